What follows belongs to an exercise in optimizing a design on an open flow for small area, a short achievable clock period and few clock cycles; a production flow would make more cautious choices. RTL that was checked went through simulation tests only; none was proved equivalent to the original. The runs stand in the order in which they began. Some may have run side by side, so a run need not build on the results above it, and the first need not be the original design. Some runs may be left out. An edit can pass the tests and still lose a function that they never use. No functional check of the RTL was part of run 2. No activity file was given, so power comes from the tool's default toggle rates.

$ cat flow/design.v
module pscb (
    input  wire        clk,
    input  wire        rst,           
    input  wire        req_valid,
    output wire        req_ready,
    input  wire        req_write,
    input  wire [2:0]  req_addr,      
    input  wire [31:0] req_wdata,
    output reg         rsp_valid,
    output reg  [31:0] rsp_rdata,
    output reg         pk_valid,
    output reg  [7:0]  pk_data,
    output reg         up_valid,
    output reg  [7:0]  up_data
);
    localparam [11:0] BUF_BITS = 12'd2048;    
    localparam [1:0] MODE_IDLE   = 2'd0;
    localparam [1:0] MODE_WRITER = 2'd1;
    localparam [1:0] MODE_READER = 2'd2;
    localparam [3:0] F_NONE        = 4'd0;
    localparam [3:0] F_ILLEGAL_CMD = 4'd1;
    localparam [3:0] F_BS_MODE     = 4'd2;
    localparam [3:0] F_BS_OOB      = 4'd3;
    localparam [3:0] F_BS_OVERFLOW = 4'd4;
    localparam [3:0] F_UP_DOMAIN   = 4'd5;
    localparam [7:0] OP_PKPUSH  = 8'h10;
    localparam [7:0] OP_PKFLUSH = 8'h11;
    localparam [7:0] OP_UPPUSH  = 8'h12;
    localparam [7:0] OP_UPEND   = 8'h13;
    localparam [7:0] OP_WROPEN  = 8'h20;
    localparam [7:0] OP_RDOPEN  = 8'h21;
    localparam [7:0] OP_RD      = 8'h24;
    localparam [7:0] OP_WR      = 8'h25;
    localparam [7:0] OP_SKIP    = 8'h26;
    localparam [7:0] OP_ALIGN   = 8'h27;
    localparam [7:0] OP_BIASD   = 8'h30;
    localparam [7:0] OP_BIASE   = 8'h31;
    localparam [7:0] OP_ENUMD   = 8'h32;
    localparam [7:0] OP_ENUME   = 8'h33;
    localparam [1:0] S_IDLE = 2'd0;    
    localparam [1:0] S_RD   = 2'd1;    
    localparam [1:0] S_WR   = 2'd2;    
    localparam [1:0] S_PK   = 2'd3;    
    reg [1:0]  state;
    reg [31:0] acc;
    reg [0:2047] bits;          
    reg [8:0]  len;             
    reg [11:0] off;             
    reg [1:0]  mode;
    reg [3:0]  fault;
    reg [7:0]  pk_buf [0:6];
    reg [2:0]  pk_k;            
    reg [6:0]  up_msb;
    reg [2:0]  up_j;
    reg [5:0]  cnt;             
    reg [2:0]  em_k;            
    reg [2:0]  em_i;            
    wire        halted = (fault != F_NONE);
    wire        accept = req_valid && req_ready;
    wire [7:0]  op     = req_wdata[15:8];
    wire [7:0]  arg    = req_wdata[7:0];
    wire        hi_set = (req_wdata[31:16] != 16'd0);
    wire [12:0] off_plus_n = {1'b0, off} + {5'd0, arg};
    wire [12:0] len_bits   = {1'b0, len, 3'b000};
    wire        past_len   = (off_plus_n > len_bits);
    wire        past_cap   = (off_plus_n > {1'b0, BUF_BITS});
    reg illegal;
    always @(*) begin
        case (op)
            OP_PKPUSH, OP_UPPUSH, OP_SKIP:                     illegal = 1'b0;
            OP_PKFLUSH, OP_UPEND, OP_WROPEN, OP_RDOPEN,
            OP_ALIGN, OP_BIASD, OP_BIASE:                      illegal = (arg != 8'd0);
            OP_RD, OP_WR:                                      illegal = (arg > 8'd32);
            OP_ENUMD, OP_ENUME:                                illegal = (arg > 8'd9);
            default:                                           illegal = 1'b1;
        endcase
        if (hi_set)
            illegal = 1'b1;
    end
    reg [3:0] cmd_fault;
    always @(*) begin
        cmd_fault = F_NONE;
        if (illegal)
            cmd_fault = F_ILLEGAL_CMD;
        else begin
            case (op)
                OP_RDOPEN, OP_ALIGN:
                    if (mode == MODE_IDLE) cmd_fault = F_BS_MODE;
                OP_RD:
                    if (mode != MODE_READER) cmd_fault = F_BS_MODE;
                    else if (past_len)       cmd_fault = F_BS_OOB;
                OP_WR:
                    if (mode != MODE_WRITER) cmd_fault = F_BS_MODE;
                    else if (past_cap)       cmd_fault = F_BS_OVERFLOW;
                OP_SKIP:
                    if (mode == MODE_IDLE)                      cmd_fault = F_BS_MODE;
                    else if (mode == MODE_READER && past_len)   cmd_fault = F_BS_OOB;
                    else if (mode == MODE_WRITER && past_cap)   cmd_fault = F_BS_OVERFLOW;
                OP_UPPUSH:
                    if (arg[7]) cmd_fault = F_UP_DOMAIN;
                default: ;
            endcase
        end
    end
    wire [31:0] biasd_val = acc - 32'd64;
    reg [31:0] biase_val;
    always @(*) begin
        if ($signed(acc) < -32'sd64)
            biase_val = 32'd0;
        else if ($signed(acc) > 32'sd63)
            biase_val = 32'd127;
        else
            biase_val = acc + 32'd64;
    end
    reg [3:0] enum_size;
    always @(*) begin
        case (arg[3:0])
            4'd0: enum_size = 4'd3;    
            4'd1: enum_size = 4'd3;    
            4'd2: enum_size = 4'd8;    
            4'd3: enum_size = 4'd3;    
            4'd4: enum_size = 4'd4;    
            4'd5: enum_size = 4'd4;    
            4'd6: enum_size = 4'd4;    
            4'd7: enum_size = 4'd6;    
            4'd8: enum_size = 4'd8;    
            default: enum_size = 4'd8;  
        endcase
    end
    wire [31:0] enum_val = (acc < {28'd0, enum_size}) ? acc : 32'd0;    
    wire [11:0] wr_bytes = (off + 12'd7) >> 3;    
    reg [31:0] rd_val;
    always @(*) begin
        case (req_addr)
            3'd1: rd_val = acc;
            3'd2: rd_val = {24'd0, fault, 2'b00, mode};
            3'd3: rd_val = {20'd0, off};
            3'd4: rd_val = (mode == MODE_READER) ? {23'd0, len} :
                           (mode == MODE_WRITER) ? {20'd0, wr_bytes} : 32'd0;
            3'd5: rd_val = {17'd0, up_msb, 1'b0, up_j, 1'b0, pk_k};
            default: rd_val = 32'd0;
        endcase
    end
    reg [6:0] msb_byte;
    integer i;
    always @(*) begin
        for (i = 0; i < 7; i = i + 1)
            msb_byte[i] = (i < em_k) ? pk_buf[i][7] : 1'b0;
    end
    wire [7:0] em_byte = (em_i == 3'd0) ? {1'b0, msb_byte} : {1'b0, pk_buf[em_i - 3'd1][6:0]};
    assign req_ready = (state == S_IDLE);
    always @(posedge clk) begin
        if (!rst) begin
            if (state == S_IDLE && accept && req_write && req_addr == 3'd0 &&
                !halted && cmd_fault == F_NONE && op == OP_WROPEN)
                bits <= {2048{1'b0}};
            else if (state == S_WR)
                bits[off[10:0]] <= acc[cnt - 6'd1];
        end
    end
    always @(posedge clk) begin
        if (!rst && state == S_IDLE && accept && req_write && req_addr == 3'd0 &&
            !halted && cmd_fault == F_NONE) begin
            if (op == OP_PKPUSH)
                pk_buf[pk_k] <= arg;
        end
    end
    always @(posedge clk) begin
        if (rst) begin
            state     <= S_IDLE;
            acc       <= 32'd0;
            len       <= 9'd0;
            off       <= 12'd0;
            mode      <= MODE_IDLE;
            fault     <= F_NONE;
            pk_k      <= 3'd0;
            up_msb    <= 7'd0;
            up_j      <= 3'd0;
            cnt       <= 6'd0;
            em_k      <= 3'd0;
            em_i      <= 3'd0;
            rsp_valid <= 1'b0;
            rsp_rdata <= 32'd0;
            pk_valid  <= 1'b0;
            pk_data   <= 8'd0;
            up_valid  <= 1'b0;
            up_data   <= 8'd0;
        end else begin
            rsp_valid <= 1'b0;
            pk_valid  <= 1'b0;
            up_valid  <= 1'b0;
            case (state)
            S_IDLE: begin
                if (accept && !req_write) begin
                    rsp_valid <= 1'b1;
                    rsp_rdata <= rd_val;
                end else if (accept && req_write && !halted) begin
                    if (req_addr == 3'd1)
                        acc <= req_wdata;
                    else if (req_addr == 3'd0) begin
                        if (cmd_fault != F_NONE)
                            fault <= cmd_fault;
                        else begin
                            case (op)
                            OP_PKPUSH: begin
                                if (pk_k == 3'd6) begin
                                    em_k  <= 3'd7;
                                    em_i  <= 3'd0;
                                    state <= S_PK;
                                end else
                                    pk_k <= pk_k + 3'd1;
                            end
                            OP_PKFLUSH: begin
                                if (pk_k != 3'd0) begin
                                    em_k  <= pk_k;
                                    em_i  <= 3'd0;
                                    state <= S_PK;
                                end
                            end
                            OP_UPPUSH: begin
                                if (up_j == 3'd0) begin
                                    up_msb <= arg[6:0];
                                    up_j   <= 3'd1;
                                end else begin
                                    up_valid <= 1'b1;
                                    up_data  <= {up_msb[up_j - 3'd1], arg[6:0]};
                                    up_j     <= up_j + 3'd1;    
                                end
                            end
                            OP_UPEND:
                                up_j <= 3'd0;
                            OP_WROPEN: begin
                                len  <= 9'd0;
                                off  <= 12'd0;
                                mode <= MODE_WRITER;
                            end
                            OP_RDOPEN: begin
                                if (mode == MODE_WRITER)
                                    len <= wr_bytes[8:0];
                                off  <= 12'd0;
                                mode <= MODE_READER;
                            end
                            OP_RD: begin
                                acc <= 32'd0;
                                if (arg != 8'd0) begin
                                    cnt   <= arg[5:0];
                                    state <= S_RD;
                                end
                            end
                            OP_WR: begin
                                if (arg != 8'd0) begin
                                    cnt   <= arg[5:0];
                                    state <= S_WR;
                                end
                            end
                            OP_SKIP:
                                off <= off_plus_n[11:0];
                            OP_ALIGN:
                                off <= (off + 12'd7) & ~12'd7;
                            OP_BIASD:
                                acc <= biasd_val;
                            OP_BIASE:
                                acc <= biase_val;
                            OP_ENUMD, OP_ENUME:
                                acc <= enum_val;
                            default: ;
                            endcase
                        end
                    end
                end
            end
            S_RD: begin
                acc   <= {acc[30:0], bits[off[10:0]]};
                off   <= off + 12'd1;
                cnt   <= cnt - 6'd1;
                if (cnt == 6'd1)
                    state <= S_IDLE;
            end
            S_WR: begin
                off   <= off + 12'd1;
                cnt   <= cnt - 6'd1;
                if (cnt == 6'd1)
                    state <= S_IDLE;
            end
            S_PK: begin
                pk_valid <= 1'b1;
                pk_data  <= em_byte;
                em_i     <= em_i + 3'd1;
                if (em_i == em_k) begin
                    pk_k  <= 3'd0;
                    state <= S_IDLE;
                end
            end
            endcase
        end
    end
endmodule
$ cat flow/run.sh
#!/bin/bash
# synth_recipe.tcl (not shown) runs the flow's synth.tcl, then flattens the netlist and writes it again
# the make line also repeats each setting of config.mk as NAME=value (left out here)
make -C /OpenROAD-flow-scripts/flow DESIGN_CONFIG=/design/flow/config.mk WORK_HOME=/design/flow/orfs CLKGATE_MAP_FILE= SYNTH_SCRIPT=/design/flow/synth_recipe.tcl finish
$ cat flow/config.mk
export PLATFORM = sky130hd
export DESIGN_NAME = pscb
export DESIGN_NICKNAME = pscb
export VERILOG_FILES = /design/flow/design.v
export SDC_FILE = /design/flow/constraint.sdc
export NUM_CORES = 4
export LEC_CHECK = 0
export CAP_MARGIN = 20
export CORE_MARGIN = 2
export CORE_UTILIZATION = 40
export SLEW_MARGIN = 20
$ cat flow/constraint.sdc
create_clock -name core_clock -period 8.0 [get_ports {clk}]
set_input_delay 1.6000 -clock core_clock [delete_from_list [all_inputs] [get_ports {clk}]]
set_output_delay 1.6000 -clock core_clock [all_outputs]
set_load 0.01 [all_outputs]
==> results of run 1 <==
-- placed cells by master (no fill, tap or decap), types with 76 or more instances in the layout --
master              n
a21oi_1          1472
a22oi_1            76
buf_4             315
clkbuf_16         280
clkdlybuf4s50_1    88
dfxtp_1           127
edfxtp_1         2111
mux2i_1           226
mux4_2            537
nand2_1          1089
nand4_1           439
nor2_1           2474
nor3_1           1490
o21ai_0          1372
-- area by class of cell --
cell class | count | share of cell area
well taps | 4346 | 0.0377
repair buffers | 473 | 0.0321
flip-flops and latches | 2246 | 0.458
clock inverters | 109 | 0.00547
clock buffers | 345 | 0.0505
multi-input cells | 10017 | 0.415
diodes | 11 | 0.000191
inverters | 54 | 0.00142
-- flip-flops by register name, indices dropped and copies added (netlist names) --
name,count
acc,32
bits,2048
cnt,6
em_i,3
em_k,3
fault,3
len,9
mode,2
off,12
pk_buf,63
pk_data,7
pk_k,3
pk_valid,1
rsp_rdata,32
rsp_valid,1
state,2
up_data,8
up_j,3
up_msb,7
up_valid,1
-- cell families after synthesis --
kind of cell / share of synthesized area
other cells: 0.0000285
compound gates: 0.133
flops: 0.502
simple gates: 0.196
fa+ha+maj: 0.00395
buf+inv: 0.0505
xor+xnor: 0.00293
mux: 0.112
-- synth_stat cells, types with 17 or more instances --
master,instances
and2_1,17
o211ai_1,22
xnor2_1,24
a221oi_1,43
a21oi_1,1476
xor2_1,20
buf_1,127
mux4_2,537
nand2_1,1174
edfxtp_1,2111
dfxtp_1,135
nand3_1,71
ha_1,40
mux2_2,30
o21ai_0,1374
mux2i_1,226
a22oi_1,76
buf_2,92
inv_1,51
clkbuf_1,1398
buf_4,27
a32oi_1,17
a22o_1,23
nand4_1,439
nor2b_1,40
nand2b_1,19
nor3_1,1501
a211oi_1,24
a31oi_1,32
nor4_1,30
o22ai_1,33
nor2_1,2507
-- critical path, delay by kind of cell --
family | cells | cell delay (ns)
AO/OA/AOI/OAI | 5 | 1.09
XOR/XNOR | 1 | 0.16
adder cells (fa/ha/maj) | 3 | 0.85
buffers and inverters | 5 | 1.81
AND/OR/NAND/NOR | 7 | 1.41
-- per-stage QoR --
| stage | hold WS (ns) | worst slack (ns) | cell area [um2] | std cells | util |
|---|---|---|---|---|---|
| finish | 0.463 | 1.38 | 144000 | 17601 | 0.441 |
| CTS | 0.468 | 1.58 | 144000 | 17586 | 0.441 |
| global placement | 0.460 | 0.687 | 136000 | 17129 | 0.416 |
| global route | 0.486 | 1.25 | 144000 | 17592 | 0.441 |
| detailed placement | 0.460 | 0.682 | 136000 | 17132 | 0.416 |
| floorplan | 0.445 | -27.55 | 132000 | 13966 | - |
-- per-layer routing --
metal  global-route usage  share of wire
met2                0.418           0.44
met5                    0        0.00016
met4                0.123          0.049
met3               0.0543           0.12
met1                0.385           0.39
-- worst max path at each step --
| stage | to | cells past startpoint | slack [ns] |
|---|---|---|---|
| floorplan | bits[0]$_SDFFCE_PP0P_ | 21 | -27.55 |
| global placement | bits[438]$_SDFFCE_PP0P_ | 21 | 0.69 |
| detailed placement | bits[508]$_SDFFCE_PP0P_ | 21 | 0.68 |
| CTS | bits[1008]$_SDFFCE_PP0P_ | 21 | 1.58 |
| global route | bits[1017]$_SDFFCE_PP0P_ | 21 | 1.25 |
| finish | bits[1008]$_SDFFCE_PP0P_ | 21 | 1.38 |
==> flow_summary.yaml, run 1 <==
run:
  maxCapViolations: 0
setup_path:
  end_kind: "flip-flop"
  crit_arrival_ns: 7.19
  crit_slowest_cell: "clkdlybuf4s50_1"
  r2r-end: "bits[1008]$_SDFFCE_PP0P_"
  worstPathRequired_ns: 8.57
  crit_path_max_incr_delay_ns: 0.66
  reg2reg_slack_ns: 2.01
  cp-startpoint: "req_wdata[0]"
  cp-start-kind: "input pin"
  reg2reg_from: "off[1]$_SDFFE_PP0P_"
  worstSetupPathType: "in -> reg"
  r2r_cells: 19
  worstPathMaxFanout: 127
  worstPathCellList: "clkdlybuf4s50_1 > ha_4 > inv_2 > fa_2 > and2b_1 > o211ai_2 > a21o_1 > a21oi_2 > xnor2_1 > ha_1 > and3_1 > nor2b_4 > nor3_1 > a211oi_1 > o211ai_1 > nand3_1 > nor3_4 > buf_4 > buf_12 > buf_12 > nor3_1"
route:
  dr.pass1.iters: 9
  vias_per_cell: 6.37
  vias: 112179
  antenna_left: 0
  drtIter0Drc: 19032
  drc_errors: 0
  avgRoutedWirePerCell_um: 27.2
  drt-total-wl_um: 478000
synthesis:
  synth_flop_cell: "edfxtp_1"
  ys_seq_elements: 2246
  yosysUniqueCellTypes: 102
  synth.avg_cell_area_um2: 9.43
  ys_top_cells_by_area: "edfxtp_1 (48%), mux4_2 (9.2%), nor2_1 (7.1%), nor3_1 (5.7%), a21oi_1 (5.6%)"
  yosysTopAreaCell: "edfxtp_1"
  synth_area_um2: 132000
  synth_edf_count: 2111
  syn_nets: 14046
  synthCells: 13966
  synth_top_cell_area_share: 0.481
  yosysSeqAreaShare: 0.502
  synth_warnings: 1
  synthArstFlopShare: 0
placement:
  io_buffer_count: 89
  gp_congestion: 0.923
  post-dp-hpwl_um: 272000
sta:
  slew_viol_final: 0
  setup_viol: 0
  rsz0062_at_grt: "no"
  timing.slew.headroom: 0.161
  hold_viol_final: 0
  fmax_ghz: 0.151
  final_min_period_over_clock_period: 0.828
  setup_tns_ns: 0
  min_period_ns: 6.62
  skew_ns: 0.0500
  worstMarginPinSlew_ns: 1.25
cells_and_area:
  multi_input_comb_area_um2: 59900
  syn2layout_area_growth_pct: 9.65
  seqCellArea_um2: 66100
  final_layout_size_suffix_gt1_frac: 0.114
  nFillCells: 31047
  nets: 13140
clock_network:
  cts.path.max_buffers: 4
  cts_setup_buffers: 0
  cts_buffers: 268
  cts_tree: "done"
  path_clk_slew_ns: 0.06
  cts_resized: 0
  worstSkewPairLatency_ns: 0.89
  cts-hold-fix-buffers: 0
  root_buffer: "clkbuf_16"
  htreeDepth: 5
  cts_sinks: 2246
floorplanning:
  core-area_um2: 327000
  fp-row-count: 210
  die_area_um2: 334000
  io_pins: 91
  start_util: 0.402
  die_h_um: 578
  die_w_um: 578
global_routing:
  grt.overflow.total: 0
  grt_max_degree: 209
  antenna_found_initial: 16
  grt_pass1_vias: 103691
  grtUsageTotal: 0.277
  grt_pass1_wl_um: 707000
hold_path:
  min_delay_path_depth: 2
  holdPathEnd: "cnt[1]$_SDFFE_PP0P_"
  min_path_type: "reg -> reg"
  worstHoldStart: "cnt[1]$_SDFFE_PP0P_"
run_status:
  status: "timing/DRC/antenna clean"
Testbench counts, summed over its fixed seeds: cycles 177,067.
Power of run 1 is not shown: the default activity estimate is doubtful for this run.
==> inputs of run 2 (changes only) <==
==> flow/design.v (replaced) <==
module pscb (
    input  wire        clk,
    input  wire        rst,           
    input  wire        req_valid,
    output wire        req_ready,
    input  wire        req_write,
    input  wire [2:0]  req_addr,      
    input  wire [31:0] req_wdata,
    output reg         rsp_valid,
    output reg  [31:0] rsp_rdata,
    output reg         pk_valid,
    output reg  [7:0]  pk_data,
    output reg         up_valid,
    output reg  [7:0]  up_data
);
    localparam [1:0] MODE_IDLE   = 2'd0;
    localparam [1:0] MODE_WRITER = 2'd1;
    localparam [1:0] MODE_READER = 2'd2;
    localparam [3:0] F_NONE        = 4'd0;
    localparam [3:0] F_ILLEGAL_CMD = 4'd1;
    localparam [3:0] F_BS_MODE     = 4'd2;
    localparam [3:0] F_BS_OOB      = 4'd3;
    localparam [3:0] F_BS_OVERFLOW = 4'd4;
    localparam [3:0] F_UP_DOMAIN   = 4'd5;
    localparam [7:0] OP_PKPUSH  = 8'h10;
    localparam [7:0] OP_PKFLUSH = 8'h11;
    localparam [7:0] OP_UPPUSH  = 8'h12;
    localparam [7:0] OP_UPEND   = 8'h13;
    localparam [7:0] OP_WROPEN  = 8'h20;
    localparam [7:0] OP_RDOPEN  = 8'h21;
    localparam [7:0] OP_RD      = 8'h24;
    localparam [7:0] OP_WR      = 8'h25;
    localparam [7:0] OP_SKIP    = 8'h26;
    localparam [7:0] OP_ALIGN   = 8'h27;
    localparam [7:0] OP_BIASD   = 8'h30;
    localparam [7:0] OP_BIASE   = 8'h31;
    localparam [7:0] OP_ENUMD   = 8'h32;
    localparam [7:0] OP_ENUME   = 8'h33;
    reg [31:0] acc;
    reg [8:0]  len;             
    reg [11:0] off;             
    reg [1:0]  mode;
    reg [3:0]  fault;
    reg [7:0]  pk_buf [0:6];
    reg [2:0]  pk_k;
    reg [6:0]  up_msb;
    reg [2:0]  up_j;
    reg        q_v;             
    reg        q_w;
    reg [2:0]  q_a;
    reg [31:0] q_d;
    reg [2:0]  ph;              
    reg [3:0]  sw;              
    reg [63:0] win;             
    reg [1:0]  wv;              
    reg        pend;            
    reg [5:0]  pidx;            
    reg [2:0]  em_i;            
    reg [2:0]  em_n;            
    reg [31:0] ring [0:63];     
    wire        halted = (fault != F_NONE);
    wire        q_cmd  = q_v && q_w && (q_a == 3'd0);
    wire        q_rd   = q_v && !q_w;
    wire [7:0]  op     = q_d[15:8];
    wire [7:0]  arg    = q_d[7:0];
    wire        hi_set = (q_d[31:16] != 16'd0);
    wire [12:0] off_plus_n = {1'b0, off} + {5'd0, arg};
    wire        past_len   = (off_plus_n > {1'b0, len, 3'b000});
    wire        past_cap   = (off_plus_n > 13'd2048);
    reg illegal;
    always @(*) begin
        case (op)
            OP_PKPUSH, OP_UPPUSH, OP_SKIP:                     illegal = 1'b0;
            OP_PKFLUSH, OP_UPEND, OP_WROPEN, OP_RDOPEN,
            OP_ALIGN, OP_BIASD, OP_BIASE:                      illegal = (arg != 8'd0);
            OP_RD, OP_WR:                                      illegal = (arg > 8'd32);
            OP_ENUMD, OP_ENUME:                                illegal = (arg > 8'd9);
            default:                                           illegal = 1'b1;
        endcase
        if (hi_set)
            illegal = 1'b1;
    end
    reg [3:0] cmd_fault;
    always @(*) begin
        cmd_fault = F_NONE;
        if (illegal)
            cmd_fault = F_ILLEGAL_CMD;
        else begin
            case (op)
                OP_RDOPEN, OP_ALIGN:
                    if (mode == MODE_IDLE) cmd_fault = F_BS_MODE;
                OP_RD:
                    if (mode != MODE_READER) cmd_fault = F_BS_MODE;
                    else if (past_len)       cmd_fault = F_BS_OOB;
                OP_WR:
                    if (mode != MODE_WRITER) cmd_fault = F_BS_MODE;
                    else if (past_cap)       cmd_fault = F_BS_OVERFLOW;
                OP_SKIP:
                    if (mode == MODE_IDLE)                      cmd_fault = F_BS_MODE;
                    else if (mode == MODE_READER && past_len)   cmd_fault = F_BS_OOB;
                    else if (mode == MODE_WRITER && past_cap)   cmd_fault = F_BS_OVERFLOW;
                OP_UPPUSH:
                    if (arg[7]) cmd_fault = F_UP_DOMAIN;
                default: ;
            endcase
        end
    end
    wire do_cmd = q_cmd && !halted;                  
    wire ok_cmd = do_cmd && (cmd_fault == F_NONE);   
    wire [6:0]  cw      = off[11:5];                 
    wire [6:0]  cw1     = cw + 7'd1;
    wire [11:0] off_aln = (off + 12'd7) & ~12'd7;
    wire        is_move = (op == OP_RD) || (op == OP_WR) || (op == OP_SKIP);
    wire [11:0] off_mv  = (op == OP_ALIGN) ? off_aln : off_plus_n[11:0];
    wire        mover   = is_move || (op == OP_ALIGN);
    wire [6:0]  cw_new  = off_mv[11:5];
    wire        xing   = mover && (cw_new != cw);
    wire        xing1  = (cw_new == cw1);
    wire [5:0]  low_end = {1'b0, off[4:0]} + arg[5:0];
    wire        span    = (low_end > 6'd32);         
    wire [5:0]  e_end = off[5:0] + arg[5:0] - 6'd1;
    reg [31:0] therm;
    integer t;
    always @(*) begin
        for (t = 0; t < 32; t = t + 1)
            therm[t] = (t < arg[5:0]);
    end
    wire [63:0] rot_in = (mode == MODE_READER) ? win : {32'd0, acc & therm};
    wire [63:0] rot_rev;
    genvar g;
    generate
        for (g = 0; g < 64; g = g + 1) begin : g_rev
            assign rot_rev[g] = rot_in[63 - g];
        end
    endgenerate
    wire [5:0]  rs = ~e_end;
    wire [63:0] r0 = rs[0] ? {rot_rev[0],    rot_rev[63:1]}  : rot_rev;
    wire [63:0] r1 = rs[1] ? {r0[1:0],       r0[63:2]}       : r0;
    wire [63:0] r2 = rs[2] ? {r1[3:0],       r1[63:4]}       : r1;
    wire [63:0] r3 = rs[3] ? {r2[7:0],       r2[63:8]}       : r2;
    wire [63:0] r4 = rs[4] ? {r3[15:0],      r3[63:16]}      : r3;
    wire [63:0] rot = rs[5] ? {r4[31:0],     r4[63:32]}      : r4;
    wire [31:0] rd_field = rot[31:0] & therm;
    wire [31:0] port_out [0:7];
    generate
        for (g = 0; g < 8; g = g + 1) begin : g_port
            assign port_out[g] = ring[56 + g];
        end
    endgenerate
    wire        commit = pend && (sw == 4'd0) && (pidx[5:3] == ph);
    wire [31:0] cdata  = pidx[0] ? win[63:32] : win[31:0];
    wire em_busy = (em_i != em_n);
    wire [2:0] em_left = em_n - em_i;
    wire pk_trig = ((op == OP_PKPUSH) && (pk_k == 3'd6)) || ((op == OP_PKFLUSH) && (pk_k != 3'd0));
    wire rd_need = (op == OP_RD) && (arg != 8'd0) &&
                   (!wv[cw[0]] || (span && !wv[~cw[0]]));
    wire wr_need = (mode == MODE_WRITER) && pend &&
                   ((mover && xing) || ((op == OP_WR) && (arg != 8'd0) && (cw[0] == pidx[0])) ||
                    (op == OP_RDOPEN));
    wire stall_cmd = ok_cmd && ((pk_trig && em_busy) || rd_need || wr_need);
    wire stall_rd  = q_rd && (em_left > 3'd1);
    wire stall     = stall_cmd || stall_rd;
    wire go        = q_v && !stall;
    wire ex        = go && ok_cmd;                   
    assign req_ready = !q_v || !stall;
    wire [31:0] biasd_val = acc - 32'd64;
    reg [31:0] biase_val;
    always @(*) begin
        if ($signed(acc) < -32'sd64)
            biase_val = 32'd0;
        else if ($signed(acc) > 32'sd63)
            biase_val = 32'd127;
        else
            biase_val = acc + 32'd64;
    end
    reg [3:0] enum_size;
    always @(*) begin
        case (arg[3:0])
            4'd0: enum_size = 4'd3;
            4'd1: enum_size = 4'd3;
            4'd2: enum_size = 4'd8;
            4'd3: enum_size = 4'd3;
            4'd4: enum_size = 4'd4;
            4'd5: enum_size = 4'd4;
            4'd6: enum_size = 4'd4;
            4'd7: enum_size = 4'd6;
            4'd8: enum_size = 4'd8;
            default: enum_size = 4'd8;
        endcase
    end
    wire [31:0] enum_val = (acc < {28'd0, enum_size}) ? acc : 32'd0;
    wire [11:0] wr_bytes = (off + 12'd7) >> 3;
    reg [31:0] rd_val;
    always @(*) begin
        case (q_a)
            3'd1: rd_val = acc;
            3'd2: rd_val = {24'd0, fault, 2'b00, mode};
            3'd3: rd_val = {20'd0, off};
            3'd4: rd_val = (mode == MODE_READER) ? {23'd0, len} :
                           (mode == MODE_WRITER) ? {20'd0, wr_bytes} : 32'd0;
            3'd5: rd_val = {17'd0, up_msb, 1'b0, up_j, 1'b0, pk_k};
            default: rd_val = 32'd0;
        endcase
    end
    reg [6:0] msb_byte;
    integer i;
    always @(*) begin
        for (i = 0; i < 6; i = i + 1)
            msb_byte[i] = (i < pk_k) && pk_buf[i][7];
        msb_byte[6] = (op == OP_PKPUSH) && arg[7];
    end
    always @(posedge clk) begin
        if (ex && op == OP_PKPUSH)
            pk_buf[pk_k] <= arg;
    end
    integer r, j;
    always @(posedge clk) begin
        for (r = 0; r < 8; r = r + 1) begin
            for (j = 7; j > 0; j = j - 1)
                ring[r + 8 * j] <= ring[r + 8 * (j - 1)];
            if (sw != 4'd0)
                ring[r] <= 32'd0;
            else if (commit && pidx[2:0] == r)
                ring[r] <= cdata;
            else
                ring[r] <= port_out[r];
        end
    end
    wire [6:0] fw0 = cw[0] ? cw1 : cw;               
    wire [6:0] fw1 = cw[0] ? cw : cw1;               
    wire       no_fetch = ex && (xing || op == OP_RDOPEN || op == OP_WROPEN);
    wire       fetch0 = (mode == MODE_READER) && !wv[0] && !(pend && !pidx[0]) && (sw == 4'd0) &&
                        !fw0[6] && (fw0[5:3] == ph) && !no_fetch;
    wire       fetch1 = (mode == MODE_READER) && !wv[1] && !(pend && pidx[0]) && (sw == 4'd0) &&
                        !fw1[6] && (fw1[5:3] == ph) && !no_fetch;
    always @(posedge clk) begin
        if (ex && op == OP_WROPEN)
            win <= 64'd0;
        else begin
            if (fetch0)
                win[31:0] <= port_out[{fw0[2:1], 1'b0}];
            else if (commit && !pidx[0])
                win[31:0] <= 32'd0;
            else if (ex && op == OP_WR)
                win[31:0] <= win[31:0] | rot[31:0];
            if (fetch1)
                win[63:32] <= port_out[{fw1[2:1], 1'b1}];
            else if (commit && pidx[0])
                win[63:32] <= 32'd0;
            else if (ex && op == OP_WR)
                win[63:32] <= win[63:32] | rot[63:32];
        end
    end
    always @(posedge clk) begin
        if (rst) begin
            q_v       <= 1'b0;
            acc       <= 32'd0;
            len       <= 9'd0;
            off       <= 12'd0;
            mode      <= MODE_IDLE;
            fault     <= F_NONE;
            pk_k      <= 3'd0;
            up_msb    <= 7'd0;
            up_j      <= 3'd0;
            ph        <= 3'd0;
            sw        <= 4'd0;
            wv        <= 2'b00;
            pend      <= 1'b0;
            em_i      <= 3'd0;
            em_n      <= 3'd0;
            rsp_valid <= 1'b0;
            pk_valid  <= 1'b0;
            up_valid  <= 1'b0;
        end else begin
            ph        <= ph + 3'd1;
            rsp_valid <= 1'b0;
            pk_valid  <= 1'b0;
            up_valid  <= 1'b0;
            if (req_valid && req_ready) begin
                q_v <= 1'b1;
                q_w <= req_write;
                q_a <= req_addr;
                q_d <= req_wdata;
            end else if (go)
                q_v <= 1'b0;
            if (sw != 4'd0)
                sw <= sw - 4'd1;
            if (commit)
                pend <= 1'b0;
            if (fetch0)
                wv[0] <= 1'b1;
            if (fetch1)
                wv[1] <= 1'b1;
            if (em_busy) begin
                pk_valid <= 1'b1;
                pk_data  <= {1'b0, pk_buf[em_i][6:0]};
                em_i     <= em_i + 3'd1;
            end
            if (go && !q_w) begin
                rsp_valid <= 1'b1;
                rsp_rdata <= rd_val;
            end
            if (go && q_w && q_a == 3'd1 && !halted)
                acc <= q_d;
            if (go && do_cmd && cmd_fault != F_NONE)
                fault <= cmd_fault;
            if (ex) begin
                case (op)
                OP_PKPUSH: begin
                    if (pk_k == 3'd6) begin
                        pk_valid <= 1'b1;
                        pk_data  <= {1'b0, msb_byte};
                        em_i     <= 3'd0;
                        em_n     <= 3'd7;
                        pk_k     <= 3'd0;
                    end else
                        pk_k <= pk_k + 3'd1;
                end
                OP_PKFLUSH: begin
                    if (pk_k != 3'd0) begin
                        pk_valid <= 1'b1;
                        pk_data  <= {1'b0, msb_byte};
                        em_i     <= 3'd0;
                        em_n     <= pk_k;
                        pk_k     <= 3'd0;
                    end
                end
                OP_UPPUSH: begin
                    if (up_j == 3'd0) begin
                        up_msb <= arg[6:0];
                        up_j   <= 3'd1;
                    end else begin
                        up_valid <= 1'b1;
                        up_data  <= {up_msb[up_j - 3'd1], arg[6:0]};
                        up_j     <= up_j + 3'd1;
                    end
                end
                OP_UPEND:
                    up_j <= 3'd0;
                OP_WROPEN: begin
                    len  <= 9'd0;
                    off  <= 12'd0;
                    mode <= MODE_WRITER;
                    sw   <= 4'd8;
                    pend <= 1'b0;
                    wv   <= 2'b00;
                end
                OP_RDOPEN: begin
                    if (mode == MODE_WRITER) begin
                        len <= wr_bytes[8:0];
                        if (!cw[6]) begin
                            pend <= 1'b1;
                            pidx <= cw[5:0];
                        end
                    end
                    off  <= 12'd0;
                    mode <= MODE_READER;
                    wv   <= 2'b00;
                end
                OP_RD, OP_WR, OP_SKIP, OP_ALIGN: begin
                    off <= off_mv;
                    if (op == OP_RD)
                        acc <= rd_field;
                    if (xing) begin
                        if (mode == MODE_WRITER) begin
                            pend <= 1'b1;
                            pidx <= cw[5:0];
                        end else if (xing1)
                            wv[cw[0]] <= 1'b0;
                        else
                            wv <= 2'b00;
                    end
                end
                OP_BIASD:
                    acc <= biasd_val;
                OP_BIASE:
                    acc <= biase_val;
                OP_ENUMD, OP_ENUME:
                    acc <= enum_val;
                default: ;
                endcase
            end
        end
    end
endmodule
==> run 2 against run 1 <==
  * Fmax decreased by 13%
  * Synthesized area decreased by 47%
  * Global-route usage decreased by 7.1 points
  * Sequential share of layout area increased by 14 points
  * Clock-buffer cell count decreased by 63
  * Cell area decreased by 44%
  * Synthesized cell count decreased by 60%
  * Highest routed layer unchanged
  * Core utilization increased by 2.5 points
  * Hold slack got worse by 0.19 ns
==> flow_summary.yaml, run 2 <==
clock_network:
  path_clk_slew_ns: 0.06
  worstSkewPairLatency_ns: 0.88
  htreeDepth: 4
  cts_buffers: 209
  root_buffer: "clkbuf_16"
  cts_tree: "done"
  cts-hold-fix-buffers: 0
  cts_sinks: 2359
  cts.path.max_buffers: 3
synthesis:
  synth_top_cell_area_share: 0.629
  ys_top_cells_by_area: "dfxtp_1 (63%), edfxtp_1 (6.5%), mux4_2 (4.2%), a211oi_1 (3.3%), nor2_1 (2.7%)"
  synth_flop_cell: "dfxtp_1"
  post-synth-top-count-cell: "dfxtp_1"
  synthCells: 5606
  ys_seq_elements: 2359
  synth_edf_count: 152
  synth_warnings: 2
  yosysTopAreaCell: "dfxtp_1"
  syn_nets: 5688
  yosysSeqAreaShare: 0.694
  synth_common_cells: "dfxtp_1 (2,207), nor2_1 (501), a211oi_1 (311)"
  synth_area_um2: 70200
  yosysUniqueCellTypes: 101
  synth.avg_cell_area_um2: 12.5
  synthArstFlopShare: 0
cells_and_area:
  nets: 5740
  largest_register_ffs: 2048
  final_layout_size_suffix_gt1_frac: 0.120
  syn2layout_area_growth_pct: 15.7
  design_area_um2: 81200
  layout_common_cells: "dfxtp_1 (2,204), nor2_1 (497), a211oi_1 (310)"
  regMostFlops: "ring"
  nFillCells: 15563
  reg_top3: "ring: 2048 flops, win: 64 flops, pk_buf: 62 flops"
  utilization: 0.466
  num_antenna_cells: 0
  layout_commonest_cell: "dfxtp_1"
setup_path:
  worstSetupPathType: "reg -> out"
  cp-start-kind: "flip-flop"
  worstPathRequired_ns: 6.40
  crit_arrival_ns: 6.02
  end_kind: "output pin"
  worstPathMaxFanout: 6
sta:
  worstMarginPinSlew_ns: 1.30
  min_period_ns: 7.62
  setup_tns_ns: 0
  skew_ns: 0.0804
  setup_viol: 0
  timing.slew.headroom: 0.131
  final_min_period_over_clock_period: 0.952
  setup_ws_ns: 0.382
  slew_viol_final: 0
  hold_viol_final: 0
  fmax_ghz: 0.131
run:
  maxCapViolations: 0
floorplanning:
  core-area_um2: 174000
  die_h_um: 423
  die_area_um2: 179000
  die_w_um: 423
  io_pins: 91
  fp-row-count: 153
  start_util: 0.403
power:
  ir_worst_vdd_mv: 0.267
  power_density_nw_per_um2: 301
  power.total_mw: 24.5
  leakagePower_nw: 29.8
route:
  avgRoutedWirePerCell_um: 22.9
  vias_per_cell: 5.33
  drtIter0Drc: 4090
  dr.pass1.iters: 8
  drt-total-wl_um: 187000
  vias: 43530
  drc_errors: 0
  antenna_left: 0
placement:
  io_buffer_count: 90
  post-dp-hpwl_um: 126000
  gp_congestion: 1.01
  dpl_worst_slack_ns: 0.775
  placed_area_um2: 73600
global_routing:
  antenna_found_initial: 3
  grt_pass1_vias: 42040
  grt.overflow.total: 0
  grt_pass1_wl_um: 279000
  grt_max_degree: 81
  grtUsageTotal: 0.206
run_status:
  status: "timing/DRC/antenna clean"
hold_path:
  min_path_type: "reg -> reg"
-- run 2: critical path, stage by stage, from the launching register on --
cell and delay (ns):
edfxtp_1 0.40, ha_1 0.27, fa_1 0.44, a211o_1 0.32, o2111ai_1 0.17, and2_2 0.30, xnor2_1 0.19, inv_1 0.09
ha_1 0.33, nand4_1 0.13, or4_4 0.54, a31oi_2 0.38, o21ai_2 0.20, nor4_4 0.27, buf_4 0.18, nand2_1 0.12
o21ai_4 0.29, inv_1 0.07, clkdlybuf4s50_1 0.48
-- run 2: area by class of cell --
| type | instances | area (um2) | share of cell area |
|---|---|---|---|
| clock buffers | 282 | 5940 | 0.0731 |
| clock inverters | 114 | 1580 | 0.0194 |
| inverters | 77 | 289 | 0.00356 |
| multi-input cells | 2822 | 20100 | 0.247 |
| flip-flops and latches | 2359 | 48800 | 0.600 |
| well taps | 2325 | 2910 | 0.0358 |
| repair buffers | 189 | 1670 | 0.0206 |
-- run 2: repair_timing --
action | 4_1_cts | 5_1_grt
endpoints found under the setup margin | 1 | 1
setup buffers | 0 | 2
resized for setup | 1 | 4
-- run 2: cells by family after synthesis --
family	synth area share
AO/OA/AOI/OAI	0.115
XOR/XNOR	0.00768
adder cells (fa/ha/maj)	0.00799
buffers and inverters	0.0238
flip-flops	0.694
multiplexers	0.0637
AND/OR/NAND/NOR	0.0873
-- run 2: power by group --
group / switching, mW / internal [mW]
sequential: 0.0622 / 11.9
clock: 4.44 / 6.10
combinational: 1.38 / 0.550
-- run 2: final timing paths --
| kind | from | end | slack [ns] | cells after the start |
|---|---|---|---|---|
| max | q_d[0]$_DFFE_PP_ | req_ready | 0.38 | 18 |
| min reg2reg | ring[41][30]$_DFF_P_ | ring[49][30]$_DFF_P_ | 0.27 | 0 |
| max reg2reg | q_d[0]$_DFFE_PP_ | win[26]$_SDFFE_PP0P_ | 1.64 | 19 |
| min | ring[41][30]$_DFF_P_ | ring[49][30]$_DFF_P_ | 0.27 | 0 |
-- run 2: per-stage QoR --
| stage | hold WS (ns) | cells |
|---|---|---|
| 2_1_floorplan | 0.310 | 5606 |
| 3_3_place_gp | 0.310 | 7769 |
| 3_5_place_dp | 0.312 | 7770 |
| 4_1_cts | 0.272 | 8166 |
| 5_1_grt | 0.274 | 8168 |
| 6_report | 0.271 | 8168 |
-- run 2: routing by layer --
metal | share of wire | global-route usage | wire length (um) | vias up
li1 | - | - | - | 20154
met1 | 0.46 | 0.295 | 86400 | 21294
met2 | 0.43 | 0.308 | 80900 | 1702
met3 | 0.067 | 0.0379 | 12600 | 376
met4 | 0.038 | 0.0824 | 7070 | 4
met5 | 0.00020 | 0 | 38 | -
==> inputs of run 3 (changes only) <==
==> flow/design.v (replaced) <==
module pscb (
    input  wire        clk,
    input  wire        rst,           
    input  wire        req_valid,
    output reg         req_ready,
    input  wire        req_write,
    input  wire [2:0]  req_addr,      
    input  wire [31:0] req_wdata,
    output reg         rsp_valid,
    output reg  [31:0] rsp_rdata,
    output reg         pk_valid,
    output reg  [7:0]  pk_data,
    output reg         up_valid,
    output reg  [7:0]  up_data
);
    localparam [1:0] MODE_IDLE   = 2'd0;
    localparam [1:0] MODE_WRITER = 2'd1;
    localparam [1:0] MODE_READER = 2'd2;
    localparam [3:0] F_NONE        = 4'd0;
    localparam [3:0] F_ILLEGAL_CMD = 4'd1;
    localparam [3:0] F_BS_MODE     = 4'd2;
    localparam [3:0] F_BS_OOB      = 4'd3;
    localparam [3:0] F_BS_OVERFLOW = 4'd4;
    localparam [3:0] F_UP_DOMAIN   = 4'd5;
    localparam [7:0] OP_PKPUSH  = 8'h10;
    localparam [7:0] OP_PKFLUSH = 8'h11;
    localparam [7:0] OP_UPPUSH  = 8'h12;
    localparam [7:0] OP_UPEND   = 8'h13;
    localparam [7:0] OP_WROPEN  = 8'h20;
    localparam [7:0] OP_RDOPEN  = 8'h21;
    localparam [7:0] OP_RD      = 8'h24;
    localparam [7:0] OP_WR      = 8'h25;
    localparam [7:0] OP_SKIP    = 8'h26;
    localparam [7:0] OP_ALIGN   = 8'h27;
    localparam [7:0] OP_BIASD   = 8'h30;
    localparam [7:0] OP_BIASE   = 8'h31;
    localparam [7:0] OP_ENUMD   = 8'h32;
    localparam [7:0] OP_ENUME   = 8'h33;
    localparam integer K_READ   = 0;    
    localparam integer K_ACCW   = 1;    
    localparam integer K_CMD    = 2;    
    localparam integer K_ILL    = 3;    
    localparam integer K_PKPUSH = 4;
    localparam integer K_PKFL   = 5;
    localparam integer K_UPPUSH = 6;
    localparam integer K_UPEND  = 7;
    localparam integer K_WROPEN = 8;
    localparam integer K_RDOPEN = 9;
    localparam integer K_RD     = 10;
    localparam integer K_WR     = 11;
    localparam integer K_SKIP   = 12;
    localparam integer K_ALIGN  = 13;
    localparam integer K_BIASD  = 14;
    localparam integer K_BIASE  = 15;
    localparam integer K_ENUM   = 16;
    localparam integer NK       = 17;
    reg [31:0] acc;
    reg [8:0]  len;             
    reg [11:0] off;             
    reg [1:0]  mode;
    reg [3:0]  fault;
    reg [7:0]  pk_buf [0:6];
    reg [2:0]  pk_k;
    reg [6:0]  up_msb;
    reg [2:0]  up_j;
    reg          q_v;           
    reg [NK-1:0] q_k;
    reg [2:0]    q_a;
    reg [31:0]   q_d;
    reg          s_v;           
    reg          s_w;
    reg [2:0]    s_a;
    reg [31:0]   s_d;
    reg        halted;          
    reg [11:0] room;            
    reg [5:0]  lw;              
    reg [5:0]  offm1;           
    reg [5:0]  q_e;             
    reg [31:0] q_t;             
    reg [2:0]  ph;              
    reg [3:0]  sw;              
    reg [63:0] win;             
    reg [1:0]  wv;              
    reg        pend;            
    reg [5:0]  pidx;            
    reg [2:0]  em_i;            
    reg [2:0]  em_n;            
    reg        rh_v;            
    reg        rb_v;            
    reg [31:0] rsp_b;
    reg [31:0] ring [0:63];     
    function [NK-1:0] kind_of(input w, input [2:0] a, input [31:0] d);
        reg [7:0] o, g;
        reg       c, ill;
        begin
            o = d[15:8];
            g = d[7:0];
            c = w && (a == 3'd0);
            case (o)
                OP_PKPUSH, OP_UPPUSH, OP_SKIP:                     ill = 1'b0;
                OP_PKFLUSH, OP_UPEND, OP_WROPEN, OP_RDOPEN,
                OP_ALIGN, OP_BIASD, OP_BIASE:                      ill = (g != 8'd0);
                OP_RD, OP_WR:                                      ill = (g > 8'd32);
                OP_ENUMD, OP_ENUME:                                ill = (g > 8'd9);
                default:                                           ill = 1'b1;
            endcase
            if (d[31:16] != 16'd0)
                ill = 1'b1;
            kind_of           = {NK{1'b0}};
            kind_of[K_READ]   = !w;
            kind_of[K_ACCW]   = w && (a == 3'd1);
            kind_of[K_CMD]    = c;
            kind_of[K_ILL]    = c && ill;
            kind_of[K_PKPUSH] = c && (o == OP_PKPUSH);
            kind_of[K_PKFL]   = c && (o == OP_PKFLUSH);
            kind_of[K_UPPUSH] = c && (o == OP_UPPUSH);
            kind_of[K_UPEND]  = c && (o == OP_UPEND);
            kind_of[K_WROPEN] = c && (o == OP_WROPEN);
            kind_of[K_RDOPEN] = c && (o == OP_RDOPEN);
            kind_of[K_RD]     = c && (o == OP_RD);
            kind_of[K_WR]     = c && (o == OP_WR);
            kind_of[K_SKIP]   = c && (o == OP_SKIP);
            kind_of[K_ALIGN]  = c && (o == OP_ALIGN);
            kind_of[K_BIASD]  = c && (o == OP_BIASD);
            kind_of[K_BIASE]  = c && (o == OP_BIASE);
            kind_of[K_ENUM]   = c && ((o == OP_ENUMD) || (o == OP_ENUME));
        end
    endfunction
    wire          in_acc = req_valid && req_ready;
    wire          src_w  = s_v ? s_w : req_write;
    wire [2:0]    src_a  = s_v ? s_a : req_addr;
    wire [31:0]   src_d  = s_v ? s_d : req_wdata;
    wire [NK-1:0] src_k  = kind_of(src_w, src_a, src_d);
    wire [7:0]  arg = q_d[7:0];
    wire [5:0]  n6  = arg[5:0];
    wire        nz  = (n6 != 6'd0);
    wire k_read   = q_k[K_READ];
    wire k_accw   = q_k[K_ACCW];
    wire k_cmd    = q_k[K_CMD];
    wire k_ill    = q_k[K_ILL];
    wire k_pkpush = q_k[K_PKPUSH];
    wire k_pkfl   = q_k[K_PKFL];
    wire k_uppush = q_k[K_UPPUSH];
    wire k_upend  = q_k[K_UPEND];
    wire k_wropen = q_k[K_WROPEN];
    wire k_rdopen = q_k[K_RDOPEN];
    wire k_rd     = q_k[K_RD];
    wire k_wr     = q_k[K_WR];
    wire k_skip   = q_k[K_SKIP];
    wire k_align  = q_k[K_ALIGN];
    wire k_biasd  = q_k[K_BIASD];
    wire k_biase  = q_k[K_BIASE];
    wire k_enum   = q_k[K_ENUM];
    wire k_move   = k_rd || k_wr || k_skip;
    wire m_idle   = (mode == MODE_IDLE);
    wire m_writer = (mode == MODE_WRITER);
    wire m_reader = (mode == MODE_READER);
    function gt8(input [7:0] a, input [7:0] b);
        reg [7:0] g1, l1;
        reg [3:0] g2, l2;
        reg [1:0] g3, l3;
        integer u;
        begin
            for (u = 0; u < 8; u = u + 1) begin
                g1[u] = a[u] & ~b[u];
                l1[u] = ~a[u] & b[u];
            end
            for (u = 0; u < 4; u = u + 1) begin
                g2[u] = g1[2*u+1] | (~l1[2*u+1] & g1[2*u]);
                l2[u] = l1[2*u+1] | (~g1[2*u+1] & l1[2*u]);
            end
            for (u = 0; u < 2; u = u + 1) begin
                g3[u] = g2[2*u+1] | (~l2[2*u+1] & g2[2*u]);
                l3[u] = l2[2*u+1] | (~g2[2*u+1] & l2[2*u]);
            end
            gt8 = g3[1] | (~l3[1] & g3[0]);
        end
    endfunction
    wire past  = (room[11:8] == 4'd0) && gt8(arg, room[7:0]);    
    wire f_mode = ((k_rdopen || k_align || k_skip) && m_idle) ||
                  (k_rd && !m_reader) || (k_wr && !m_writer);
    wire f_past = k_move && past;
    wire f_dom  = k_uppush && arg[7];
    wire f_any  = k_ill || f_mode || f_past || f_dom;
    wire [3:0] f_code = k_ill  ? F_ILLEGAL_CMD :
                        f_mode ? F_BS_MODE :
                        f_past ? (m_reader ? F_BS_OOB : F_BS_OVERFLOW) :
                                 F_UP_DOMAIN;
    wire [6:0]  cw      = off[11:5];                 
    wire [6:0]  cw1     = cw + 7'd1;
    wire        al_x    = (lw < 6'd8);               
    wire        mv_x    = !gt8({2'd0, lw}, arg);          
    wire        xing    = (k_move && mv_x) || (k_align && al_x);
    wire        xing1   = k_align || (arg[7:5] == 3'd0) ||
                          ((arg[7:5] == 3'd1) && gt8({2'd0, lw}, {3'd0, arg[4:0]}));
    wire        span    = gt8({2'd0, n6}, {2'd0, lw});    
    wire [11:0] off_aln = (off + 12'd7) & ~12'd7;
    wire [11:0] off_mv  = k_align ? off_aln : (off + {4'd0, arg});
    wire [5:0]  offm1_mv = k_align ? (offm1 | 6'd7) : q_e;
    wire [5:0]  lw_mv   = 6'd32 - {1'b0, off_mv[4:0]};
    wire [5:0]  e_end = q_e;
    function [31:0] therm_of(input [5:0] n);
        integer t;
        begin
            for (t = 0; t < 32; t = t + 1)
                therm_of[t] = (t < n);
        end
    endfunction
    wire [31:0] therm = q_t;
    reg [31:0] hsel;
    integer hi;
    always @(*) begin
        for (hi = 0; hi < 32; hi = hi + 1)
            hsel[hi] = e_end[5] ^ (hi > e_end[4:0]);
    end
    wire [31:0] merged = (win[63:32] & hsel) | (win[31:0] & ~hsel);
    wire [31:0] rot_in = m_reader ? merged : (acc & therm);
    wire [31:0] rot_rev;
    genvar g;
    generate
        for (g = 0; g < 32; g = g + 1) begin : g_rev
            assign rot_rev[g] = rot_in[31 - g];
        end
    endgenerate
    wire [4:0]  rs = ~e_end[4:0];
    wire [31:0] r0 = rs[0] ? {rot_rev[0],    rot_rev[31:1]}  : rot_rev;
    wire [31:0] r1 = rs[1] ? {r0[1:0],       r0[31:2]}       : r0;
    wire [31:0] r2 = rs[2] ? {r1[3:0],       r1[31:4]}       : r1;
    wire [31:0] r3 = rs[3] ? {r2[7:0],       r2[31:8]}       : r2;
    wire [31:0] rot = rs[4] ? {r3[15:0],      r3[31:16]}      : r3;
    wire [31:0] rd_field = rot & therm;
    wire [31:0] port_out [0:7];
    generate
        for (g = 0; g < 8; g = g + 1) begin : g_port
            assign port_out[g] = ring[56 + g];
        end
    endgenerate
    wire        commit = pend && (sw == 4'd0) && (pidx[5:3] == ph);
    wire [31:0] cdata  = pidx[0] ? win[63:32] : win[31:0];
    wire em_busy = (em_i != em_n);
    wire [2:0] em_left = em_n - em_i;
    wire rel     = (em_left <= 3'd1);                
    wire st_pk = ((k_pkpush && (pk_k == 3'd6)) || (k_pkfl && (pk_k != 3'd0))) && em_busy;
    wire st_rd = k_rd && m_reader &&
                 ((nz && !cw[6] && !wv[cw[0]]) || (span && !cw1[6] && !wv[~cw[0]]));
    wire st_wr = m_writer && pend &&
                 (((k_wr || k_skip) && mv_x) || (k_align && al_x) ||
                  (k_wr && nz && (cw[0] == pidx[0])));
    wire st_ro = k_rdopen && m_writer && pend;
    wire st_rq = k_read && rh_v && rb_v;
    wire stall = st_pk || st_rd || st_wr || st_ro || st_rq;
    wire go    = q_v && !stall;
    wire run    = q_v && !halted;
    wire ex_pk  = run && (k_pkpush || k_pkfl) && !k_ill && !st_pk;
    wire ex_up  = run && (k_uppush || k_upend) && !k_ill && !f_dom;
    wire ex_wo  = run && k_wropen && !k_ill;
    wire ex_ro  = run && k_rdopen && !k_ill && !m_idle && !st_ro;
    wire ex_mv  = run && (k_move || k_align) && !k_ill && !f_mode && !f_past && !st_rd && !st_wr;
    wire mv_go  = q_v && (k_move || k_align) && !st_rd && !st_wr;
    wire op_go  = q_v && (k_wropen || k_rdopen);
    wire ex_fx  = run && (k_biasd || k_biase || k_enum) && !k_ill;
    wire ex_aw  = run && k_accw;
    wire ex_rd  = q_v && k_read && !st_rq;
    wire set_f  = go && k_cmd && !halted && f_any;
    wire [31:0] biasd_val = acc - 32'd64;
    reg [31:0] biase_val;
    always @(*) begin
        if (acc[31] && (acc[30:6] != {25{1'b1}}))           
            biase_val = 32'd0;
        else if (!acc[31] && (acc[30:6] != 25'd0))           
            biase_val = 32'd127;
        else
            biase_val = {25'd0, ~acc[6], acc[5:0]};          
    end
    reg [3:0] enum_size;
    always @(*) begin
        case (arg[3:0])
            4'd0: enum_size = 4'd3;
            4'd1: enum_size = 4'd3;
            4'd2: enum_size = 4'd8;
            4'd3: enum_size = 4'd3;
            4'd4: enum_size = 4'd4;
            4'd5: enum_size = 4'd4;
            4'd6: enum_size = 4'd4;
            4'd7: enum_size = 4'd6;
            4'd8: enum_size = 4'd8;
            default: enum_size = 4'd8;
        endcase
    end
    wire [31:0] enum_val = ((acc[31:4] == 28'd0) && gt8({4'd0, enum_size}, {4'd0, acc[3:0]})) ? acc : 32'd0;
    wire [11:0] wr_bytes = (off + 12'd7) >> 3;
    reg [31:0] rd_val;
    always @(*) begin
        case (q_a)
            3'd1: rd_val = acc;
            3'd2: rd_val = {24'd0, fault, 2'b00, mode};
            3'd3: rd_val = {20'd0, off};
            3'd4: rd_val = m_reader ? {23'd0, len} :
                           m_writer ? {20'd0, wr_bytes} : 32'd0;
            3'd5: rd_val = {17'd0, up_msb, 1'b0, up_j, 1'b0, pk_k};
            default: rd_val = 32'd0;
        endcase
    end
    reg [6:0] msb_byte;
    integer i;
    always @(*) begin
        for (i = 0; i < 6; i = i + 1)
            msb_byte[i] = (i < pk_k) && pk_buf[i][7];
        msb_byte[6] = k_pkpush && arg[7];
    end
    always @(posedge clk) begin
        if (ex_pk && k_pkpush)
            pk_buf[pk_k] <= arg;
    end
    integer r, j;
    always @(posedge clk) begin
        for (r = 0; r < 8; r = r + 1) begin
            for (j = 7; j > 0; j = j - 1)
                ring[r + 8 * j] <= ring[r + 8 * (j - 1)];
            if (sw != 4'd0)
                ring[r] <= 32'd0;
            else if (commit && pidx[2:0] == r)
                ring[r] <= cdata;
            else
                ring[r] <= port_out[r];
        end
    end
    wire [6:0] fw0 = cw[0] ? cw1 : cw;               
    wire [6:0] fw1 = cw[0] ? cw : cw1;               
    wire       fetch0 = m_reader && !wv[0] && !(pend && !pidx[0]) && (sw == 4'd0) &&
                        !fw0[6] && (fw0[5:3] == ph);
    wire       fetch1 = m_reader && !wv[1] && !(pend && pidx[0]) && (sw == 4'd0) &&
                        !fw1[6] && (fw1[5:3] == ph);
    wire       wr_or  = mv_go && k_wr;
    always @(posedge clk) begin
        if (ex_wo)
            win <= 64'd0;
        else begin
            if (fetch0)
                win[31:0] <= port_out[{fw0[2:1], 1'b0}];
            else if (commit && !pidx[0])
                win[31:0] <= 32'd0;
            else if (wr_or)
                win[31:0] <= win[31:0] | (rot & ~hsel);
            if (fetch1)
                win[63:32] <= port_out[{fw1[2:1], 1'b1}];
            else if (commit && pidx[0])
                win[63:32] <= 32'd0;
            else if (wr_or)
                win[63:32] <= win[63:32] | (rot & hsel);
        end
    end
    wire q_free = !q_v || go;
    wire [5:0] e_base = !q_v                      ? offm1 :
                        (k_wropen || k_rdopen)    ? 6'd63 :
                        k_align                   ? (offm1 | 6'd7) :
                        k_move                    ? q_e : offm1;
    always @(posedge clk) begin
        if (q_free) begin
            q_k <= src_k;
            q_a <= src_a;
            q_d <= src_d;
            q_e <= e_base + src_d[5:0];
            q_t <= therm_of(src_d[5:0]);
        end
        if (!s_v) begin
            s_w <= req_write;
            s_a <= req_addr;
            s_d <= req_wdata;
        end
    end
    always @(posedge clk) begin
        if (rst) begin
            q_v       <= 1'b0;
            s_v       <= 1'b0;
            req_ready <= 1'b1;
            acc       <= 32'd0;
            len       <= 9'd0;
            off       <= 12'd0;
            room      <= 12'd0;
            lw        <= 6'd32;
            offm1     <= 6'd63;
            mode      <= MODE_IDLE;
            fault     <= F_NONE;
            halted    <= 1'b0;
            pk_k      <= 3'd0;
            up_msb    <= 7'd0;
            up_j      <= 3'd0;
            ph        <= 3'd0;
            sw        <= 4'd0;
            wv        <= 2'b00;
            pend      <= 1'b0;
            em_i      <= 3'd0;
            em_n      <= 3'd0;
            rsp_valid <= 1'b0;
            rh_v      <= 1'b0;
            rb_v      <= 1'b0;
            pk_valid  <= 1'b0;
            up_valid  <= 1'b0;
        end else begin
            ph        <= ph + 3'd1;
            rsp_valid <= 1'b0;
            pk_valid  <= 1'b0;
            up_valid  <= 1'b0;
            if (q_free)
                q_v <= s_v || in_acc;
            if (s_v)
                s_v <= !q_free;
            else
                s_v <= in_acc && !q_free;
            req_ready <= !(s_v ? !q_free : (in_acc && !q_free));
            if (sw != 4'd0)
                sw <= sw - 4'd1;
            if (commit)
                pend <= 1'b0;
            if (fetch0)
                wv[0] <= 1'b1;
            if (fetch1)
                wv[1] <= 1'b1;
            if (em_busy) begin
                pk_valid <= 1'b1;
                pk_data  <= {1'b0, pk_buf[em_i][6:0]};
                em_i     <= em_i + 3'd1;
            end
            if (ex_rd) begin
                if (!rh_v && !rb_v) begin
                    rsp_rdata <= rd_val;
                    rsp_valid <= rel;
                    rh_v      <= !rel;
                end else if (!rh_v) begin
                    rsp_rdata <= rsp_b;
                    rsp_valid <= rel;
                    rh_v      <= !rel;
                    rsp_b     <= rd_val;
                end else begin
                    rsp_valid <= rel;
                    rh_v      <= !rel;
                    rsp_b     <= rd_val;
                    rb_v      <= 1'b1;
                end
            end else if (rh_v) begin
                rsp_valid <= rel;
                rh_v      <= !rel;
            end else if (rb_v) begin
                rsp_rdata <= rsp_b;
                rsp_valid <= rel;
                rh_v      <= !rel;
                rb_v      <= 1'b0;
            end
            if (set_f) begin
                fault  <= f_code;
                halted <= 1'b1;
            end
            if (ex_aw)
                acc <= q_d;
            else if (ex_mv && k_rd)
                acc <= rd_field;
            else if (ex_fx)
                acc <= k_biasd ? biasd_val : k_biase ? biase_val : enum_val;
            if (ex_pk) begin
                if (k_pkpush && (pk_k != 3'd6))
                    pk_k <= pk_k + 3'd1;
                else if (pk_k != 3'd0 || k_pkpush) begin
                    pk_valid <= 1'b1;
                    pk_data  <= {1'b0, msb_byte};
                    em_i     <= 3'd0;
                    em_n     <= k_pkpush ? 3'd7 : pk_k;
                    pk_k     <= 3'd0;
                end
            end
            if (ex_up) begin
                if (k_upend)
                    up_j <= 3'd0;
                else if (up_j == 3'd0) begin
                    up_msb <= arg[6:0];
                    up_j   <= 3'd1;
                end else begin
                    up_valid <= 1'b1;
                    up_data  <= {up_msb[up_j - 3'd1], arg[6:0]};
                    up_j     <= up_j + 3'd1;
                end
            end
            if (ex_wo) begin
                len   <= 9'd0;
                off   <= 12'd0;
                lw    <= 6'd32;
                offm1 <= 6'd63;
                room  <= 12'd2048;
                mode  <= MODE_WRITER;
                sw    <= 4'd8;
                pend  <= 1'b0;
                wv    <= 2'b00;
            end
            if (ex_ro) begin
                if (m_writer) begin
                    len  <= wr_bytes[8:0];
                    room <= off_aln;
                    if (!cw[6]) begin
                        pend <= 1'b1;
                        pidx <= cw[5:0];
                    end
                end else
                    room <= {len, 3'b000};
                off   <= 12'd0;
                lw    <= 6'd32;
                offm1 <= 6'd63;
                mode  <= MODE_READER;
                wv    <= 2'b00;
            end
            if (ex_mv)
                off   <= off_mv;
            if (mv_go) begin
                lw    <= lw_mv;
                offm1 <= offm1_mv;
                room  <= k_align ? (room & ~12'd7) : (room - {4'd0, arg});
                if (xing) begin
                    if (m_writer) begin
                        pend <= 1'b1;
                        pidx <= cw[5:0];
                    end else if (xing1)
                        wv[cw[0]] <= 1'b0;
                    else
                        wv <= 2'b00;
                end
            end
        end
    end
endmodule
--- a/flow/config.mk
+++ b/flow/config.mk
@@ -8,4 +8,7 @@
 export CAP_MARGIN = 20
 export CORE_MARGIN = 2
 export CORE_UTILIZATION = 40
+export CTS_CLUSTER_DIAMETER = 100
+export CTS_CLUSTER_SIZE = 25
+export SETUP_SLACK_MARGIN = 5
 export SLEW_MARGIN = 20
==> run 3 against run 2 <==
  * Still clean
  * Hold slack better by 0.011 ns
  * Via count up 8.1%
  * Power down 12%
  * Worst setup slack better by 4.0 ns
  * Clock skew down 0.011 ns
  * Critical endpoint is now win[29]$_SDFFE_PP0P_
  * Largest power group unchanged
==> flow_summary.yaml, run 3 <==
cells_and_area:
  regMostFlops: "ring"
  syn2layout_area_growth_pct: 22.5
  nFillCells: 15688
  utilization: 0.493
  nets: 6274
  reg_top3: "ring: 2048 flops, win: 64 flops, pk_buf: 62 flops"
  largest_register_ffs: 2048
  layout_commonest_cell: "dfxtp_1"
  final_layout_size_suffix_gt1_frac: 0.241
  layout_common_cells: "dfxtp_1 (2,251), nor2_1 (478), buf_4 (270)"
synthesis:
  synth_flop_cell: "dfxtp_1"
  yosysTopAreaCell: "dfxtp_1"
  synth_warnings: 2
  yosysSeqAreaShare: 0.715
  synth_area_um2: 73600
  synthCells: 5771
  synthXorXnorAreaFrac: 0.0103
  synthArstFlopShare: 0
  synth_edf_count: 237
  synth_common_cells: "dfxtp_1 (2,272), nor2_1 (516), a211oi_1 (291)"
  yosysUniqueCellTypes: 104
  post-synth-top-count-cell: "dfxtp_1"
  synth-simple-area-share: 0.0817
  muxShareOfSynthArea: 0.0553
  syn_nets: 5860
  synth-compound-area-share: 0.107
  ys_top_cells_by_area: "dfxtp_1 (62%), edfxtp_1 (9.7%), a211oi_1 (3.0%), mux4_2 (2.7%), nor2_1 (2.6%)"
  synth_top_cell_area_share: 0.618
  synth.avg_cell_area_um2: 12.7
  synth_comb_area_leader: "compound AO/OA/AOI/OAI gates"
  ys_seq_elements: 2509
  synthAdderAreaFrac: 0.00932
sta:
  rsz0062_at_grt: "yes"
  setup_tns_ns: 0
  setup_viol: 0
  fmax_ghz: 0.275
  hold_viol_final: 0
  slew_viol_final: 0
  final_min_period_over_clock_period: 0.454
  timing.slew.headroom: 0.0841
  min_period_ns: 3.63
  skew_ns: 0.0697
  setup_ws_ns: 4.37
  worstMarginPinSlew_ns: 1.34
global_routing:
  grtUsageTotal: 0.213
  grt_max_degree: 70
  antenna_found_initial: 3
  grt_pass1_vias: 44382
  grt_pass1_wl_um: 297000
  grt.overflow.total: 0
floorplanning:
  start_util: 0.402
  die_h_um: 433
  die_area_um2: 187000
  core-area_um2: 183000
  fp-row-count: 157
  die_w_um: 433
  io_pins: 91
placement:
  gp_congestion: 0.976
  io_buffer_count: 90
  dpl_worst_slack_ns: 3.27
  post-dp-hpwl_um: 122000
clock_network:
  path_clk_slew_ns: 0.11
  root_buffer: "clkbuf_16"
  htreeDepth: 3
  cts_sinks: 2509
  cts_buffers: 112
  cts-hold-fix-buffers: 0
  worstSkewPairLatency_ns: 0.84
  cts_tree: "done"
  cts.path.max_buffers: 3
route:
  vias_per_cell: 5.42
  dr.pass1.iters: 6
  antenna_left: 0
  drc_errors: 0
  avgRoutedWirePerCell_um: 25.3
  vias: 47041
  drt-total-wl_um: 220000
  drtIter0Drc: 5002
setup_path:
  cp-start-kind: "flip-flop"
  worstPathMaxFanout: 5
  end_kind: "flip-flop"
  worstPathRequired_ns: 8.76
  worstSetupPathType: "reg -> reg"
  crit_arrival_ns: 4.39
power:
  ir_worst_vdd_mv: 0.259
  power_density_nw_per_um2: 238
  power.total_mw: 21.5
  leakagePower_nw: 32.7
run:
  maxCapViolations: 0
run_status:
  status: "timing/DRC/antenna clean"
hold_path:
  min_path_type: "reg -> reg"
==> run 3: kinds of logic (layout without fill, tap and decap cells) <==
logic type	Yosys count	count (layout)
flip-flops	2509	2509
AND/OR/NAND/NOR	1298	1309
AO/OA/AOI/OAI	1135	1136
buffers and inverters	403	832
multiplexers	287	287
XOR/XNOR	86	86
adder cells (fa/ha/maj)	53	53
other	0	2
==> run 3: metrics by stage <==
step                      cell area [um2]  hold slack, ns  std cells
after floorplan                     73800           0.310       5771
after global placement              77200           0.310       8089
after detailed placement            77300           0.312       8089
after CTS                           86100           0.278       8497
after global routing                90100           0.278       8676
final                               90100           0.282       8678
==> run 3: area by class of cell <==
cell class	instances	area (um2)	area share
tap	2464	3080	0.0342
antenna	2	5.00	0.0000555
timing repair inverter	1	5.00	0.0000555
multi-input combinational	2871	23700	0.263
sequential	2509	52700	0.584
clock inverter	14	245	0.00272
inverter	87	369	0.00409
clock buffer	127	2880	0.0320
timing repair buffer	603	7190	0.0798
==> run 3: report_power, final <==
group	internal, mW	switching, mW	total (mW)
clock network	2.64	3.81	6.45
registers	12.7	0.0931	12.8
logic	0.800	1.39	2.19
total	16.2	5.29	21.5
==> run 3: timing repair <==
action | 4_1_cts | 5_1_grt
resized for setup | 875 | 408
endpoints found under the setup margin | 676 | 433
setup buffers | 230 | 136
pin swaps | 167 | 170
gates cloned | 37 | 41
==> run 3: path summary, 6_finish.rpt <==
kind / start / end / slack, ns / depth (start not counted)
worst max-delay path: q_e[5]$_DFFE_PP_ / win[29]$_SDFFE_PP0P_ / 4.37 / 11
worst min-delay path: ring[9][1]$_DFF_P_ / ring[17][1]$_DFF_P_ / 0.28 / 0
worst max register to register: q_e[5]$_DFFE_PP_ / win[29]$_SDFFE_PP0P_ / 4.37 / 11
worst min register to register: ring[9][1]$_DFF_P_ / ring[17][1]$_DFF_P_ / 0.28 / 0
==> run 3: per-layer routing <==
metal,vias to the layer above,GRT usage,share of wire
li1,21130,-,-
met1,23363,0.298,0.44
met2,2035,0.328,0.44
met3,511,0.0297,0.066
met4,2,0.0989,0.053
met5,-,0,0.000068
==> run 3: critical path: stages, from the launching register on <==
cell	delay [ns]
edfxtp_1	0.47
buf_12	0.18
buf_16	0.13
or3_4	0.36
o221a_4	0.24
mux2i_1	0.12
mux4_2	0.48
a221o_1	0.43
mux4_2	0.57
mux2i_4	0.31
nand3_1	0.13
a21oi_1	0.17
Testbench counts for the RTL of run 3, summed over its fixed seeds: cycles 45,850.
==> inputs of run 4 (changes only) <==
--- a/flow/design.v
+++ b/flow/design.v
@@ -77,6 +77,7 @@
     reg [5:0]  offm1;           
     reg [5:0]  q_e;             
     reg [31:0] q_t;             
+    reg [31:0] q_h;             
     reg [2:0]  ph;              
     reg [3:0]  sw;              
     reg [63:0] win;             
@@ -207,12 +208,14 @@
         end
     endfunction
     wire [31:0] therm = q_t;
-    reg [31:0] hsel;
-    integer hi;
-    always @(*) begin
-        for (hi = 0; hi < 32; hi = hi + 1)
-            hsel[hi] = e_end[5] ^ (hi > e_end[4:0]);
-    end
+    function [31:0] hsel_of(input [5:0] e);
+        integer hi;
+        begin
+            for (hi = 0; hi < 32; hi = hi + 1)
+                hsel_of[hi] = e[5] ^ (hi > e[4:0]);
+        end
+    endfunction
+    wire [31:0] hsel = q_h;
     wire [31:0] merged = (win[63:32] & hsel) | (win[31:0] & ~hsel);
     wire [31:0] rot_in = m_reader ? merged : (acc & therm);
     wire [31:0] rot_rev;
@@ -351,16 +354,19 @@
         end
     end
     wire q_free = !q_v || go;
+    wire [5:0] e_next;
     wire [5:0] e_base = !q_v                      ? offm1 :
                         (k_wropen || k_rdopen)    ? 6'd63 :
                         k_align                   ? (offm1 | 6'd7) :
                         k_move                    ? q_e : offm1;
+    assign e_next = e_base + src_d[5:0];
     always @(posedge clk) begin
         if (q_free) begin
             q_k <= src_k;
             q_a <= src_a;
             q_d <= src_d;
-            q_e <= e_base + src_d[5:0];
+            q_e <= e_next;
+            q_h <= hsel_of(e_next);
             q_t <= therm_of(src_d[5:0]);
         end
         if (!s_v) begin
==> run 4 against run 3 <==
  * Hold slack improved by 0.0057 ns
  * Largest power group unchanged
  * Sequential share of layout area rose by 4.6 points
  * Critical path type is now in -> reg
  * Core utilization fell by 2.8 points
  * Non-clock buffer count fell by 249
  * Clock skew fell by 0.018 ns
==> flow_summary.yaml, run 4 <==
setup_path:
  cp.buffers_inverters: 4
  worstPathCellList: "dlygate4sd2_1 > mux2_4 > ha_4 > inv_2 > fa_2 > buf_4 > xor2_4 > buf_4 > a21oi_2 > o21ai_1 > xnor2_2"
  reg2reg_slack_ns: 4.72
  crit_arrival_ns: 3.84
  crit_path_frequent_cell: "buf_4"
  crit_slowest_cell: "dlygate4sd2_1"
  crit_family: "buffers and inverters"
  worstPathMaxFanout: 7
  r2r-end: "q_h[16]$_DFFE_PP_"
  r2r_cells: 13
  worstSetupPathType: "in -> reg"
  end_kind: "flip-flop"
  cp-start-kind: "input pin"
  reg2reg_from: "q_k[10]$_DFFE_PP_"
  crit_path_max_incr_delay_ns: 0.34
  worstPathRequired_ns: 8.55
floorplanning:
  die_area_um2: 187000
  io_pins: 91
  core-area_um2: 183000
  die_h_um: 432
  start_util: 0.402
  fp-row-count: 157
  die_w_um: 432
sta:
  hold_ws_ns: 0.287
  setup_ws_ns: 4.71
  timing.slew.headroom: 0.215
  worstMarginPinSlew_ns: 1.14
  final_min_period_over_clock_period: 0.411
  setup_viol: 0
  slew_viol_final: 0
  hold_viol_final: 0
  fmax_ghz: 0.304
  min_period_ns: 3.29
  rsz0062_at_grt: "yes"
  setup_tns_ns: 0
  skew_ns: 0.0519
synthesis:
  synth.avg_cell_area_um2: 13.2
  synthXorXnorAreaFrac: 0.0116
  synth_comb_area_leader: "simple AND/OR/NAND/NOR gates"
  ys_top_cells_by_area: "dfxtp_1 (62%), edfxtp_1 (11%), mux4_2 (3.6%), nor2_1 (3.0%), a211oi_1 (2.1%)"
  synth_warnings: 2
  synth_flop_cell: "dfxtp_1"
  yosysUniqueCellTypes: 90
  synth-compound-area-share: 0.0776
  yosysTopAreaCell: "dfxtp_1"
  syn_nets: 5637
  muxShareOfSynthArea: 0.0744
  synth_edf_count: 269
  synth_top_cell_area_share: 0.620
  synth_common_cells: "dfxtp_1 (2,272), nor2_1 (581), a21oi_1 (287), nand2_1 (287), edfxtp_1 (269)"
  synthArstFlopShare: 0
  synthCells: 5547
  post-synth-top-count-cell: "dfxtp_1"
  synthAdderAreaFrac: 0.00951
  synth_area_um2: 73400
  yosysSeqAreaShare: 0.730
  synth-simple-area-share: 0.0778
  ys_seq_elements: 2541
cells_and_area:
  reg_top3: "ring: 2048 flops, win: 64 flops, pk_buf: 62 flops"
  regMostFlops: "ring"
  design_area_um2: 85000
  final_layout_size_suffix_gt1_frac: 0.186
  syn2layout_area_growth_pct: 15.8
  layout_common_cells: "dfxtp_1 (2,256), nor2_1 (560), edfxtp_1 (269)"
  utilization: 0.465
  final_cells: 8171
  layout_commonest_cell: "dfxtp_1"
  nets: 5843
  largest_register_ffs: 2048
power:
  ir_worst_vdd_mv: 0.185
  power_density_nw_per_um2: 244
  leakagePower_nw: 30.6
  power.total_mw: 20.7
clock_network:
  root_buffer: "clkbuf_16"
  cts-hold-fix-buffers: 0
  cts_buffers: 111
  cts_sinks: 2541
  cts.path.max_buffers: 3
  cts_tree: "done"
  path_clk_slew_ns: 0.10
  worstSkewPairLatency_ns: 0.80
  htreeDepth: 3
run:
  maxCapViolations: 0
hold_path:
  worstHoldStart: "ring[14][10]$_DFF_P_"
  holdPathEnd: "ring[22][10]$_DFF_P_"
  min_delay_path_depth: 0
  min_path_type: "reg -> reg"
route:
  avgRoutedWirePerCell_um: 22.2
  vias_per_cell: 5.12
  dr.pass1.iters: 6
  vias: 41861
  drtIter0Drc: 3620
  drt-total-wl_um: 182000
  antenna_left: 0
  drc_errors: 0
placement:
  gp_congestion: 0.903
  post-dp-hpwl_um: 103000
  placed_area_um2: 77000
  place_inst: 7804
  dpl_worst_slack_ns: 3.03
  io_buffer_count: 90
global_routing:
  grtUsageTotal: 0.189
  grt_max_degree: 73
  grt_pass1_wl_um: 265000
  grt_pass1_vias: 40106
  grt.overflow.total: 0
  antenna_found_initial: 3
run_status:
  status: "timing/DRC/antenna clean"
run 4: cell types whose count changed in the layout (fill, tap and decap cells not counted), sizes merged, moves of 29 or more:
cell,before,now
mux4,87,119
nor3,97,50
mux2,83,112
o21ai,177,83
o21a,23,75
o22ai,47,4
nand2b,44,87
nor2,518,584
a21oi,218,291
edfxtp,237,269
a211oi,293,208
a222oi,0,36
buf,528,303
run 4: layer usage:
metal	GRT usage	part of all wire	routed length [um]	vias to the layer above
met2	0.294	0.45	81200	1336
met1	0.268	0.46	83300	20717
li1	-	-	-	19510
met5	0	0.000072	13	-
met4	0.0685	0.035	6360	2
met3	0.0255	0.060	10900	296
run 4: cells by family after synthesis:
family,count (synthesis)
AOI/OAI and AO/OA,858
DFF,2541
and+or+nand+nor,1270
buffers and inverters,353
xor gates and xnor gates,97
adders and majority gates,54
muxes,374
run 4: layout make-up:
class,instances,area (um2)
sequential,2541,53600
tap,2385,2980
antenna,1,2.50
clock inverter,8,173
fill,15883,97700
clock buffer,137,2910
multi-input combinational,2665,21000
inverter,80,323
timing repair buffer,354,4030
run 4: where the power goes:
part	internal (mW)	switching, mW	total (mW)
Sequential	13.0	0.130	13.1
Combinational	0.447	0.798	1.24
Clock	2.61	3.78	6.39
run 4: timing repair:
item / CTS / global route
endpoints found under the setup margin: 736 / 476
gates resized for setup: 600 / 190
hold endpoints to repair: 0 / 0
pin swaps: 165 / 143
setup buffers: 134 / 43
gates cloned: 39 / 3
run 4: how the worst max path moves through the flow:
stage / startpoint / to / slack [ns] / cells past startpoint
after floorplan: req_wdata[0] / q_h[8]$_DFFE_PP_ / 4.39 / 11
after global placement: req_wdata[0] / q_h[29]$_DFFE_PP_ / 2.97 / 12
after detailed placement: req_wdata[0] / q_h[29]$_DFFE_PP_ / 3.03 / 12
after CTS: q_k[10]$_DFFE_PP_ / q_h[2]$_DFFE_PP_ / 4.74 / 15
after global routing: q_k[10]$_DFFE_PP_ / q_h[9]$_DFFE_PP_ / 4.65 / 13
final: req_wdata[0] / q_h[21]$_DFFE_PP_ / 4.71 / 11
Testbench counts for the RTL of run 4, summed over its fixed seeds: cycles 45,850.
==> inputs of run 5 (changes only) <==
==> flow/flow/run.sh (new file) <==
#!/bin/bash
# The standard layout (standard.sh), with the setup repair aimed high only up to
# clock tree synthesis; after global routing it only fixes real violations.
set -euo pipefail
bash standard.sh SETUP_SLACK_MARGIN=5 cts > stage_cts.log 2>&1
bash standard.sh SETUP_SLACK_MARGIN=0 finish > stage_finish.log 2>&1
test -f out/final.def
==> flow/standard.sh (new file) <==
#!/bin/bash
# synth_recipe.tcl (not shown) runs the flow's synth.tcl, then flattens the netlist and writes it again
# the make line also repeats each setting of config.mk as NAME=value (left out here)
make -C /OpenROAD-flow-scripts/flow DESIGN_CONFIG=/design/flow/config.mk WORK_HOME=/design/flow/orfs CLKGATE_MAP_FILE= SYNTH_SCRIPT=/design/flow/synth_recipe.tcl "${@:-finish}"
--- a/flow/config.mk
+++ b/flow/config.mk
@@ -7,8 +7,8 @@
 export LEC_CHECK = 0
 export CAP_MARGIN = 20
 export CORE_MARGIN = 2
-export CORE_UTILIZATION = 40
+export CORE_UTILIZATION = 55
 export CTS_CLUSTER_DIAMETER = 100
 export CTS_CLUSTER_SIZE = 25
-export SETUP_SLACK_MARGIN = 5
 export SLEW_MARGIN = 20
+export TNS_END_PERCENT = 10
removed: flow/run.sh
==> run 5 against run 4 <==
  * Still clean
  * Sequential share of layout area up 2.3 points
  * Clock skew down 0.018 ns
  * Power down 0.81%
  * Critical path type unchanged
  * Largest power group unchanged
==> flow_summary.yaml, run 5 <==
run_status:
  status: "timing/DRC/antenna clean"
global_routing:
  antenna_found_initial: 2
  grt.overflow.total: 0
  grt_max_degree: 138
  grt_pass1_vias: 39504
  grtUsageTotal: 0.253
  grt_pass1_wl_um: 258000
synthesis:
  muxShareOfSynthArea: 0.0744
  synthCells: 5547
  synth.avg_cell_area_um2: 13.2
  synthAdderAreaFrac: 0.00951
  synth_top_cell_area_share: 0.620
  syn_nets: 5637
  synth_flop_cell: "dfxtp_1"
  post-synth-top-count-cell: "dfxtp_1"
  yosysTopAreaCell: "dfxtp_1"
  synth_area_um2: 73400
  ys_top_cells_by_area: "dfxtp_1 (62%), edfxtp_1 (11%), mux4_2 (3.6%), nor2_1 (3.0%), a211oi_1 (2.1%)"
  synthXorXnorAreaFrac: 0.0116
  synth_edf_count: 269
  yosysSeqAreaShare: 0.730
  ys_seq_elements: 2541
  synth_common_cells: "dfxtp_1 (2,272), nor2_1 (581), a21oi_1 (287), nand2_1 (287), edfxtp_1 (269)"
  yosysUniqueCellTypes: 90
  synth-compound-area-share: 0.0776
  synth-simple-area-share: 0.0778
  synth_comb_area_leader: "simple AND/OR/NAND/NOR gates"
  synth_warnings: 2
  synthArstFlopShare: 0
cells_and_area:
  final_cells: 7466
  layout_common_cells: "dfxtp_1 (2,257), nor2_1 (570), a21oi_1 (278)"
  final_layout_size_suffix_gt1_frac: 0.132
  multi_input_comb_area_um2: 19800
  syn2layout_area_growth_pct: 11.7
  nFillCells: 10374
  design_area_um2: 82000
  seqCellArea_um2: 53600
  reg_top3: "ring: 2048 flops, win: 64 flops, pk_buf: 62 flops"
  largest_register_ffs: 2048
  nets: 5759
  layout_commonest_cell: "dfxtp_1"
  regMostFlops: "ring"
  num_antenna_cells: 0
route:
  vias: 41344
  dr.pass1.iters: 7
  avgRoutedWirePerCell_um: 23.4
  drtIter0Drc: 3638
  vias_per_cell: 5.54
  drc_errors: 0
  antenna_left: 0
  drt-total-wl_um: 174000
setup_path:
  crit_path_max_incr_delay_ns: 0.53
  worstSetupPathType: "in -> reg"
  worstPathMaxFanout: 16
  worstPathCellList: "clkdlybuf4s50_1 > mux2i_4 > clkinvlp_4 > ha_4 > inv_1 > o21bai_1 > a21oi_2 > xnor2_4 > buf_16 > xnor2_1"
  crit_arrival_ns: 3.86
  cp-start-kind: "input pin"
  worstPathRequired_ns: 8.53
  end_kind: "flip-flop"
  crit_slowest_cell: "clkdlybuf4s50_1"
clock_network:
  worstSkewPairLatency_ns: 0.78
  htreeDepth: 3
  root_buffer: "clkbuf_16"
  cts.path.max_buffers: 3
  cts_buffers: 112
  cts_sinks: 2541
  cts_tree: "done"
  path_clk_slew_ns: 0.11
floorplanning:
  die_w_um: 369
  fp-row-count: 134
  core-area_um2: 133000
  start_util: 0.552
  die_area_um2: 136000
  io_pins: 91
  die_h_um: 369
sta:
  setup_ws_ns: 4.68
  min_period_ns: 3.32
  rsz0062_at_grt: "no"
  final_min_period_over_clock_period: 0.415
  hold_viol_final: 0
  setup_tns_ns: 0
  worstMarginPinSlew_ns: 1.15
  timing.slew.headroom: 0.213
  slew_viol_final: 0
  setup_viol: 0
  skew_ns: 0.0334
  fmax_ghz: 0.301
power:
  power.total_mw: 20.6
  power_density_nw_per_um2: 251
  leakagePower_nw: 29.6
  ir_worst_vdd_mv: 0.304
placement:
  placed_area_um2: 76200
  gp_congestion: 0.923
  place_inst: 7197
  io_buffer_count: 90
  post-dp-hpwl_um: 102000
  dpl_worst_slack_ns: 3.20
hold_path:
  min_path_type: "reg -> reg"
run:
  maxCapViolations: 0
## run 5: cell counts after synthesis
Identical to the previous run, type by type.
## run 5: logic make-up after synthesis
logic type | Yosys count
fa+ha+maj | 54
simple gates | 1270
mux | 374
flops | 2541
xor+xnor | 97
compound gates | 858
buf+inv | 353
## run 5: what timing repair did
item                       4_1_cts  5_1_grt
setup endpoints to repair      737        0
setup buffers                   93        0
resized for setup              337        0
hold buffers                     0        0
## run 5: area by class of cell
type,instances,area share
clock buffer,136,0.0358
clock inverter,7,0.00150
inverter,80,0.00377
multi-input combinational,2665,0.242
sequential,2541,0.653
tap,1768,0.0270
timing repair buffer,269,0.0368
## run 5: layer usage
| layer | global-route usage | vias up | share of wire |
|---|---|---|---|
| met5 | 0 | - | 0.000075 |
| met4 | 0.0603 | 2 | 0.021 |
| met3 | 0.0366 | 226 | 0.057 |
| met2 | 0.386 | 1214 | 0.44 |
| met1 | 0.382 | 20570 | 0.48 |
| li1 | - | 19332 | - |
## run 5: worst paths after layout
path / from / end / slack [ns] / cells after the start
hold reg to reg: ring[17][5]$_DFF_P_ / ring[25][5]$_DFF_P_ / 0.32 / 0
setup / recovery: req_wdata[3] / q_h[20]$_DFFE_PP_ / 4.68 / 10
hold / removal: ring[17][5]$_DFF_P_ / ring[25][5]$_DFF_P_ / 0.32 / 0
setup reg to reg: q_k[11]$_DFFE_PP_ / q_h[19]$_DFFE_PP_ / 4.68 / 12
## run 5: worst max-delay path: cells and delay by family
family / cells / cell delay, ns
buffers and inverters: 4 / 0.96
XOR/XNOR: 2 / 0.46
adder cells (fa/ha/maj): 1 / 0.31
AO/OA/AOI/OAI: 2 / 0.28
multiplexers: 1 / 0.24
## run 5: power by group
part	switching (mW)	internal, mW
combinational	0.767	0.360
sequential	0.113	13.0
clock	3.75	2.61
## run 5: stage by stage
step / hold WS (ns) / utilization
2_1_floorplan: 0.310 / -
3_3_place_gp: 0.309 / 0.573
3_5_place_dp: 0.312 / 0.573
4_1_cts: 0.322 / 0.616
5_1_grt: 0.327 / 0.617
6_report: 0.316 / 0.617
==> inputs of run 6 (changes only) <==
--- a/flow/design.v
+++ b/flow/design.v
@@ -84,6 +84,9 @@
     reg [1:0]  wv;              
     reg        pend;            
     reg [5:0]  pidx;            
+    reg        swz;             
+    reg        blk_hit;         
+    reg [7:0]  pdec;            
     reg [2:0]  em_i;            
     reg [2:0]  em_n;            
     reg        rh_v;            
@@ -238,7 +241,7 @@
             assign port_out[g] = ring[56 + g];
         end
     endgenerate
-    wire        commit = pend && (sw == 4'd0) && (pidx[5:3] == ph);
+    wire        commit = pend && swz && blk_hit;
     wire [31:0] cdata  = pidx[0] ? win[63:32] : win[31:0];
     wire em_busy = (em_i != em_n);
     wire [2:0] em_left = em_n - em_i;
@@ -320,19 +323,26 @@
         for (r = 0; r < 8; r = r + 1) begin
             for (j = 7; j > 0; j = j - 1)
                 ring[r + 8 * j] <= ring[r + 8 * (j - 1)];
-            if (sw != 4'd0)
+            if (!swz)
                 ring[r] <= 32'd0;
-            else if (commit && pidx[2:0] == r)
+            else if (commit && pdec[r])
                 ring[r] <= cdata;
             else
                 ring[r] <= port_out[r];
         end
     end
+    wire       pset  = m_writer && ((ex_ro && !cw[6]) || (mv_go && xing));
+    wire [2:0] ph_nx = rst ? 3'd0 : ph + 3'd1;
+    always @(posedge clk) begin
+        blk_hit <= pset ? (cw[5:3] == ph_nx) : (pidx[5:3] == ph_nx);
+        if (pset)
+            pdec <= 8'd1 << cw[2:0];
+    end
     wire [6:0] fw0 = cw[0] ? cw1 : cw;               
     wire [6:0] fw1 = cw[0] ? cw : cw1;               
-    wire       fetch0 = m_reader && !wv[0] && !(pend && !pidx[0]) && (sw == 4'd0) &&
+    wire       fetch0 = m_reader && !wv[0] && !(pend && !pidx[0]) && swz &&
                         !fw0[6] && (fw0[5:3] == ph);
-    wire       fetch1 = m_reader && !wv[1] && !(pend && pidx[0]) && (sw == 4'd0) &&
+    wire       fetch1 = m_reader && !wv[1] && !(pend && pidx[0]) && swz &&
                         !fw1[6] && (fw1[5:3] == ph);
     wire       wr_or  = mv_go && k_wr;
     always @(posedge clk) begin
@@ -394,6 +404,7 @@
             up_j      <= 3'd0;
             ph        <= 3'd0;
             sw        <= 4'd0;
+            swz       <= 1'b1;
             wv        <= 2'b00;
             pend      <= 1'b0;
             em_i      <= 3'd0;
@@ -417,6 +428,7 @@
             req_ready <= !(s_v ? !q_free : (in_acc && !q_free));
             if (sw != 4'd0)
                 sw <= sw - 4'd1;
+            swz <= !ex_wo && (sw <= 4'd1);
             if (commit)
                 pend <= 1'b0;
             if (fetch0)
==> flow/flow/run.sh (replaced) <==
#!/bin/bash
# The standard layout (standard.sh), with the setup repair aimed high only up to
# clock tree synthesis (after global routing it only fixes real violations), and
# buf_4 as the port buffers.
set -euo pipefail
bash standard.sh SETUP_SLACK_MARGIN=5 "BUFFER_PORTS_ARGS=-buffer_cell sky130_fd_sc_hd__buf_4" cts > stage_cts.log 2>&1
bash standard.sh SETUP_SLACK_MARGIN=0 finish > stage_finish.log 2>&1
test -f out/final.def
==> run 6 against run 5 <==
  * Combinational power fell by 23%
  * Clock power hardly changed
  * Routed wire length is 8.7% lower
  * Flip-flop and latch count up 8
  * Core utilization down 1.8 points
  * Worst setup slack improved by 0.028 ns
  * Cell area is 2.7% lower
  * Critical endpoint is now acc[24]$_SDFFE_PP0P_
==> flow_summary.yaml, run 6 <==
floorplanning:
  fp-row-count: 134
  die_h_um: 370
  die_w_um: 370
  core-area_um2: 133000
  io_pins: 91
  start_util: 0.553
  die_area_um2: 137000
power:
  ir_worst_vdd_mv: 0.196
  leakagePower_nw: 31.9
  power_density_nw_per_um2: 255
sta:
  slew_viol_final: 0
  setup_viol: 0
  worstMarginPinSlew_ns: 1.04
  final_min_period_over_clock_period: 0.412
  setup_tns_ns: 0
  min_period_ns: 3.29
  timing.slew.headroom: 0.285
  hold_viol_final: 0
  rsz0062_at_grt: "no"
  fmax_ghz: 0.304
  skew_ns: 0.0362
cells_and_area:
  regMostFlops: "ring"
  nFillCells: 10523
  final_cells: 7246
  syn2layout_area_growth_pct: 8.27
  layout_commonest_cell: "dfxtp_1"
  largest_register_ffs: 2048
  nets: 5538
  reg_top3: "ring: 2048 flops, win: 64 flops, pk_buf: 62 flops"
  seqCellArea_um2: 53800
  multi_input_comb_area_um2: 18700
  layout_common_cells: "dfxtp_1 (2,266), nand2_1 (431), edfxtp_1 (275)"
  utilization: 0.599
  final_layout_size_suffix_gt1_frac: 0.113
route:
  vias_per_cell: 5.48
  antenna_left: 0
  dr.pass1.iters: 5
  drtIter0Drc: 3016
  drc_errors: 0
  drt-total-wl_um: 159000
  avgRoutedWirePerCell_um: 22.0
  vias: 39710
clock_network:
  htreeDepth: 3
  path_clk_slew_ns: 0.12
  cts_buffers: 112
  cts_tree: "done"
  cts-hold-fix-buffers: 0
  cts_sinks: 2549
  worstSkewPairLatency_ns: 0.79
  cts.path.max_buffers: 3
  root_buffer: "clkbuf_16"
setup_path:
  crit_slowest_cell: "mux4_2"
  crit_arrival_ns: 3.99
  reg2reg_from: "mode[0]$_SDFFE_PP0P_"
  cp.buffers_inverters: 1
  worstPathCellList: "nor2b_4 > buf_12 > mux4_2 > mux4_2 > mux2i_1 > mux2_2 > nand3_1 > a311oi_1"
  r2r_cells: 8
  worst-path-stages: 8
  end_kind: "flip-flop"
  cp-startpoint: "mode[0]$_SDFFE_PP0P_"
  worstPathRequired_ns: 8.69
  worstSetupPathType: "reg -> reg"
  crit_path_max_incr_delay_ns: 0.64
  crit_path_frequent_cell: "mux4_2"
  crit_family: "multiplexers"
  cp-start-kind: "flip-flop"
  worstPathMaxFanout: 47
synthesis:
  synth_flop_cell: "dfxtp_1"
  synth.avg_cell_area_um2: 13.6
  synthArstFlopShare: 0
  yosysSeqAreaShare: 0.730
  synth_edf_count: 275
  ys_top_cells_by_area: "dfxtp_1 (62%), edfxtp_1 (11%), o211a_1 (3.5%), mux4_2 (3.3%), nand2_1 (2.2%)"
  syn_nets: 5520
  yosysTopAreaCell: "dfxtp_1"
  synth_top_cell_area_share: 0.618
  synth_common_cells: "dfxtp_1 (2,274), nand2_1 (433), edfxtp_1 (275)"
  synth_warnings: 2
  ys_seq_elements: 2549
  synthCells: 5427
  synth_area_um2: 73700
  post-synth-top-count-cell: "dfxtp_1"
  yosysUniqueCellTypes: 83
run:
  maxCapViolations: 0
hold_path:
  worstHoldStart: "ring[19][12]$_DFF_P_"
  min_delay_path_depth: 0
  min_path_type: "reg -> reg"
global_routing:
  grt_max_degree: 162
  grtUsageTotal: 0.232
  grt_pass1_wl_um: 239000
  grt_pass1_vias: 38098
  grt.overflow.total: 0
  antenna_found_initial: 1
placement:
  io_buffer_count: 90
  place_inst: 7066
  gp_congestion: 0.904
  post-dp-hpwl_um: 103000
run_status:
  status: "timing/DRC/antenna clean"
==> run 6: per-layer routing <==
metal  global-route usage  up-vias  part of all wire
met1                0.342    19638              0.48
met3               0.0394      252             0.055
met2                0.344     1012              0.43
li1                     -    18806                 -
met4               0.0826        2             0.034
met5                    0        -          0.000044
==> run 6: final cells by class <==
| cell class | count | area share |
|---|---|---|
| Sequential cell | 2549 | 0.674 |
| Multi-Input combinational cell | 2477 | 0.234 |
| Clock buffer | 139 | 0.0369 |
| Tap cell | 1768 | 0.0277 |
| Timing Repair Buffer | 188 | 0.0197 |
| Inverter | 117 | 0.00561 |
| Clock inverter | 7 | 0.00140 |
| Antenna cell | 1 | 0.0000314 |
==> run 6: kinds of logic (layout without fill, tap and decap cells) <==
group / Yosys count / after routing / synth area share
xor gates and xnor gates: 100 / 100 / 0.0119
AOI/OAI and AO/OA: 892 / 893 / 0.0915
muxes: 356 / 356 / 0.0695
buffers and inverters: 402 / 451 / 0.0214
DFF: 2549 / 2549 / 0.730
and+or+nand+nor: 1073 / 1073 / 0.0662
other: 0 / 1 / 0
adders and majority gates: 55 / 55 / 0.00971
==> run 6: worst paths after layout <==
kind	slack [ns]	end
min	0.32	ring[27][12]$_DFF_P_
min reg2reg	0.32	ring[27][12]$_DFF_P_
max	4.71	acc[24]$_SDFFE_PP0P_
max reg2reg	4.71	acc[24]$_SDFFE_PP0P_
==> run 6: report_power, final <==
part	internal, mW	switching [mW]
combinational	0.325	0.544
clock	2.61	3.72
sequential	13.0	0.142
==> run 6: metrics by stage <==
step	instance area [um2]	setup slack [ns]	power [mW]	hold slack (ns)
final	79800	4.71	20.4	0.316
after floorplan	73900	4.37	14.0	0.310
after global placement	76200	3.41	14.3	0.310
after global routing	79800	4.50	21.1	0.324
after detailed placement	76200	3.40	14.3	0.312
after CTS	79800	4.79	20.6	0.314
==> run 6: timing repair <==
action	4_1_cts	5_1_grt
hold endpoints to repair	0	0
resized for setup	75	0
setup endpoints to repair	449	0
setup buffers	31	0
Testbench counts for the RTL of run 6, summed over its fixed seeds: cycles 45,850.
==> inputs of run 7 (changes only) <==
==> flow/design.v: back to that of run 4 <==
==> run 7 against run 6 <==
  * Highest routed layer is now met4
  * Cell area up 2.6%
  * Still clean on timing, DRC and antenna
  * Clock power about the same
  * Via count up 3.2%
  * Fmax down 0.16%
  * Worst setup slack worse by 0.0051 ns
  * Clock-buffer cell count down 2
  * Sequential power about the same
  * Critical path type is now in -> reg
  * Synthesized cell count up 2.2%
  * Largest cell class unchanged
  * Core utilization up 1.7 points
  * Combinational power up 25%
==> flow_summary.yaml, run 7 <==
sta:
  setup_viol: 0
  fmax_ghz: 0.303
  setup_ws_ns: 4.70
  hold_viol_final: 0
  final_min_period_over_clock_period: 0.412
  hold_ws_ns: 0.313
  setup_tns_ns: 0
  min_period_ns: 3.30
  worstMarginPinSlew_ns: 1.10
  skew_ns: 0.0410
  rsz0062_at_grt: "no"
  timing.slew.headroom: 0.243
  slew_viol_final: 0
power:
  power.total_mw: 20.5
  power_density_nw_per_um2: 250
  leakagePower_nw: 29.7
  ir_worst_vdd_mv: 0.226
setup_path:
  worstPathCellList: "buf_4 > mux2i_1 > clkinv_1 > nor4_2 > nand2_1 > nor2_1 > o21ai_0 > o21a_1"
  crit_slowest_cell: "nor4_2"
  end_kind: "flip-flop"
  worstSetupPathType: "in -> reg"
  crit_path_max_incr_delay_ns: 0.57
  cp-start-kind: "input pin"
  worstPathRequired_ns: 8.54
  crit_arrival_ns: 3.84
  worstPathMaxFanout: 10
synthesis:
  synth_flop_cell: "dfxtp_1"
  synth_top_cell_area_share: 0.620
  ys_top_cells_by_area: "dfxtp_1 (62%), edfxtp_1 (11%), mux4_2 (3.6%), nor2_1 (3.0%), a211oi_1 (2.1%)"
  yosysSeqAreaShare: 0.730
  synth_warnings: 2
  ys_seq_elements: 2541
  yosysUniqueCellTypes: 90
  synth_area_um2: 73400
  synth_edf_count: 269
  yosysTopAreaCell: "dfxtp_1"
  synth.avg_cell_area_um2: 13.2
  synthCells: 5547
  synthArstFlopShare: 0
  synth_common_cells: "dfxtp_1 (2,272), nor2_1 (581), a21oi_1 (287), nand2_1 (287), edfxtp_1 (269)"
  syn_nets: 5637
  post-synth-top-count-cell: "dfxtp_1"
clock_network:
  cts_tree: "done"
  cts_buffers: 111
  cts.path.max_buffers: 3
  path_clk_slew_ns: 0.11
  cts_sinks: 2541
  htreeDepth: 3
  worstSkewPairLatency_ns: 0.77
  root_buffer: "clkbuf_16"
global_routing:
  grt_max_degree: 148
  grt.overflow.total: 0
  grt_pass1_vias: 39190
  grt_pass1_wl_um: 257000
  antenna_found_initial: 1
  grtUsageTotal: 0.253
route:
  drtIter0Drc: 3816
  drt-total-wl_um: 173000
  vias_per_cell: 5.48
  dr.pass1.iters: 6
  avgRoutedWirePerCell_um: 23.1
  vias: 40999
  antenna_left: 0
  drc_errors: 0
placement:
  gp_congestion: 0.914
  placed_area_um2: 76000
  io_buffer_count: 90
  post-dp-hpwl_um: 102000
  place_inst: 7202
  dpl_worst_slack_ns: 3.64
cells_and_area:
  syn2layout_area_growth_pct: 11.5
  regMostFlops: "ring"
  design_area_um2: 81800
  final_layout_size_suffix_gt1_frac: 0.146
  largest_register_ffs: 2048
  final_cells: 7479
  layout_commonest_cell: "dfxtp_1"
  utilization: 0.615
  nFillCells: 10363
  reg_top3: "ring: 2048 flops, win: 64 flops, pk_buf: 62 flops"
  nets: 5770
  layout_common_cells: "dfxtp_1 (2,258), nor2_1 (568), nand2_1 (281)"
floorplanning:
  die_area_um2: 136000
  io_pins: 91
  die_w_um: 369
  start_util: 0.552
  fp-row-count: 134
  die_h_um: 369
  core-area_um2: 133000
run_status:
  status: "timing/DRC/antenna clean"
hold_path:
  min_path_type: "reg -> reg"
run:
  maxCapViolations: 0
==> run 7: worst paths after layout <==
path / startpoint / endpoint / slack, ns / depth (start not counted)
worst max-delay path: req_wdata[5] / q_k[3]$_DFFE_PP_ / 4.70 / 8
worst max register to register: q_k[12]$_DFFE_PP_ / q_h[1]$_DFFE_PP_ / 4.73 / 15
worst min register to register: ring[17][4]$_DFF_P_ / ring[25][4]$_DFF_P_ / 0.31 / 0
worst min-delay path: ring[17][4]$_DFF_P_ / ring[25][4]$_DFF_P_ / 0.31 / 0
==> run 7: power breakdown <==
| part | internal [mW] | switching [mW] |
|---|---|---|
| Sequential | 13.0 | 0.112 |
| Clock | 2.59 | 3.72 |
| Combinational | 0.356 | 0.738 |
| Total | 15.9 | 4.57 |
==> run 7: layout make-up <==
cell class,count,area (um2),share of cell area
inverters,80,304,0.00372
clock inverters,6,87.6,0.00107
well taps,1768,2210,0.0270
repair buffers,284,3020,0.0369
diodes,1,2.50,0.0000306
multi-input cells,2662,19700,0.241
clock buffers,137,2930,0.0358
flip-flops and latches,2541,53600,0.655
==> run 7: repair_timing <==
item,CTS,global route
setup buffers,104,0
setup endpoints to repair,678,0
resized for setup,275,0
hold buffers,0,0
==> run 7: worst max-delay path, delay by kind of cell <==
kind,cells,cell delay (ns)
compound gates,2,0.28
buf+inv,2,0.59
mux,1,0.41
simple gates,3,0.95
==> run 7: cells by family (layout without fill, tap and decap cells) <==
group	count (synthesis)	after routing	share of synthesized area
flops	2541	2541	0.730
simple gates	1270	1277	0.0778
compound gates	858	860	0.0776
mux	374	374	0.0744
buf+inv	353	507	0.0194
xor+xnor	97	97	0.0116
fa+ha+maj	54	54	0.00951
other cells	0	1	0
==> run 7: per-layer routing <==
metal  track usage  vias to the layer above  routed length, um
met5             0                        -                  0
met4        0.0641                        0               3870
met3        0.0345                      216              10200
met2         0.391                     1211              77000
met1         0.375                    20227              82100
li1              -                    19345                  -
Testbench counts for the RTL of run 7, summed over its fixed seeds: cycles 45,850.
==> inputs of run 8 (changes only) <==
--- a/flow/design.v
+++ b/flow/design.v
@@ -84,6 +84,9 @@
     reg [1:0]  wv;              
     reg        pend;            
     reg [5:0]  pidx;            
+    reg        swz;             
+    reg        blk_hit;         
+    reg [7:0]  pdec;            
     reg [2:0]  em_i;            
     reg [2:0]  em_n;            
     reg        rh_v;            
@@ -238,7 +241,7 @@
             assign port_out[g] = ring[56 + g];
         end
     endgenerate
-    wire        commit = pend && (sw == 4'd0) && (pidx[5:3] == ph);
+    wire        commit = pend && swz && blk_hit;
     wire [31:0] cdata  = pidx[0] ? win[63:32] : win[31:0];
     wire em_busy = (em_i != em_n);
     wire [2:0] em_left = em_n - em_i;
@@ -320,19 +323,26 @@
         for (r = 0; r < 8; r = r + 1) begin
             for (j = 7; j > 0; j = j - 1)
                 ring[r + 8 * j] <= ring[r + 8 * (j - 1)];
-            if (sw != 4'd0)
+            if (!swz)
                 ring[r] <= 32'd0;
-            else if (commit && pidx[2:0] == r)
+            else if (commit && pdec[r])
                 ring[r] <= cdata;
             else
                 ring[r] <= port_out[r];
         end
     end
+    wire       pset  = m_writer && ((ex_ro && !cw[6]) || (mv_go && xing));
+    wire [2:0] ph_nx = rst ? 3'd0 : ph + 3'd1;
+    always @(posedge clk) begin
+        blk_hit <= pset ? (cw[5:3] == ph_nx) : (pidx[5:3] == ph_nx);
+        if (pset)
+            pdec <= 8'd1 << cw[2:0];
+    end
     wire [6:0] fw0 = cw[0] ? cw1 : cw;               
     wire [6:0] fw1 = cw[0] ? cw : cw1;               
-    wire       fetch0 = m_reader && !wv[0] && !(pend && !pidx[0]) && (sw == 4'd0) &&
+    wire       fetch0 = m_reader && !wv[0] && !(pend && !pidx[0]) && swz &&
                         !fw0[6] && (fw0[5:3] == ph);
-    wire       fetch1 = m_reader && !wv[1] && !(pend && pidx[0]) && (sw == 4'd0) &&
+    wire       fetch1 = m_reader && !wv[1] && !(pend && pidx[0]) && swz &&
                         !fw1[6] && (fw1[5:3] == ph);
     wire       wr_or  = mv_go && k_wr;
     always @(posedge clk) begin
@@ -361,13 +371,15 @@
                         k_move                    ? q_e : offm1;
     assign e_next = e_base + src_d[5:0];
     always @(posedge clk) begin
+        q_h <= hsel_of(q_free ? e_next : q_e);
+        q_t <= therm_of(q_free ? src_d[5:0] : q_d[5:0]);
+    end
+    always @(posedge clk) begin
         if (q_free) begin
             q_k <= src_k;
             q_a <= src_a;
             q_d <= src_d;
             q_e <= e_next;
-            q_h <= hsel_of(e_next);
-            q_t <= therm_of(src_d[5:0]);
         end
         if (!s_v) begin
             s_w <= req_write;
@@ -394,6 +406,7 @@
             up_j      <= 3'd0;
             ph        <= 3'd0;
             sw        <= 4'd0;
+            swz       <= 1'b1;
             wv        <= 2'b00;
             pend      <= 1'b0;
             em_i      <= 3'd0;
@@ -417,6 +430,7 @@
             req_ready <= !(s_v ? !q_free : (in_acc && !q_free));
             if (sw != 4'd0)
                 sw <= sw - 4'd1;
+            swz <= !ex_wo && (sw <= 4'd1);
             if (commit)
                 pend <= 1'b0;
             if (fetch0)
==> run 8 against run 7 <==
  * Still clean
  * Critical path depth grew 6
  * Non-clock buffer count is 82 lower
  * Sequential power is essentially flat
  * Fmax shrank 8.5%
  * Clock-buffer cell count down 5
  * Highest routed layer unchanged
==> flow_summary.yaml, run 8 <==
run_status:
  status: "timing/DRC/antenna clean"
clock_network:
  root_buffer: "clkbuf_16"
  worstSkewPairLatency_ns: 0.77
  cts_sinks: 2550
  cts_tree: "done"
  path_clk_slew_ns: 0.11
  cts_buffers: 113
  htreeDepth: 3
  cts.path.max_buffers: 3
route:
  drtIter0Drc: 3166
  vias: 39738
  avgRoutedWirePerCell_um: 22.2
  met2_wirelength_um: 71600
  antenna_left: 0
  drt-total-wl_um: 163000
  drc_errors: 0
  dr.pass1.iters: 6
  wl_met3_um: 8290
  met1Wirelength_um: 77700
  vias_per_cell: 5.43
  top_layer: "met4"
power:
  ir_worst_vdd_mv: 0.238
  leakagePower_nw: 30.8
  power_density_nw_per_um2: 258
  power.total_mw: 20.4
placement:
  post-dp-hpwl_um: 106000
  gp_congestion: 0.905
  io_buffer_count: 90
  place_inst: 7129
  placed_area_um2: 75000
setup_path:
  worstPathCellList: "buf_12 > nor2b_4 > o31a_1 > maj3_2 > maj3_2 > o21a_4 > o41ai_4 > buf_6 > buf_12 > mux2i_4 > inv_4 > nor2_4 > nand2_1 > xnor2_1"
  reg2reg_slack_ns: 4.39
  worstSetupPathType: "reg -> reg"
  end_kind: "flip-flop"
  crit_slowest_cell: "edfxtp_1"
  crit_arrival_ns: 4.25
  worstPathMaxFanout: 8
  cp-start-kind: "flip-flop"
  crit_path_max_incr_delay_ns: 0.45
  worstPathRequired_ns: 8.64
sta:
  timing.slew.headroom: 0.242
  slew_viol_final: 0
  final_min_period_over_clock_period: 0.451
  min_period_ns: 3.61
  rsz0062_at_grt: "no"
  fmax_ghz: 0.277
  setup_viol: 0
  hold_viol_final: 0
  worstMarginPinSlew_ns: 1.11
  hold_ws_ns: 0.308
  setup_tns_ns: 0
  skew_ns: 0.0426
cells_and_area:
  final_cells: 7324
  syn2layout_area_growth_pct: 9.05
  largest_register_ffs: 2048
  layout_common_cells: "dfxtp_1 (2,335), nand2_1 (385), nor2_1 (253)"
  layout_commonest_cell: "dfxtp_1"
  final_layout_size_suffix_gt1_frac: 0.118
  design_area_um2: 79100
  nets: 5632
  reg_top3: "ring: 2048 flops, win: 64 flops, pk_buf: 62 flops"
  regMostFlops: "ring"
hold_path:
  min_path_type: "reg -> reg"
synthesis:
  synth_edf_count: 206
  synthArstFlopShare: 0
  synthCells: 5490
  synth.avg_cell_area_um2: 13.2
  synth_top_cell_area_share: 0.647
  synth_area_um2: 72500
  yosysTopAreaCell: "dfxtp_1"
  yosysSeqAreaShare: 0.732
  ys_top_cells_by_area: "dfxtp_1 (65%), edfxtp_1 (8.5%), mux4_2 (2.4%), mux2i_1 (2.3%), mux2_2 (2.2%)"
  synth_flop_cell: "dfxtp_1"
  ys_seq_elements: 2550
  yosysUniqueCellTypes: 91
  post-synth-top-count-cell: "dfxtp_1"
  synth_warnings: 2
  synth_common_cells: "dfxtp_1 (2,344), nand2_1 (392), nor2_1 (264)"
  syn_nets: 5582
floorplanning:
  fp-row-count: 133
  die_w_um: 367
  core-area_um2: 131000
  start_util: 0.553
  die_h_um: 367
  die_area_um2: 135000
  io_pins: 91
global_routing:
  grt.overflow.total: 0
  grtUsageTotal: 0.239
  grt_pass1_vias: 38577
  grt_max_degree: 163
  grt_pass1_wl_um: 244000
  antenna_found_initial: 1
run:
  maxCapViolations: 0
[run 8: cell types whose count changed after synthesis, moves of 35 or more]
cell,before,now
nor2_1,581,264
a211oi_1,208,32
o21ai_0,80,252
o211a_1,1,140
nand2_1,287,392
nand3_1,92,178
dfxtp_1,2272,2344
edfxtp_1,269,206
a21oi_1,287,226
nand2b_1,87,40
mux4_2,116,77
a222oi_1,36,0
a22oi_1,8,43
mux2_2,107,142
[run 8: layer usage]
metal | up-vias | track usage
met4 | 0 | 0.0801
met1 | 19523 | 0.349
met2 | 1041 | 0.370
met5 | - | 0
li1 | 18946 | -
met3 | 228 | 0.0298
[run 8: path summary, 6_finish.rpt]
| check | endpoint | cells after the start | start |
|---|---|---|---|
| setup / recovery | q_h[4]$_DFF_P_ | 14 | q_d[1]$_DFFE_PP_ |
| hold / removal | ring[63][20]$_DFF_P_ | 0 | ring[55][20]$_DFF_P_ |
| setup reg to reg | q_h[4]$_DFF_P_ | 14 | q_d[1]$_DFFE_PP_ |
| hold reg to reg | ring[63][20]$_DFF_P_ | 0 | ring[55][20]$_DFF_P_ |
[run 8: stage by stage]
| step | worst slack (ns) | utilization |
|---|---|---|
| final | 4.39 | 0.603 |
| after global routing | 4.08 | 0.603 |
| after CTS | 4.46 | 0.603 |
| after detailed placement | 2.82 | 0.572 |
| after global placement | 2.91 | 0.572 |
| after floorplan | 4.22 | - |
[run 8: layout make-up]
type                    count  area [um2]
clock buffers             132        2920
diodes                      1        2.50
fillers                 10509       52000
repair inverters            1        16.3
multi-input cells        2586       18500
repair buffers            202        1860
well taps                1755        2200
inverters                  86         353
clock inverters            11         160
flip-flops and latches   2550       53100
[run 8: cell families (layout without fill, tap and decap cells)]
family,after synthesis,after routing,synth area share
mux,384,384,0.0688
other cells,0,1,0
buf+inv,354,432,0.0196
compound gates,959,959,0.0897
simple gates,1092,1092,0.0680
fa+ha+maj,60,60,0.0106
flops,2550,2550,0.732
xor+xnor,91,91,0.0110
[run 8: repair_timing]
item | CTS | global route
endpoints found under the setup margin | 379 | 0
setup buffers | 43 | 0
gates resized for setup | 110 | 0
endpoints found under the hold margin | 0 | 0
hold buffers | 0 | 0
[run 8: report_power, final]
part | internal (mW) | total [mW] | switching (mW)
registers | 13.0 | 13.1 | 0.159
clock network | 2.61 | 6.34 | 3.72
logic | 0.352 | 0.932 | 0.580
total | 15.9 | 20.4 | 4.46
[run 8: critical path, delay by kind of cell (launching register included)]
kind / cells / cell delay [ns]
AOI/OAI and AO/OA: 3 / 0.82
xor gates and xnor gates: 1 / 0.15
adders and majority gates: 2 / 0.65
buffers and inverters: 4 / 0.60
DFF: 1 / 0.45
muxes: 1 / 0.30
and+or+nand+nor: 3 / 0.48
Testbench counts for the RTL of run 8, summed over its fixed seeds: cycles 45,850.
==> inputs of run 9 (changes only) <==
--- a/flow/config.mk
+++ b/flow/config.mk
@@ -7,7 +7,7 @@
 export LEC_CHECK = 0
 export CAP_MARGIN = 20
 export CORE_MARGIN = 2
-export CORE_UTILIZATION = 55
+export CORE_UTILIZATION = 65
 export CTS_CLUSTER_DIAMETER = 100
 export CTS_CLUSTER_SIZE = 25
 export SLEW_MARGIN = 20
==> run 9 against run 8 <==
  * Fmax is essentially flat
  * Via count rose by 0.77%
  * Cell area shrank 0.50%
  * Largest power group unchanged
  * Critical path type unchanged
  * Still clean
==> flow_summary.yaml, run 9 <==
run_status:
  status: "timing/DRC/antenna clean"
clock_network:
  cts_buffers: 112
  htreeDepth: 3
  cts-hold-fix-buffers: 0
  cts_tree: "done"
  root_buffer: "clkbuf_16"
  path_clk_slew_ns: 0.10
  cts_sinks: 2550
  worstSkewPairLatency_ns: 0.76
  cts.path.max_buffers: 3
synthesis:
  synth_flop_cell: "dfxtp_1"
  synth_top_cell_area_share: 0.647
  yosysUniqueCellTypes: 91
  ys_top_cells_by_area: "dfxtp_1 (65%), edfxtp_1 (8.5%), mux4_2 (2.4%), mux2i_1 (2.3%), mux2_2 (2.2%)"
  yosysTopAreaCell: "dfxtp_1"
  yosysSeqAreaShare: 0.732
  synthCells: 5490
  synth_area_um2: 72500
  post-synth-top-count-cell: "dfxtp_1"
  synth_edf_count: 206
  synth_warnings: 2
  ys_seq_elements: 2550
  synth_common_cells: "dfxtp_1 (2,344), nand2_1 (392), nor2_1 (264)"
  synthArstFlopShare: 0
  syn_nets: 5582
  synth.avg_cell_area_um2: 13.2
cells_and_area:
  syn2layout_area_growth_pct: 8.50
  seqCellArea_um2: 53100
  reg_top3: "ring: 2048 flops, win: 64 flops, pk_buf: 62 flops"
  layout_commonest_cell: "dfxtp_1"
  nets: 5639
  final_layout_size_suffix_gt1_frac: 0.119
  nFillCells: 7582
  multi_input_comb_area_um2: 18500
  layout_common_cells: "dfxtp_1 (2,333), nand2_1 (386), nor2_1 (258)"
  regMostFlops: "ring"
  largest_register_ffs: 2048
sta:
  worstMarginPinSlew_ns: 1.18
  skew_ns: 0.0582
  slew_viol_final: 0
  final_min_period_over_clock_period: 0.451
  timing.slew.headroom: 0.193
  hold_viol_final: 0
  rsz0062_at_grt: "no"
  setup_viol: 0
  fmax_ghz: 0.277
  min_period_ns: 3.61
  setup_tns_ns: 0
route:
  drtIter0Drc: 3549
  avgRoutedWirePerCell_um: 22.9
  dr.pass1.iters: 6
  antenna_left: 0
  vias: 40042
  drt-total-wl_um: 162000
  drc_errors: 0
  vias_per_cell: 5.67
setup_path:
  crit_path_max_incr_delay_ns: 0.57
  cp.buffers_inverters: 2
  worstPathRequired_ns: 8.58
  crit_slowest_cell: "edfxtp_1"
  crit_family: "compound AO/OA/AOI/OAI gates"
  worstPathCellList: "inv_1 > fa_1 > o21ba_2 > nor2_1 > o21ai_0 > a21oi_2 > nor4_4 > and3_4 > and2_1 > buf_8 > and3_1 > a2111oi_1 > nor3_1"
  cp-startpoint: "q_d[1]$_DFFE_PP_"
  crit_arrival_ns: 4.19
  cp-start-kind: "flip-flop"
  worstPathMaxFanout: 38
  reg2reg_from: "q_d[1]$_DFFE_PP_"
  end_kind: "flip-flop"
  worstSetupPathType: "reg -> reg"
global_routing:
  grt_pass1_vias: 39266
  grt_max_degree: 87
  grtUsageTotal: 0.284
  grt.overflow.total: 0
  grt_pass1_wl_um: 243000
  antenna_found_initial: 0
power:
  ir_worst_vdd_mv: 0.229
  p_sw_frac: 0.217
  p_int_mw: 15.9
  netSwitchingPower_mw: 4.40
  p_seq_frac: 0.648
  power.total_mw: 20.3
  combPwrFrac: 0.043
  power_density_nw_per_um2: 258
  pwr-share-clk: 0.309
  leakagePower_nw: 30.8
hold_path:
  worstHoldStart: "ring[9][23]$_DFF_P_"
  min_path_type: "reg -> reg"
floorplanning:
  io_pins: 91
  core-area_um2: 111000
  start_util: 0.655
  die_h_um: 338
  die_area_um2: 114000
  die_w_um: 338
  fp-row-count: 122
run:
  maxCapViolations: 0
placement:
  post-dp-hpwl_um: 105000
  io_buffer_count: 90
  gp_congestion: 0.957
[run 9: per-layer routing]
metal / share of wire / global-route usage
met5: 0 / 0
met4: 0.033 / 0.0977
met1: 0.45 / 0.401
met2: 0.46 / 0.452
met3: 0.062 / 0.0408
[run 9: through the flow]
step            util  hold WS, ns  worst slack (ns)  cells  area [um2]
4_1_cts        0.711        0.317              4.53   7061       78700
5_1_grt        0.711        0.324              4.12   7061       78700
3_3_place_gp   0.674        0.310              3.00   6861       74600
6_report       0.711        0.300              4.39   7062       78700
2_1_floorplan      -        0.310              4.22   5490       72600
3_5_place_dp   0.674        0.312              2.98   6862       74600
[run 9: path summary, 6_finish.rpt]
check | to | slack (ns) | depth (start not counted)
hold reg to reg | ring[17][23]$_DFF_P_ | 0.30 | 0
setup / recovery | acc[26]$_SDFFE_PP0P_ | 4.39 | 13
hold / removal | ring[17][23]$_DFF_P_ | 0.30 | 0
setup reg to reg | acc[26]$_SDFFE_PP0P_ | 4.39 | 13
[run 9: layout make-up]
cell class                 count  share of cell area
inverter                      86             0.00442
antenna                        1           0.0000318
multi-input combinational   2586               0.234
timing repair inverter         1            0.000207
sequential                  2550               0.675
timing repair buffer         210              0.0234
clock inverter                 6             0.00132
clock buffer                 134              0.0373
tap                         1488              0.0237
[run 9: worst reg2reg max path, cell delays in order (launching register included)]
cell,delay [ns]
edfxtp_1,0.57
inv_1,0.21
fa_1,0.48
o21ba_2,0.23
nor2_1,0.08
o21ai_0,0.11
a21oi_2,0.32
nor4_4,0.10
and3_4,0.26
and2_1,0.19
buf_8,0.18
and3_1,0.24
a2111oi_1,0.39
nor3_1,0.09
[run 9: power groups by stage]
stage | logic, mW | clock network [mW] | registers [mW]
global placement | 0.802 | 0 | 13.5
CTS | 0.864 | 6.41 | 13.2
detailed placement | 0.810 | 0 | 13.5
finish | 0.872 | 6.28 | 13.2
global route | 0.935 | 6.85 | 13.2
floorplan | 0.637 | 0 | 13.3
[run 9: logic make-up after synthesis]
| group | count (synthesis) | share of synthesized area |
|---|---|---|
| AOI/OAI and AO/OA | 959 | 0.0897 |
| xor gates and xnor gates | 91 | 0.0110 |
| adders and majority gates | 60 | 0.0106 |
| buffers and inverters | 354 | 0.0196 |
| DFF | 2550 | 0.732 |
| muxes | 384 | 0.0688 |
| and+or+nand+nor | 1092 | 0.0680 |
[run 9: repair_timing]
item	CTS	global route
resized for setup	112	0
setup buffers	52	0
setup endpoints to repair	455	0

==> re-timing with driven ports <==
How much do the figures lean on ideal ports? The routed layouts below were timed once more, with nothing changed but the port constraints. Step 1 sets driving cells, clkbuf_16 on the clock port and buf_2 on the other inputs (assumed; they add their load-dependent delay and slew). Step 2, shift: input delay + t, output delay - t, t = (earliest + latest rising clock arrival at the registers) / 2. This alone moves slack from input paths to output paths. Three values: ideal, step 1, step 2; two values: the first two.
run	shift t [ns]	setup WS [ns]	latest minus earliest clock arrival (ns)	slew at the worst register clock pin (ns)
run 1	0.976	1.377 / 1.457 / 0.481	0.050 / 0.050	0.07 / 0.07
run 2	0.910	0.382 / 0.304 / 1.215	0.089 / 0.089	0.08 / 0.08
run 3	0.894	4.367 / 4.367 / 4.196	0.074 / 0.074	0.12 / 0.12
run 4	0.858	4.709 / 4.721 / 3.917	0.056 / 0.056	0.12 / 0.12
run 5	0.846	4.677 / 4.682 / 3.889	0.038 / 0.038	0.12 / 0.12
run 6	0.831	4.705 / 4.705 / 3.929	0.051 / 0.050	0.12 / 0.12
run 7	0.822	4.700 / 4.732 / 3.925	0.044 / 0.044	0.11 / 0.11
run 8	0.825	4.395 / 4.395 / 3.772	0.046 / 0.046	0.11 / 0.11
run 9	0.802	4.394 / 4.394 / 3.816	0.061 / 0.061	0.11 / 0.11
After both steps every run listed still meets setup and hold. For run 1, which loses most, drivers alone change the setup slack by +0.080 ns; drivers and shift together by -0.896 ns.
